Context: an optimization exercise on an open-source flow, tuned for small area. The choices shown serve that exercise and are no tape-out recipe. In this exercise RTL edits were held to simulation tests only and were not proved equivalent to the original. Runs are listed by start time; runs that overlapped did not see each other's results, and the first one shown may already differ from the original design. Not every run is shown, and edits may drop behaviour that the tests do not exercise. Power is estimated from default activity; no workload was simulated.

**design/flow/design.v**
```verilog
module acc_scale24 (
    input  wire [7:0] c,
    output wire [2:0] level
);
    wire [10:0] prod = c * 11'd5;
    wire [10:0] quot = prod / 11'd255;
    assign level = quot[2:0];
endmodule
module acc_rgb_code (
    input  wire [2:0] red,
    input  wire [2:0] green,
    input  wire [2:0] blue,
    output wire [7:0] code
);
    assign code = 8'd16 + 8'd36 * red + 8'd6 * green + blue;
endmodule
module acc_classify (
    input  wire [7:0]  code,
    output reg  [10:0] var_out
);
    wire [7:0] rem   = code - 8'd16;
    wire [7:0] red   = rem / 8'd36;
    wire [7:0] green = (rem / 8'd6) % 8'd6;
    wire [7:0] blue  = rem % 8'd6;
    wire [7:0] level = code - 8'd232;
    always @* begin
        if (code <= 8'd7)
            var_out = {2'd0, 6'd0, code[2:0]};
        else if (code <= 8'd15)
            var_out = {2'd1, 6'd0, code[2:0]};
        else if (code <= 8'd231)
            var_out = {2'd2, red[2:0], green[2:0], blue[2:0]};
        else
            var_out = {2'd3, 4'd0, level[4:0]};
    end
endmodule
module acc_var_encode (
    input  wire [10:0] var_in,
    output reg  [7:0]  code,
    output reg         illegal,
    output reg         range_err,
    output reg  [7:0]  bad_value
);
    wire [1:0] tag   = var_in[10:9];
    wire [2:0] red   = var_in[8:6];
    wire [2:0] green = var_in[5:3];
    wire [2:0] blue  = var_in[2:0];
    wire [4:0] level = var_in[4:0];
    wire [7:0] rgb_code;
    acc_rgb_code u_rgb (.red(red), .green(green), .blue(blue), .code(rgb_code));
    always @* begin
        code      = 8'd0;
        illegal   = 1'b0;
        range_err = 1'b0;
        bad_value = 8'd0;
        case (tag)
            2'd0: begin
                if (var_in[8:3] != 6'd0) illegal = 1'b1;
                else                     code = {5'd0, var_in[2:0]};
            end
            2'd1: begin
                if (var_in[8:3] != 6'd0) illegal = 1'b1;
                else                     code = 8'd8 + {5'd0, var_in[2:0]};
            end
            2'd2: begin
                if (red > 3'd5) begin
                    range_err = 1'b1;
                    bad_value = {5'd0, red};
                end else if (green > 3'd5) begin
                    range_err = 1'b1;
                    bad_value = {5'd0, green};
                end else if (blue > 3'd5) begin
                    range_err = 1'b1;
                    bad_value = {5'd0, blue};
                end else begin
                    code = rgb_code;
                end
            end
            default: begin
                if (var_in[8:5] != 4'd0) illegal = 1'b1;
                else if (level > 5'd23) begin
                    range_err = 1'b1;
                    bad_value = {3'd0, level};
                end else begin
                    code = 8'd232 + {3'd0, level};
                end
            end
        endcase
    end
endmodule
module acc (
    input  wire        clk,
    input  wire        rst,
    input  wire        req_valid,
    input  wire [31:0] req_word,
    output wire        rsp_valid,
    output wire [31:0] rsp_word
);
    localparam [3:0] ST_OK      = 4'd0;
    localparam [3:0] ST_RANGE   = 4'd1;
    localparam [3:0] ST_ILLEGAL = 4'd2;
    localparam [3:0] ST_END     = 4'd3;
    localparam [3:0] OP_ENC_NORMAL = 4'h1;
    localparam [3:0] OP_ENC_BRIGHT = 4'h2;
    localparam [3:0] OP_ENC_RGB    = 4'h3;
    localparam [3:0] OP_ENC_GREY   = 4'h4;
    localparam [3:0] OP_ENC_RGB24  = 4'h5;
    localparam [3:0] OP_ENC_VAR    = 4'h6;
    localparam [3:0] OP_CLASSIFY   = 4'h7;
    localparam [3:0] OP_FROMCODE   = 4'h8;
    localparam [3:0] OP_NEW_RGB    = 4'h9;
    localparam [3:0] OP_NEW_GREY   = 4'hA;
    localparam [3:0] OP_NEW_RGB24  = 4'hB;
    localparam [3:0] OP_SEQ_START  = 4'hC;
    localparam [3:0] OP_SEQ_NEXT   = 4'hD;
    wire [3:0] op    = req_word[31:28];
    wire [3:0] mbz   = req_word[27:24];
    wire [7:0] red   = req_word[23:16];
    wire [7:0] green = req_word[15:8];
    wire [7:0] blue  = req_word[7:0];
    wire [7:0] level = req_word[7:0];
    wire [7:0] code  = req_word[7:0];
    wire [2:0] idx   = req_word[2:0];
    wire [2:0] sel   = req_word[2:0];
    reg       seq_active;
    reg [7:0] seq_cur;
    reg [7:0] seq_last;
    reg       rgb_bad;
    reg [7:0] rgb_bad_value;
    always @* begin
        rgb_bad       = 1'b1;
        rgb_bad_value = 8'd0;
        if (red > 8'd5)        rgb_bad_value = red;
        else if (green > 8'd5) rgb_bad_value = green;
        else if (blue > 8'd5)  rgb_bad_value = blue;
        else                   rgb_bad = 1'b0;
    end
    wire grey_bad = level > 8'd23;
    wire [7:0] rgb_code;
    acc_rgb_code u_rgb_code (
        .red(red[2:0]), .green(green[2:0]), .blue(blue[2:0]), .code(rgb_code)
    );
    wire [2:0] s_red, s_green, s_blue;
    acc_scale24 u_scale_r (.c(red),   .level(s_red));
    acc_scale24 u_scale_g (.c(green), .level(s_green));
    acc_scale24 u_scale_b (.c(blue),  .level(s_blue));
    wire [7:0] rgb24_code;
    acc_rgb_code u_rgb24_code (
        .red(s_red), .green(s_green), .blue(s_blue), .code(rgb24_code)
    );
    wire [7:0] venc_code;
    wire       venc_illegal, venc_range;
    wire [7:0] venc_bad;
    acc_var_encode u_var_encode (
        .var_in(req_word[10:0]), .code(venc_code), .illegal(venc_illegal),
        .range_err(venc_range), .bad_value(venc_bad)
    );
    wire [10:0] cls_var;
    acc_classify u_classify (.code(code), .var_out(cls_var));
    reg  [3:0]  status;
    reg  [23:0] data;
    reg         do_start;
    reg         do_next;
    always @* begin
        status   = ST_OK;
        data     = 24'd0;
        do_start = 1'b0;
        do_next  = 1'b0;
        if (mbz != 4'd0) begin
            status = ST_ILLEGAL;
        end else begin
            case (op)
                OP_ENC_NORMAL: begin
                    if (req_word[23:3] != 21'd0) status = ST_ILLEGAL;
                    else                         data = {21'd0, idx};
                end
                OP_ENC_BRIGHT: begin
                    if (req_word[23:3] != 21'd0) status = ST_ILLEGAL;
                    else                         data = 24'd8 + {21'd0, idx};
                end
                OP_ENC_RGB: begin
                    if (rgb_bad) begin
                        status = ST_RANGE;
                        data   = {16'd0, rgb_bad_value};
                    end else begin
                        data = {16'd0, rgb_code};
                    end
                end
                OP_ENC_GREY: begin
                    if (req_word[23:8] != 16'd0) status = ST_ILLEGAL;
                    else if (grey_bad) begin
                        status = ST_RANGE;
                        data   = {16'd0, level};
                    end else begin
                        data = 24'd232 + {16'd0, level};
                    end
                end
                OP_ENC_RGB24: begin
                    data = {16'd0, rgb24_code};
                end
                OP_ENC_VAR: begin
                    if (req_word[23:11] != 13'd0 || venc_illegal) status = ST_ILLEGAL;
                    else if (venc_range) begin
                        status = ST_RANGE;
                        data   = {16'd0, venc_bad};
                    end else begin
                        data = {16'd0, venc_code};
                    end
                end
                OP_CLASSIFY: begin
                    if (req_word[23:8] != 16'd0) status = ST_ILLEGAL;
                    else                         data = {13'd0, cls_var};
                end
                OP_FROMCODE: begin
                    if (req_word[23:8] != 16'd0) status = ST_ILLEGAL;
                    else                         data = {16'd0, code};
                end
                OP_NEW_RGB: begin
                    if (rgb_bad) begin
                        status = ST_RANGE;
                        data   = {16'd0, rgb_bad_value};
                    end else begin
                        data = {13'd0, 2'd2, red[2:0], green[2:0], blue[2:0]};
                    end
                end
                OP_NEW_GREY: begin
                    if (req_word[23:8] != 16'd0) status = ST_ILLEGAL;
                    else if (grey_bad) begin
                        status = ST_RANGE;
                        data   = {16'd0, level};
                    end else begin
                        data = {13'd0, 2'd3, 4'd0, level[4:0]};
                    end
                end
                OP_NEW_RGB24: begin
                    data = {13'd0, 2'd2, s_red, s_green, s_blue};
                end
                OP_SEQ_START: begin
                    if (req_word[23:3] != 21'd0 || sel > 3'd4) status = ST_ILLEGAL;
                    else                                       do_start = 1'b1;
                end
                OP_SEQ_NEXT: begin
                    if (req_word[23:0] != 24'd0) status = ST_ILLEGAL;
                    else if (!seq_active)        status = ST_END;
                    else begin
                        data    = {16'd0, seq_cur};
                        do_next = 1'b1;
                    end
                end
                default: status = ST_ILLEGAL;
            endcase
        end
    end
    reg [7:0] sel_first, sel_last;
    always @* begin
        case (sel)
            3'd1:    begin sel_first = 8'd0;   sel_last = 8'd7;   end
            3'd2:    begin sel_first = 8'd8;   sel_last = 8'd15;  end
            3'd3:    begin sel_first = 8'd16;  sel_last = 8'd231; end
            3'd4:    begin sel_first = 8'd232; sel_last = 8'd255; end
            default: begin sel_first = 8'd0;   sel_last = 8'd255; end
        endcase
    end
    wire accept = req_valid && !rst;
    always @(posedge clk) begin
        if (rst) begin
            seq_active <= 1'b0;
            seq_cur    <= 8'd0;
            seq_last   <= 8'd0;
        end else if (accept && do_start) begin
            seq_active <= 1'b1;
            seq_cur    <= sel_first;
            seq_last   <= sel_last;
        end else if (accept && do_next) begin
            if (seq_cur == seq_last) seq_active <= 1'b0;
            else                     seq_cur    <= seq_cur + 8'd1;
        end
    end
    assign rsp_valid = accept;
    assign rsp_word  = {status, 4'd0, data};
endmodule
```
**design/flow/run.sh**
```bash
#!/bin/bash
# synth_recipe.tcl (not shown) runs the flow's synth.tcl, then flattens the netlist and writes it again
# the make line also repeats each setting of config.mk as NAME=value (left out here)
make -C /OpenROAD-flow-scripts/flow DESIGN_CONFIG=/design/flow/config.mk WORK_HOME=/design/flow/orfs CLKGATE_MAP_FILE= SYNTH_SCRIPT=/design/flow/synth_recipe.tcl finish
```
**design/flow/config.mk**
```make
export PLATFORM = sky130hd
export DESIGN_NAME = acc
export DESIGN_NICKNAME = acc
export VERILOG_FILES = /design/flow/design.v
export SDC_FILE = /design/flow/constraint.sdc
export NUM_CORES = 4
export LEC_CHECK = 0
export CAP_MARGIN = 20
export CORE_MARGIN = 2
export CORE_UTILIZATION = 40
export SLEW_MARGIN = 20
```
**design/flow/constraint.sdc**
```tcl
create_clock -name core_clock -period 20.0 [get_ports {clk}]
set_input_delay 4.0000 -clock core_clock [delete_from_list [all_inputs] [get_ports {clk}]]
set_output_delay 4.0000 -clock core_clock [all_outputs]
set_load 0.01 [all_outputs]
```
==> results of run 1 <==
-- worst min-delay path: cells and delay by family, from the launching register on --
family | cells | cell delay (ns)
AO/OA/AOI/OAI | 2 | 0.12
flip-flops | 1 | 0.31
-- power groups by stage --
stage	sequential [W]	combinational (W)	clock [W]
2_1_floorplan	0.0000265	0.000194	0
3_3_place_gp	0.0000265	0.000248	0
3_5_place_dp	0.0000265	0.000250	0
4_1_cts	0.0000260	0.000252	0.0000389
5_1_grt	0.0000260	0.000284	0.0000398
6_report	0.0000260	0.000255	0.0000385
-- per-layer routing --
metal  wire [microns]  vias up  global-route usage [%]
li1                 -     3614                       -
met4              707        0                    7.49
met5                0        -                       0
met1             9900     3425                    32.0
met2             9410      274                    38.0
met3             1310       50                    2.27
-- flip-flops by register name (all words and copies together) (netlist names) --
name / flops
seq_active: 1
seq_last: 4
seq_cur: 8
-- logic make-up (layout without fill, tap and decap cells) --
group           after synthesis  after routing  synth area share (%)
simple gates                334            334                  24.7
compound gates              327            327                  32.1
buf+inv                     122            124                  8.39
fa+ha+maj                   109            109                  21.3
xor+xnor                     53             53                  7.05
mux                          17             17                  2.58
flops                        13             13                  3.83
other cells                   1             19                0.0552
-- layout by cell type (no fill, tap or decap), types with 15 or more instances in the layout --
master / count
clkdlybuf4s50_1: 48
a21o_1: 28
nand4_1: 18
nand2b_1: 15
nor3_1: 18
conb_1: 19
a31oi_1: 19
ha_1: 95
xor2_1: 18
inv_1: 60
a21oi_1: 86
nor2_1: 80
o21ai_0: 65
xnor2_1: 33
nand2_1: 82
nand3_1: 43
-- how the worst min path moves through the flow --
stage / from / to / depth (start not counted) / slack (ns)
2_1_floorplan: seq_last[2] / seq_last[2] / 2 / 0.46
3_3_place_gp: seq_last[2] / seq_last[2] / 2 / 0.48
3_5_place_dp: seq_active / seq_active / 2 / 0.48
4_1_cts: seq_active / seq_active / 2 / 0.49
5_1_grt: seq_active / seq_active / 2 / 0.51
6_report: seq_active / seq_active / 2 / 0.48
-- layout make-up --
type | count | area, sq um
Clock buffer | 4 | 78.8
Multi-Input combinational cell | 859 | 6040
Fill cell | 1781 | 9150
Timing Repair Buffer | 57 | 548
Inverter | 63 | 236
Sequential cell | 13 | 260
Tap cell | 220 | 275
-- stage by stage --
stage	total power (W)	cell area [sq um]	util, %	std cells	hold slack, ns
after floorplan	0.000221	6870	-	994	0.457
after global placement	0.000274	7360	44.4	1212	0.480
after detailed placement	0.000277	7360	44.4	1212	0.480
after CTS	0.000317	7430	44.8	1216	0.488
after global routing	0.000350	7430	44.8	1216	0.513
final	0.000319	7430	44.8	1216	0.484
==> flow_summary.json, run 1 <==
{
  "clock.fmax_ghz": 0.0612,
  "die_area_sq_um": 18100,
  "p_int_w": 0.000157,
  "synthTopCellsByArea": "ha_1, a21oi_1, o21ai_0, nand2_1, nor2_1",
  "drive_above_1_share_pct": 4.42,
  "synth-edff-count": 0,
  "path_class": "primary input to primary output",
  "fin_nets": 1139,
  "seq_power_share_pct": 8.1,
  "finalCriticalPeriod_ns": 16.33,
  "cts_inserted_buffers": 3,
  "path_depth": 27,
  "yosys.area.top_type_share_pct": 17.5,
  "rrSetupSlack_ns": 17.67,
  "drc": 0,
  "cts_hold_buf": 0,
  "post_cts_resized": 0,
  "clkSlewWorstSetupHoldPaths_ns": 0.04,
  "crit_arrival_ns": 12.33,
  "rr_endpoint": "seq_cur[4]",
  "worstSetupStartpoint": "req_word[9]",
  "portBuffers": 48,
  "yosysMostFrequentCell": "ha_1",
  "grt_pass1_wl_mm": 34.6,
  "synthArstFlopShare_pct": 0,
  "die_w_microns": 134,
  "syn_to_final_growth_pct": 9.35,
  "power_switching_w": 0.000162,
  "cts_sinks": 13,
  "reg2reg_depth": 9,
  "cap_viol_max_count": 0,
  "clock_latency_ns": 0.25,
  "cts_root_buf": "clkbuf_16",
  "crit_end": "rsp_word[5]",
  "relSlewSlack_pct": 30.0,
  "fin_tns_setup_ns": 0,
  "crit_fanout": 16,
  "core_area_sq_um": 16600,
  "peakVddDrop_uv": 27.1,
  "cp_common_cell": "ha_1",
  "vias_per_cell": 6.06,
  "leakage_nw": 3.09,
  "initial_utilization_pct": 41.0,
  "post-route-period-util_pct": 81.7,
  "globalplace.congestion": 0.949,
  "cp_num_buf_inv": 3,
  "r2r_start": "seq_cur[5]",
  "end_kind": "primary output",
  "grt_usage_pct": 23.2,
  "postCtsSetupRepairBufs": 0,
  "antenna_found_initial": 0,
  "maxSlewViolCount": 0,
  "drt_iter0_drc": 490,
  "max_stage_delay_ns": 0.78,
  "grt_remaining_overflow": 0,
  "switching_share_pct": 50.8,
  "ys_ff_latch": 13,
  "post-place-ws_ns": 3.83,
  "dr.pass1.iters": 5,
  "routed_wl_mm": 21.3,
  "setup_viol": 0,
  "hold_viol": 0,
  "status": "finished clean",
  "setup_slack_ns": 3.67,
  "p_clk_share_pct": 12.0,
  "cp_slowest_cell": "a2111oi_0",
  "ios": 68,
  "synth_area_leader_cell": "ha_1",
  "dp_hpwl_mm": 16.4,
  "diodes": 0,
  "crit_path_start_kind": "primary input",
  "htreeDepth": 1,
  "p_per_area_nw_per_um2": 43.0,
  "critPathRequiredTime_ns": 16.00,
  "grt_pass1_vias": 6871,
  "ys_types": 93,
  "die_h_microns": 134,
  "syn_avg_cell_area_sq_um": 6.97,
  "rsz0062_at_grt": "false",
  "hold_path.class": "flip-flop to flip-flop",
  "syn_inst": 976,
  "grt_max_degree": 44,
  "crit_family": "compound AO/OA/AOI/OAI gates",
  "cts_tree": "built",
  "ys_seq_area_share_pct": 3.83,
  "yosys-top-cells-count": "ha_1, a21oi_1, nand2_1",
  "clock-skew-final_ns": 0.00266,
  "pwr-share-comb_pct": 79.8,
  "ys.flop_type": "dfxtp_1",
  "vias": 7363,
  "netlist_area_sq_um": 6800,
  "wire_per_inst_microns": 17.5,
  "tightest_slew_ns": 1.05,
  "yosysWarnings": 3,
  "cts.path.max_buffers": 2,
  "antenna_left": 0,
  "rows": 47
}
==> inputs of run 2 (changes only) <==
==> design/flow/design.v (replaced) <==
module acc_scale24 (
    input  wire [7:0] c,
    output wire [2:0] level
);
    wire ge51  = c >= 8'd51;
    wire ge102 = c >= 8'd102;
    wire ge153 = c >= 8'd153;
    wire ge204 = c >= 8'd204;
    wire ge255 = c == 8'd255;
    assign level[2] = ge204;
    assign level[1] = ge102 & ~ge204;
    assign level[0] = (ge51 & ~ge102) | (ge153 & ~ge204) | ge255;
endmodule
module acc_rgb_code (
    input  wire [2:0] red,
    input  wire [2:0] green,
    input  wire [2:0] blue,
    output wire [7:0] code
);
    assign code = 8'd16 + 8'd36 * red + 8'd6 * green + blue;
endmodule
module acc_classify (
    input  wire [7:0]  code,
    output reg  [10:0] var_out
);
    wire [7:0] rem   = code - 8'd16;
    wire [7:0] red   = rem / 8'd36;
    wire [7:0] green = (rem / 8'd6) % 8'd6;
    wire [7:0] blue  = rem % 8'd6;
    always @* begin
        if (code[7:4] == 4'd0)
            var_out = {1'b0, code[3], 6'd0, code[2:0]};
        else if (code <= 8'd231)
            var_out = {2'd2, red[2:0], green[2:0], blue[2:0]};
        else
            var_out = {2'd3, 4'd0, code[4] & code[3], code[4] & ~code[3], code[2:0]};
    end
endmodule
module acc_var_encode;
endmodule
module acc (
    input  wire        clk,
    input  wire        rst,
    input  wire        req_valid,
    input  wire [31:0] req_word,
    output wire        rsp_valid,
    output wire [31:0] rsp_word
);
    wire [3:0]  op = req_word[31:28];
    wire [23:0] a  = req_word[23:0];
    reg  [1:0] seq_mode;
    reg  [7:0] seq_cur;
    wire       seq_active = seq_mode != 2'd0;
    wire op_norm  = op == 4'h1;
    wire op_brt   = op == 4'h2;
    wire op_rgb   = op == 4'h3;
    wire op_grey  = op == 4'h4;
    wire op_rgb24 = op == 4'h5;
    wire op_var   = op == 4'h6;
    wire op_cls   = op == 4'h7;
    wire op_code  = op == 4'h8;
    wire op_nrgb  = op == 4'h9;
    wire op_ngrey = op == 4'hA;
    wire op_nrgb24= op == 4'hB;
    wire op_start = op == 4'hC;
    wire op_next  = op == 4'hD;
    wire z_hi  = a[23:11] == 13'd0;
    wire z_mid = a[10:8] == 3'd0;
    wire z_8_5 = a[8:5] == 4'd0;
    wire z_7_3 = a[7:3] == 5'd0;
    wire z_8_3 = a[8:3] == 6'd0;
    wire [1:0] tag = a[10:9];
    wire       c24 = op[2] | (op[3] & op[1]);  
    wire [2:0] s_r, s_g, s_b;
    acc_scale24 u_scale_r (.c(a[23:16]), .level(s_r));
    acc_scale24 u_scale_g (.c(a[15:8]),  .level(s_g));
    acc_scale24 u_scale_b (.c(a[7:0]),   .level(s_b));
    wire [2:0] ch_r = op_var ? a[8:6] : c24 ? s_r : a[18:16];
    wire [2:0] ch_g = op_var ? a[5:3] : c24 ? s_g : a[10:8];
    wire [2:0] ch_b = (c24 && !op_var) ? s_b : a[2:0];
    wire [7:0] rgb_code;
    acc_rgb_code u_rgb_code (.red(ch_r), .green(ch_g), .blue(ch_b), .code(rgb_code));
    wire [7:0] rr = op_var ? {5'd0, a[8:6]} : a[23:16];
    wire [7:0] rg = op_var ? {5'd0, a[5:3]} : a[15:8];
    wire [7:0] rb = op_var ? {5'd0, a[2:0]} : a[7:0];
    wire bad_r = rr[7:3] != 5'd0 || (rr[2] && rr[1]);
    wire bad_g = rg[7:3] != 5'd0 || (rg[2] && rg[1]);
    wire bad_b = rb[7:3] != 5'd0 || (rb[2] && rb[1]);
    wire rgb_bad = bad_r | bad_g | bad_b;
    wire [7:0] rgb_bad_value = bad_r ? rr : bad_g ? rg : rb;
    wire grey_bad = a[7:5] != 3'd0 || (a[4] && a[3]);
    wire [7:0] grey_code = {3'b111, a[4] | a[3], ~a[3], a[2:0]};
    wire [10:0] cls_var;
    acc_classify u_classify (.code(a[7:0]), .var_out(cls_var));
    reg  [1:0]  status;
    reg  [10:0] data;
    always @* begin
        status = 2'd0;
        data   = 11'd0;
        if (req_word[27:24] != 4'd0) begin
            status = 2'd2;
        end else if (op_norm || op_brt) begin
            if (!(z_hi && z_mid && z_7_3)) status = 2'd2;
            else data = {7'd0, op_brt, a[2:0]};
        end else if (op_rgb || op_nrgb || (op_var && tag == 2'd2 && z_hi)) begin
            if (rgb_bad) begin
                status = 2'd1;
                data   = {3'd0, rgb_bad_value};
            end else if (op_nrgb) data = {2'b10, ch_r, ch_g, ch_b};
            else                  data = {3'd0, rgb_code};
        end else if (op_rgb24) begin
            data = {3'd0, rgb_code};
        end else if (op_nrgb24) begin
            data = {2'b10, ch_r, ch_g, ch_b};
        end else if (op_var) begin
            if (!z_hi) status = 2'd2;
            else if (!tag[1]) begin
                if (!z_8_3) status = 2'd2;
                else data = {7'd0, tag[0], a[2:0]};
            end else begin
                if (!z_8_5) status = 2'd2;
                else if (grey_bad) begin
                    status = 2'd1;
                    data   = {3'd0, a[7:0]};
                end else data = {3'd0, grey_code};
            end
        end else if (op_grey || op_ngrey || op_cls || op_code) begin
            if (!(z_hi && z_mid)) status = 2'd2;
            else if (op_cls)  data = cls_var;
            else if (op_code) data = {3'd0, a[7:0]};
            else if (grey_bad) begin
                status = 2'd1;
                data   = {3'd0, a[7:0]};
            end else if (op_grey) data = {3'd0, grey_code};
            else data = {2'b11, 4'd0, a[4:0]};
        end else if (op_start) begin
            if (!(z_hi && z_mid && z_7_3) || a[2] && (a[1] || a[0])) status = 2'd2;
        end else if (op_next) begin
            if (!(z_hi && z_mid && a[7:0] == 8'd0)) status = 2'd2;
            else if (!seq_active) status = 2'd3;
            else data = {3'd0, seq_cur};
        end else begin
            status = 2'd2;
        end
    end
    wire accept  = req_valid && !rst;
    wire legal_start = op_start && status == 2'd0;
    wire legal_next  = op_next && status == 2'd0;
    wire seq_end = seq_cur[2:0] == 3'b111 &&
                   (seq_mode == 2'd2 ||
                    (seq_cur[7:5] == 3'b111 && (seq_mode == 2'd3 || seq_cur[4:3] == 2'b11)));
    always @(posedge clk) begin
        if (rst) begin
            seq_mode <= 2'd0;
        end else if (accept && legal_start) begin
            case (a[2:0])
                3'd1:    begin seq_mode <= 2'd2; seq_cur <= 8'd0;   end
                3'd2:    begin seq_mode <= 2'd2; seq_cur <= 8'd8;   end
                3'd3:    begin seq_mode <= 2'd3; seq_cur <= 8'd16;  end
                3'd4:    begin seq_mode <= 2'd1; seq_cur <= 8'd232; end
                default: begin seq_mode <= 2'd1; seq_cur <= 8'd0;   end
            endcase
        end else if (accept && legal_next) begin
            if (seq_end) seq_mode <= 2'd0;
            else         seq_cur  <= seq_cur + 8'd1;
        end
    end
    assign rsp_valid = accept;
    assign rsp_word  = {2'b00, status, 4'd0, 13'd0, data};
endmodule
==> run 2 against run 1 <==
Effect of this change: still clean; clock-buffer cell count did not move; via count fell by 26%; non-clock buffer count did not move; clock skew rose by 0.0048 ns; synthesized cell count fell by 31%; combinational power fell by 43%; flip-flop and latch count fell by 3; routed wire length fell by 28%; core utilization rose by 0.29 points; clock power fell by 44%.
==> flow_summary.json, run 2 <==
{
  "status": "finished clean",
  "dp_cells": 820,
  "relSlewSlack_pct": 25.1,
  "most-common-layout-cells": "a21oi_1, nand2_1, nor2_1, clkdlybuf4s50_1, o21ai_0",
  "cts_tree": "built",
  "syn_avg_cell_area_sq_um": 6.51,
  "hold_path.class": "flip-flop to flip-flop",
  "min-delay-start": "seq_mode[1]",
  "clock-skew-final_ns": 0.00750,
  "crit_path_start_kind": "primary input",
  "clock.fmax_ghz": 0.0694,
  "die_area_sq_um": 11900,
  "antenna_found_initial": 0,
  "rrSetupSlack_ns": 17.52,
  "cts_sinks": 10,
  "yosys.area.top_type_share_pct": 8.19,
  "ios": 68,
  "synthTopCellsByArea": "a21oi_1, ha_1, nand2_1, edfxtp_1, o21ai_0",
  "reg2reg_depth": 4,
  "rr_endpoint": "seq_cur[0]",
  "critPathRequiredTime_ns": 16.00,
  "vias_per_cell": 6.57,
  "cap_viol_max_count": 0,
  "wire_per_inst_microns": 18.5,
  "fin_nets": 745,
  "grt_pass1_vias": 4706,
  "post_cts_resized": 0,
  "setup_slack_ns": 5.60,
  "crit_fanout": 15,
  "worstHoldPathCells": 2,
  "finalPower_w": 0.000189,
  "largest_register_ffs": 8,
  "final_common_cell": "a21oi_1",
  "worstSetupStartpoint": "req_word[5]",
  "stdcell_count": 824,
  "power_switching_w": 0.0000973,
  "yosys-top-cells-count": "a21oi_1, nand2_1, nor2_1",
  "post-route-period-util_pct": 72.0,
  "antenna_left": 0,
  "p_int_w": 0.0000918,
  "yosysWarnings": 2,
  "drive_above_1_share_pct": 6.58,
  "core_area_sq_um": 10800,
  "grt_max_degree": 31,
  "leakage_nw": 1.76,
  "routed_wl_mm": 15.3,
  "htreeDepth": 1,
  "switching_share_pct": 51.5,
  "syn_to_final_growth_pct": 10.7,
  "clock_latency_ns": 0.24,
  "ys_seq_area_share_pct": 6.37,
  "synth_area_leader_cell": "a21oi_1",
  "reg.largest.list": "seq_cur x8, seq_mode x2",
  "seq_power_share_pct": 11.8,
  "crit_arrival_ns": 10.40,
  "dp_hpwl_mm": 11.2,
  "ys_types": 86,
  "pwr-share-comb_pct": 76.8,
  "p_per_area_nw_per_um2": 38.8,
  "netlist_area_sq_um": 4400,
  "yosysMostFrequentCell": "a21oi_1",
  "clkSlewWorstSetupHoldPaths_ns": 0.04,
  "setup_viol": 0,
  "grt_remaining_overflow": 0,
  "finalCriticalPeriod_ns": 14.40,
  "cts_root_buf": "clkbuf_8",
  "worstHoldEndpoint": "seq_mode[1]",
  "grt_pass1_wl_mm": 23.8,
  "path_class": "primary input to primary output",
  "cts_hold_buf": 0,
  "maxSlewViolCount": 0,
  "hold_viol": 0,
  "end_kind": "primary output",
  "drc": 0,
  "ys_ff_latch": 10,
  "vias": 5417,
  "globalplace.congestion": 1.03,
  "initial_utilization_pct": 40.8,
  "synth-edff-count": 8,
  "ys.flop_type": "edfxtp_1",
  "grt_usage_pct": 24.4,
  "regMostFlops": "seq_cur",
  "dpl-instance-area_sq_um": 4820,
  "die_h_microns": 109,
  "post-place-ws_ns": 5.35,
  "portBuffers": 48,
  "cts_inserted_buffers": 3,
  "rsz0062_at_grt": "false",
  "die_w_microns": 109,
  "postCtsSetupRepairBufs": 0,
  "drt_iter0_drc": 773,
  "p_clk_share_pct": 11.4,
  "synthArstFlopShare_pct": 0,
  "peakVddDrop_uv": 40.2,
  "cts.path.max_buffers": 2,
  "fin_tns_setup_ns": 0,
  "r2r_start": "seq_mode[1]",
  "tightest_slew_ns": 1.12,
  "syn_inst": 676,
  "diodes": 0,
  "rows": 38,
  "fin_area_sq_um": 4870,
  "dr.pass1.iters": 6
}
==> run 2: changes by cell type in the layout (fill, tap and decap cells not counted), moves of 17 or more <==
cell / delta
inv_1: -39
nand3_1: -17
a21o_1: -23
nor2_1: -20
xnor2_1: -17
ha_1: -73
o21ai_0: -18
==> run 2: worst max-delay path by stage <==
| stage | to | slack [ns] |
|---|---|---|
| after floorplan | rsp_word[5] | 7.55 |
| after global placement | rsp_word[4] | 5.70 |
| after detailed placement | rsp_word[4] | 5.35 |
| after CTS | rsp_word[4] | 5.33 |
| after global routing | rsp_word[4] | 5.11 |
| final | rsp_word[4] | 5.60 |
==> run 2: cell type report <==
class | count | area, sq um
Clock buffer | 4 | 45.0
Sequential cell | 10 | 280
Timing Repair Buffer | 57 | 548
Multi-Input combinational cell | 590 | 3730
Tap cell | 140 | 175
Fill cell | 1127 | 5920
Inverter | 23 | 86.3
==> run 2: power by group through the flow <==
| stage | Clock [W] | Sequential, W | Combinational [W] |
|---|---|---|---|
| after global placement | 0 | 0.0000226 | 0.000138 |
| after global routing | 0.0000234 | 0.0000222 | 0.000158 |
| after detailed placement | 0 | 0.0000226 | 0.000141 |
| after CTS | 0.0000222 | 0.0000222 | 0.000142 |
| after floorplan | 0 | 0.0000226 | 0.000108 |
| final | 0.0000216 | 0.0000222 | 0.000145 |
==> run 2: per-layer routing <==
metal,up-vias,track usage [%],routed length [microns]
met1,2478,35.7,6730
met2,384,38.2,6680
met4,0,6.14,254
li1,2531,-,-
met5,-,0,0
met3,24,2.21,1580
==> run 2: cells by family (layout without fill, tap and decap cells) <==
family | after synthesis | count (layout) | share of synthesized area, %
and+or+nand+nor | 263 | 263 | 29.9
xor gates and xnor gates | 20 | 20 | 3.98
DFF | 10 | 10 | 6.37
AOI/OAI and AO/OA | 251 | 251 | 38.4
muxes | 11 | 11 | 2.87
other | 1 | 19 | 0.0852
buffers and inverters | 94 | 84 | 10.5
adders and majority gates | 26 | 26 | 7.85
==> run 2: worst max-delay path, stage by stage <==
cell             delay [ns]
clkdlybuf4s50_1        0.82
inv_1                  0.29
ha_1                   0.27
nand2b_1               0.25
and2_1                 0.23
o311a_1                0.39
nor2_1                 0.42
ha_1                   0.22
and3_1                 0.21
and4_4                 0.34
a2111oi_0              0.10
a21oi_1                0.25
ha_1                   0.28
nand2_1                0.09
a2111oi_0              0.38
a31oi_1                0.08
o211ai_1               0.16
nor2_2                 0.11
a2111oi_2              0.44
nor2_1                 0.09
a31o_1                 0.22
o31ai_2                0.18
clkdlybuf4s50_1        0.57
==> run 2: through the flow <==
step / hold WS [ns] / utilization, %
floorplan: 0.497 / -
global placement: 0.539 / 44.7
detailed placement: 0.550 / 44.7
CTS: 0.558 / 45.1
global route: 0.622 / 45.1
finish: 0.569 / 45.1
==> inputs of run 3 (changes only) <==
==> design/flow/flow/run.sh (new file) <==
#!/bin/bash
# Own layout flow: the standard synthesis, then the combinational logic
# between the registers re-optimised for area with ABC (registers kept as
# they are, with their names and cell types), then the standard layout
# steps, with one tie cell for the constant outputs and buf_1 port buffers.
set -euo pipefail
HERE=$(pwd)
RES=$HERE/orfs/results/$FLOW_PLATFORM/acc/base
YOSYS=$FLOW_HOME/../tools/install/yosys/bin/yosys
[ -x "$YOSYS" ] || YOSYS=$(command -v yosys)

bash standard.sh synth > $HERE/1_synth_std.log 2>&1
cp $RES/1_2_yosys.v $HERE/1_2_yosys_std.v

LIB=$FLOW_HOME/platforms/sky130hd/lib/sky130_fd_sc_hd__tt_025C_1v80.lib \
IN=$HERE/1_2_yosys_std.v OUT=$HERE/1_2_yosys_opt.v ABC_SCRIPT=$HERE/flow/area.abc \
  $YOSYS -c $HERE/flow/resynth.tcl > $HERE/resynth.log 2>&1

cp $HERE/1_2_yosys_opt.v $RES/1_2_yosys.v
rm -f $RES/1_synth.odb $RES/1_synth.sdc
bash standard.sh SKIP_REPAIR_TIE_FANOUT=1 \
  "BUFFER_PORTS_ARGS=-buffer_cell sky130_fd_sc_hd__buf_1" \
  "CTS_BUF_LIST=sky130_fd_sc_hd__clkbuf_1 sky130_fd_sc_hd__clkbuf_2" \
  finish > $HERE/layout.log 2>&1
==> design/flow/flow/area.abc (new file) <==
strash
&get -n
&deepsyn -T 60
&put
amap
topo
==> design/flow/flow/resynth.tcl (new file) <==
# Re-optimise the combinational logic of the standard synthesis for
# area. Register cells stay black boxes, so every register keeps its
# instance name and cell type; all other cells are flattened to logic,
# optimised by ABC and mapped to the library again.
yosys read_liberty -ignore_miss_func $::env(LIB)
yosys read_verilog $::env(IN)
yosys hierarchy -top acc
# black-box every library cell that holds a flip-flop or latch
set seq {}
foreach pat [list {*/t:$_DFF*} {*/t:$_SDFF*} {*/t:$_DLATCH*} {*/t:$_ALDFF*} {*/t:$_DFFSR*} {*/t:$_FF_*}] {
  foreach c [split [string trim [yosys tee -q -s result.string select -list $pat]] "\n"] {
    set c [string trim $c]
    if {$c ne ""} { lappend seq [lindex [split $c /] 0] }
  }
}
foreach m [lsort -unique $seq] { yosys blackbox $m }
yosys flatten
yosys hierarchy -top acc
yosys opt -full
yosys setundef -zero
yosys abc -liberty $::env(LIB) -script $::env(ABC_SCRIPT) -dont_use sky130_fd_sc_hd__probe_p_8 -dont_use sky130_fd_sc_hd__probec_p_8 -dont_use sky130_fd_sc_hd__lpflow_bleeder_1 -dont_use sky130_fd_sc_hd__lpflow_clkbufkapwr_1 -dont_use sky130_fd_sc_hd__lpflow_clkbufkapwr_16 -dont_use sky130_fd_sc_hd__lpflow_clkbufkapwr_2 -dont_use sky130_fd_sc_hd__lpflow_clkbufkapwr_4 -dont_use sky130_fd_sc_hd__lpflow_clkbufkapwr_8 -dont_use sky130_fd_sc_hd__lpflow_clkinvkapwr_1 -dont_use sky130_fd_sc_hd__lpflow_clkinvkapwr_16 -dont_use sky130_fd_sc_hd__lpflow_clkinvkapwr_2 -dont_use sky130_fd_sc_hd__lpflow_clkinvkapwr_4 -dont_use sky130_fd_sc_hd__lpflow_clkinvkapwr_8 -dont_use sky130_fd_sc_hd__lpflow_decapkapwr_12 -dont_use sky130_fd_sc_hd__lpflow_decapkapwr_3 -dont_use sky130_fd_sc_hd__lpflow_decapkapwr_4 -dont_use sky130_fd_sc_hd__lpflow_decapkapwr_6 -dont_use sky130_fd_sc_hd__lpflow_decapkapwr_8 -dont_use sky130_fd_sc_hd__lpflow_inputiso0n_1 -dont_use sky130_fd_sc_hd__lpflow_inputiso0p_1 -dont_use sky130_fd_sc_hd__lpflow_inputiso1n_1 -dont_use sky130_fd_sc_hd__lpflow_inputiso1p_1 -dont_use sky130_fd_sc_hd__lpflow_inputisolatch_1 -dont_use sky130_fd_sc_hd__lpflow_isobufsrc_1 -dont_use sky130_fd_sc_hd__lpflow_isobufsrc_16 -dont_use sky130_fd_sc_hd__lpflow_isobufsrc_2 -dont_use sky130_fd_sc_hd__lpflow_isobufsrc_4 -dont_use sky130_fd_sc_hd__lpflow_isobufsrc_8 -dont_use sky130_fd_sc_hd__lpflow_isobufsrckapwr_16 -dont_use sky130_fd_sc_hd__lpflow_lsbuf_lh_hl_isowell_tap_1 -dont_use sky130_fd_sc_hd__lpflow_lsbuf_lh_hl_isowell_tap_2 -dont_use sky130_fd_sc_hd__lpflow_lsbuf_lh_hl_isowell_tap_4 -dont_use sky130_fd_sc_hd__lpflow_lsbuf_lh_isowell_4 -dont_use sky130_fd_sc_hd__lpflow_lsbuf_lh_isowell_tap_1 -dont_use sky130_fd_sc_hd__lpflow_lsbuf_lh_isowell_tap_2 -dont_use sky130_fd_sc_hd__lpflow_lsbuf_lh_isowell_tap_4 -dont_use # -dont_use # -dont_use Define -dont_use fill -dont_use cells -dont_use export -dont_use FILL_CELLS -dont_use ?= -dont_use sky130_fd_sc_hd__fill_1 -dont_use sky130_fd_sc_hd__fill_2 -dont_use sky130_fd_sc_hd__fill_4 -dont_use sky130_fd_sc_hd__fill_8
yosys opt_clean -purge
yosys hilomap -singleton -hicell sky130_fd_sc_hd__conb_1 HI -locell sky130_fd_sc_hd__conb_1 LO
yosys insbuf -buf sky130_fd_sc_hd__buf_1 A X
yosys splitnets
# left out here: clean up, hide names made inside functions
yosys tee -o $::env(OUT).stat stat -liberty $::env(LIB)
yosys write_verilog -noattr -nohex -nodec $::env(OUT)
==> design/flow/standard.sh (new file) <==
#!/bin/bash
# synth_recipe.tcl (not shown) runs the flow's synth.tcl, then flattens the netlist and writes it again
# the make line also repeats each setting of config.mk as NAME=value (left out here)
make -C /OpenROAD-flow-scripts/flow DESIGN_CONFIG=/design/flow/config.mk WORK_HOME=/design/flow/orfs CLKGATE_MAP_FILE= SYNTH_SCRIPT=/design/flow/synth_recipe.tcl "${@:-finish}"
removed: design/flow/run.sh
==> run 3 against run 2 <==
Effect of this change: cell count down 37%; power down 56%; setup slack better by 1.4 ns; non-clock buffer count down 8; register-to-register slack worse by 0.62 ns; via count down 40%; routed wire length down 40%; hold slack worse by 0.045 ns; first-iteration DRC count down 49%; flip-flop and latch count unchanged; largest power group unchanged.
==> flow_summary.json, run 3 <==
{
  "critPathRequiredTime_ns": 16.00,
  "drive_above_1_share_pct": 0.899,
  "die_h_microns": 79.9,
  "r2r_start": "seq_mode[1]",
  "syn_inst": 411,
  "fin_tns_setup_ns": 0,
  "grt_remaining_overflow": 0,
  "syn_to_final_growth_pct": 9.77,
  "dr.pass1.iters": 5,
  "seqCellArea_sq_um": 280,
  "crit_fanout": 10,
  "path_class": "primary input to primary output",
  "tightest_slew_ns": 0.879,
  "max_stage_delay_ns": 0.61,
  "dp_cells": 513,
  "p_per_area_nw_per_um2": 32.6,
  "portBuffers": 48,
  "reg.largest.list": "seq_cur x8, seq_mode x2",
  "finalCriticalPeriod_ns": 13.03,
  "leakage_nw": 0.742,
  "cts_root_buf": "clkbuf_2",
  "fin_area_sq_um": 2530,
  "setup_slack_ns": 6.97,
  "multi_input_area_sq_um": 1680,
  "cap_viol_max_count": 0,
  "rows": 27,
  "die_area_sq_um": 6390,
  "maxSlewViolCount": 0,
  "cts_sinks": 10,
  "cp_common_cell": "nor2_1",
  "rrSetupSlack_ns": 16.90,
  "reg2reg_depth": 10,
  "hold_viol": 0,
  "crit_family": "compound AO/OA/AOI/OAI gates",
  "clkSlewWorstSetupHoldPaths_ns": 0.09,
  "largest_register_ffs": 8,
  "post-route-period-util_pct": 65.2,
  "relSlewSlack_pct": 40.8,
  "ios": 68,
  "cts_inserted_buffers": 3,
  "post-place-ws_ns": 7.07,
  "worstHoldPathCells": 2,
  "yosysWarnings": 2,
  "hold_path.class": "flip-flop to flip-flop",
  "regMostFlops": "seq_cur",
  "netlist_area_sq_um": 2310,
  "vias_per_cell": 6.32,
  "setup_viol": 0,
  "diodes": 0,
  "cts_tree": "built",
  "post_cts_resized": 0,
  "min-delay-start": "seq_mode[1]",
  "cts_hold_buf": 0,
  "rsz0062_at_grt": "false",
  "crit_path_start_kind": "primary input",
  "dp_hpwl_mm": 7.49,
  "antenna_found_initial": 0,
  "dpl-instance-area_sq_um": 2510,
  "grt_max_degree": 20,
  "postCtsSetupRepairBufs": 0,
  "cp_num_buf_inv": 5,
  "peakVddDrop_uv": 18.5,
  "stdcell_count": 517,
  "syn_avg_cell_area_sq_um": 5.61,
  "die_w_microns": 79.9,
  "drt_iter0_drc": 398,
  "cp_slowest_cell": "o22ai_1",
  "wire_per_inst_microns": 17.6,
  "grt_pass1_wl_mm": 14.6,
  "rr_endpoint": "seq_mode[0]",
  "clock-skew-final_ns": 0.0183,
  "clock_latency_ns": 0.26,
  "initial_utilization_pct": 41.6,
  "crit_arrival_ns": 9.03,
  "grt_pass1_vias": 2968,
  "htreeDepth": 1,
  "final_common_cell": "nor2_1",
  "drc": 0,
  "globalplace.congestion": 1.08,
  "end_kind": "primary output",
  "status": "finished clean",
  "fillers": 632,
  "cts.path.max_buffers": 2,
  "fin_nets": 481,
  "grt_usage_pct": 28.6,
  "vias": 3269,
  "antenna_left": 0,
  "most-common-layout-cells": "nor2_1, clkinv_1, buf_1, o21ai_0, nand2_1",
  "core_area_sq_um": 5540,
  "clock.fmax_ghz": 0.0767,
  "routed_wl_mm": 9.09,
  "worstHoldEndpoint": "seq_mode[1]"
}
-- run 3: report_power, final --
part           switching (W)  total [W]  internal, W
clock network     0.00000733  0.0000122   0.00000484
logic              0.0000341  0.0000483    0.0000142
registers       0.0000000135  0.0000222    0.0000221
total              0.0000414  0.0000826    0.0000412
-- run 3: worst min-delay path, cell delays in order, from the launching register on --
cell,delay [ns]
dfxtp_1,0.34
nor2_1,0.10
a211oi_1,0.05
-- run 3: how the worst max path moves through the flow --
stage                      start          end  cells after the start
global route        req_word[31]  rsp_word[6]                     25
detailed placement  req_word[31]  rsp_word[6]                     25
CTS                 req_word[31]  rsp_word[6]                     25
floorplan           req_word[29]  rsp_word[6]                     23
finish              req_word[31]  rsp_word[6]                     25
global placement    req_word[31]  rsp_word[6]                     25
-- run 3: per-stage QoR --
step                total power [W]  hold slack (ns)  util, %
CTS                       0.0000813            0.523     45.7
finish                    0.0000826            0.524     45.7
detailed placement        0.0000691            0.512     45.3
global placement          0.0000692            0.506     45.3
floorplan                 0.0000550            0.479        -
global route              0.0000889            0.574     45.7
-- run 3: layout make-up --
| type | instances | share of cell area, % |
|---|---|---|
| Clock buffer | 4 | 0.741 |
| Inverter | 73 | 10.8 |
| Multi-Input combinational cell | 309 | 66.4 |
| Sequential cell | 10 | 11.1 |
| Tap cell | 72 | 3.56 |
| Timing Repair Buffer | 49 | 7.41 |
-- run 3: metal layers --
layer	routed length [microns]	share of wire (%)	vias up	track usage (%)
li1	-	-	1548	-
met1	3990	44	1489	40.0
met5	0	0	-	0
met2	4030	44	211	45.8
met4	201	2.2	0	7.63
met3	875	9.6	21	3.96
==> inputs of run 4 (changes only) <==
--- a/design/flow/flow/run.sh
+++ b/design/flow/flow/run.sh
@@ -20,5 +20,5 @@
 rm -f $RES/1_synth.odb $RES/1_synth.sdc
 bash standard.sh SKIP_REPAIR_TIE_FANOUT=1 \
   "BUFFER_PORTS_ARGS=-buffer_cell sky130_fd_sc_hd__buf_1" \
-  "CTS_BUF_LIST=sky130_fd_sc_hd__clkbuf_1 sky130_fd_sc_hd__clkbuf_2" \
+  "CTS_BUF_LIST=sky130_fd_sc_hd__clkbuf_2" \
   finish > $HERE/layout.log 2>&1
==> run 4 against run 3 <==
Effect of this change: critical path type unchanged; highest routed layer unchanged; critical path depth stayed put; routed wire length is 0.12% lower; global-route usage stayed put; clock power is 3% higher; maximum frequency is 0.38% lower; still clean on timing, DRC and antenna; largest power group unchanged.
==> flow_summary.json, run 4 <==
{
  "dp_hpwl_mm": 7.49,
  "drt_iter0_drc": 413,
  "grt_remaining_overflow": 0,
  "highest-signal-layer": "met4",
  "setup_slack_ns": 6.92,
  "die_area_sq_um": 6390,
  "postCtsSetupRepairBufs": 0,
  "antenna_left": 0,
  "clock_latency_ns": 0.26,
  "ios": 68,
  "finalCriticalPeriod_ns": 13.08,
  "syn_inst": 411,
  "critPathRequiredTime_ns": 16.00,
  "cts_hold_buf": 0,
  "vias_per_cell": 6.27,
  "met1_length_mm": 3.90,
  "dr.pass1.iters": 5,
  "yosysWarnings": 2,
  "hold_viol": 0,
  "path_class": "primary input to primary output",
  "grt_pass1_vias": 2968,
  "dr_wl_met3_microns": 993,
  "fin_nets": 481,
  "max_stage_delay_ns": 0.60,
  "dpl-instance-area_sq_um": 2510,
  "post_cts_resized": 0,
  "antenna_found_initial": 0,
  "netlist_area_sq_um": 2310,
  "cts_sinks": 10,
  "grt_usage_pct": 28.6,
  "reg.largest.list": "seq_cur x8, seq_mode x2",
  "crit_arrival_ns": 9.08,
  "rows": 27,
  "drive_above_1_share_pct": 1.12,
  "vias": 3240,
  "grt_pass1_wl_mm": 14.6,
  "regMostFlops": "seq_cur",
  "core_area_sq_um": 5540,
  "die_w_microns": 79.9,
  "portBuffers": 48,
  "end_kind": "primary output",
  "crit_family": "compound AO/OA/AOI/OAI gates",
  "rsz0062_at_grt": "false",
  "htreeDepth": 1,
  "p_per_area_nw_per_um2": 32.8,
  "syn_avg_cell_area_sq_um": 5.61,
  "rrSetupSlack_ns": 16.92,
  "cts.path.max_buffers": 2,
  "cp_common_cell": "nor2_1",
  "cp_slowest_cell": "o22ai_1",
  "cap_viol_max_count": 0,
  "setup_viol": 0,
  "crit_path_start_kind": "primary input",
  "peakVddDrop_uv": 18.2,
  "die_h_microns": 79.9,
  "tightest_slew_ns": 0.842,
  "cp_num_buf_inv": 5,
  "diodes": 0,
  "wire_per_inst_microns": 17.6,
  "fin_area_sq_um": 2530,
  "syn_to_final_growth_pct": 9.82,
  "clock-skew-final_ns": 0.0184,
  "drc": 0,
  "fin_tns_setup_ns": 0,
  "routed_wl_mm": 9.08,
  "whs_ns": 0.523,
  "clkSlewWorstSetupHoldPaths_ns": 0.09,
  "cts_inserted_buffers": 3,
  "route.met2.wl_mm": 3.98,
  "grt_max_degree": 20,
  "globalplace.congestion": 1.08,
  "relSlewSlack_pct": 43.3,
  "cts_root_buf": "clkbuf_2",
  "final_common_cell": "nor2_1",
  "hold_path.class": "flip-flop to flip-flop",
  "status": "finished clean",
  "maxSlewViolCount": 0,
  "crit_fanout": 10,
  "cts_tree": "built",
  "most-common-layout-cells": "nor2_1, clkinv_1, buf_1, o21ai_0, nand2_1",
  "leakage_nw": 0.745,
  "initial_utilization_pct": 41.6,
  "post-route-period-util_pct": 65.4,
  "clock.fmax_ghz": 0.0764,
  "post-place-ws_ns": 7.07,
  "largest_register_ffs": 8
}
run 4: metrics by stage:
stage | total power (W) | utilization, % | instances
2_1_floorplan | 0.0000550 | - | 411
3_3_place_gp | 0.0000692 | 45.3 | 513
3_5_place_dp | 0.0000691 | 45.3 | 513
4_1_cts | 0.0000818 | 45.7 | 517
5_1_grt | 0.0000893 | 45.7 | 517
6_report | 0.0000830 | 45.7 | 517
run 4: power by group:
part / total (W) / switching (W) / leakage (nW) / internal, W
clock network: 0.0000126 / 0.00000734 / 0.0166 / 0.00000531
registers: 0.0000222 / 0.0000000139 / 0.0908 / 0.0000221
logic: 0.0000482 / 0.0000340 / 0.637 / 0.0000143
total: 0.0000830 / 0.0000413 / 0.745 / 0.0000417
run 4: cell type report:
type	instances	area [sq um]
inverters	73	274
multi-input cells	309	1680
clock buffers	4	20.0
flip-flops and latches	10	280
fillers	631	3010
repair buffers	49	188
well taps	72	90.1
run 4: final timing paths:
path	startpoint	to	cells past startpoint
worst max-delay path	req_word[31]	rsp_word[6]	25
worst min-delay path	seq_mode[1]	seq_mode[1]	2
worst max register to register	seq_mode[1]	seq_mode[0]	10
worst min register to register	seq_mode[1]	seq_mode[1]	2
run 4: worst register-to-register path, delay by kind of cell (launching register included):
family / cells / cell delay [ns]
AOI/OAI and AO/OA: 4 / 0.97
and+or+nand+nor: 4 / 1.23
DFF: 1 / 0.37
buffers and inverters: 2 / 0.44
run 4: routing by layer:
metal  vias to the layer above  global-route usage (%)
li1                       1554                       -
met4                         0                    7.63
met2                       211                    45.8
met1                      1450                    40.0
met5                         -                       0
met3                        25                    3.96
==> inputs of run 5 (changes only) <==
--- a/design/flow/design.v
+++ b/design/flow/design.v
@@ -149,20 +149,22 @@
     wire seq_end = seq_cur[2:0] == 3'b111 &&
                    (seq_mode == 2'd2 ||
                     (seq_cur[7:5] == 3'b111 && (seq_mode == 2'd3 || seq_cur[4:3] == 2'b11)));
+    wire [7:0] sel_first = (a[2:0] == 3'd2) ? 8'd8 : (a[2:0] == 3'd3) ? 8'd16 :
+                           (a[2:0] == 3'd4) ? 8'd232 : 8'd0;
+    wire do_start = accept && legal_start;
+    wire do_inc   = accept && op_next && req_word[27:0] == 28'd0;
     always @(posedge clk) begin
+        seq_cur <= do_start ? sel_first : seq_cur + {7'd0, do_inc};
         if (rst) begin
             seq_mode <= 2'd0;
-        end else if (accept && legal_start) begin
+        end else if (do_start) begin
             case (a[2:0])
-                3'd1:    begin seq_mode <= 2'd2; seq_cur <= 8'd0;   end
-                3'd2:    begin seq_mode <= 2'd2; seq_cur <= 8'd8;   end
-                3'd3:    begin seq_mode <= 2'd3; seq_cur <= 8'd16;  end
-                3'd4:    begin seq_mode <= 2'd1; seq_cur <= 8'd232; end
-                default: begin seq_mode <= 2'd1; seq_cur <= 8'd0;   end
+                3'd1, 3'd2: seq_mode <= 2'd2;
+                3'd3:       seq_mode <= 2'd3;
+                default:    seq_mode <= 2'd1;
             endcase
-        end else if (accept && legal_next) begin
-            if (seq_end) seq_mode <= 2'd0;
-            else         seq_cur  <= seq_cur + 8'd1;
+        end else if (accept && legal_next && seq_end) begin
+            seq_mode <= 2'd0;
         end
     end
     assign rsp_valid = accept;
==> design/flow/flow/run.sh (replaced) <==
#!/bin/bash
# Own layout flow: the standard synthesis, then the combinational logic
# between the registers re-optimised for area with ABC (registers kept as
# they are, with their names and cell types; several ABC seeds, the smallest
# result kept), then the standard layout steps, with one tie cell for the
# constant outputs and buf_1 port buffers.
set -euo pipefail
HERE=$(pwd)
RES=$HERE/orfs/results/$FLOW_PLATFORM/acc/base
YOSYS=$FLOW_HOME/../tools/install/yosys/bin/yosys
[ -x "$YOSYS" ] || YOSYS=$(command -v yosys)
LIB=$FLOW_HOME/platforms/sky130hd/lib/sky130_fd_sc_hd__tt_025C_1v80.lib

bash standard.sh synth > $HERE/1_synth_std.log 2>&1
cp $RES/1_2_yosys.v $HERE/1_2_yosys_std.v

SEEDS="1 2 3 4"
for s in $SEEDS; do
  sed "s/@SEED@/$s/" $HERE/flow/area.abc > $HERE/area_$s.abc
  LIB=$LIB IN=$HERE/1_2_yosys_std.v OUT=$HERE/1_2_yosys_opt_$s.v ABC_SCRIPT=$HERE/area_$s.abc \
    $YOSYS -c $HERE/flow/resynth.tcl > $HERE/resynth_$s.log 2>&1 &
done
wait
best=""; best_area=""
for s in $SEEDS; do
  a=$(awk '/Chip area for module/ {print $NF}' $HERE/1_2_yosys_opt_$s.v.stat 2>/dev/null || true)
  [ -n "$a" ] || continue
  echo "seed $s: area $a" >> $HERE/resynth_pick.log
  if [ -z "$best" ] || awk -v a=$a -v b=$best_area 'BEGIN{exit !(a<b)}'; then best=$s; best_area=$a; fi
done
echo "picked seed $best ($best_area)" >> $HERE/resynth_pick.log
cp $HERE/1_2_yosys_opt_$best.v $RES/1_2_yosys.v
rm -f $RES/1_synth.odb $RES/1_synth.sdc
bash standard.sh SKIP_REPAIR_TIE_FANOUT=1 \
  "BUFFER_PORTS_ARGS=-buffer_cell sky130_fd_sc_hd__buf_1" \
  "CTS_BUF_LIST=sky130_fd_sc_hd__clkbuf_4" \
  finish > $HERE/layout.log 2>&1
==> design/flow/flow/area.abc (replaced) <==
strash
&get -n
&deepsyn -T 90 -S @SEED@
&put
amap
topo
==> run 5 against run 4 <==
Effect of this change: still clean on timing, DRC and antenna; sequential share of layout area shrank 3.0 points; clock power grew about 10%; design area fell by 2.2%; setup slack better by 0.45 ns; die area fell by 2.5%; sequential power fell by 6%; combinational power grew 6.4%; clock skew fell by 0.015 ns; first-iteration DRC count fell by 12%; via count decreased by 1.0%; hold slack lost 0.028 ns; global-route usage increased by 1.2 points; largest power group unchanged; highest routed layer unchanged.
==> flow_summary.json, run 5 <==
{
  "seqCellArea_sq_um": 200,
  "tightest_slew_ns": 0.931,
  "grt_remaining_overflow": 0,
  "dp_cells": 519,
  "htreeDepth": 1,
  "ios": 68,
  "critPathRequiredTime_ns": 16.00,
  "fin_tns_setup_ns": 0,
  "die_w_microns": 78.9,
  "end_kind": "primary output",
  "portBuffers": 48,
  "crit_family": "compound AO/OA/AOI/OAI gates",
  "post-route-period-util_pct": 63.2,
  "cp_num_buf_inv": 5,
  "grt_pass1_vias": 2907,
  "status": "finished clean",
  "syn_to_final_growth_pct": 10.4,
  "finalPower_w": 0.0000860,
  "wire_per_inst_microns": 17.5,
  "crit_arrival_ns": 8.63,
  "leakage_nw": 0.781,
  "path_cells": "buf_1, clkinv_1, o21ai_0, clkinv_1, nor2_1, nor3_1, a21oi_1, clkinv_1, nor2_1, a21oi_1, o21ai_0, o21ai_0, a31oi_1, nand2_1, o21ai_0, and3_1, o21a_1, or2_0, a21oi_1, a311oi_1, buf_1",
  "multi_input_area_sq_um": 1720,
  "fin_nets": 487,
  "globalplace.congestion": 0.953,
  "setup_viol": 0,
  "crit_path_start_kind": "primary input",
  "fillers": 656,
  "peakVddDrop_uv": 30.6,
  "post_cts_resized": 0,
  "drive_above_1_share_pct": 0.887,
  "reg.largest.list": "seq_cur x8, seq_mode x2",
  "core_area_sq_um": 5470,
  "relSlewSlack_pct": 37.3,
  "cap_viol_max_count": 0,
  "clkSlewWorstSetupHoldPaths_ns": 0.06,
  "cts_root_buf": "clkbuf_4",
  "dp_hpwl_mm": 7.61,
  "finalCriticalPeriod_ns": 12.63,
  "rows": 27,
  "drt_iter0_drc": 364,
  "cts_hold_buf": 0,
  "max_stage_delay_ns": 0.69,
  "post-route-util_pct": 45.3,
  "path_class": "primary input to primary output",
  "clock_latency_ns": 0.26,
  "regMostFlops": "seq_cur",
  "largest_register_ffs": 8,
  "dr.pass1.iters": 5,
  "antenna_left": 0,
  "cp_slowest_cell": "o21ai_0",
  "netlist_area_sq_um": 2240,
  "maxSlewViolCount": 0,
  "antenna_found_initial": 0,
  "rsz0062_at_grt": "false",
  "grt_usage_pct": 29.8,
  "vias": 3207,
  "vias_per_cell": 6.13,
  "syn_avg_cell_area_sq_um": 5.38,
  "cp_common_cell": "o21ai_0",
  "die_area_sq_um": 6230,
  "cts_tree": "built",
  "hold_path.class": "flip-flop to flip-flop",
  "p_per_area_nw_per_um2": 34.7,
  "initial_utilization_pct": 41.0,
  "fin_area_sq_um": 2480,
  "diodes": 0,
  "grt_pass1_wl_mm": 14.6,
  "stdcell_count": 523,
  "hold_viol": 0,
  "cts.path.max_buffers": 2,
  "grt_max_degree": 20,
  "final_common_cell": "nor2_1",
  "cts_inserted_buffers": 3,
  "routed_wl_mm": 9.18,
  "cts_sinks": 10,
  "drc": 0,
  "clock.fmax_ghz": 0.0792,
  "most-common-layout-cells": "nor2_1, clkinv_1, buf_1, o21ai_0, nand2_1",
  "crit_fanout": 9,
  "yosysWarnings": 2,
  "clock-skew-final_ns": 0.00306,
  "die_h_microns": 78.9,
  "dpl-instance-area_sq_um": 2450,
  "syn_inst": 417,
  "postCtsSetupRepairBufs": 0
}
run 5: layer usage:
| metal | vias to the layer above | wire length [microns] | global-route usage, % |
|---|---|---|---|
| met3 | 20 | 775 | 2.73 |
| met4 | 0 | 203 | 8.79 |
| met1 | 1425 | 3950 | 38.8 |
| met2 | 186 | 4250 | 52.2 |
| li1 | 1576 | - | - |
| met5 | - | 0 | 0 |
run 5: layout make-up:
type | count | share of cell area (%)
well taps | 72 | 3.64
multi-input cells | 320 | 69.3
clock inverters | 1 | 0.152
clock buffers | 3 | 0.909
inverters | 68 | 10.3
repair buffers | 49 | 7.58
flip-flops and latches | 10 | 8.08
run 5: worst paths after layout:
path / start / slack, ns / cells after the start / to
max: req_word[31] / 7.37 / 21 / rsp_word[6]
min: seq_cur[2] / 0.50 / 2 / seq_cur[2]
max reg2reg: seq_mode[0] / 17.55 / 8 / seq_mode[1]
min reg2reg: seq_cur[2] / 0.50 / 2 / seq_cur[2]
run 5: power by group:
| group | internal, W | switching, W |
|---|---|---|
| clock | 0.00000720 | 0.00000667 |
| sequential | 0.0000204 | 0.000000377 |
| combinational | 0.0000151 | 0.0000362 |
run 5: tightest hold or removal path, cell delays in order, from the launching register on:
cell      delay, ns
dfxtp_1        0.30
clkinv_1       0.07
a211oi_1       0.07
run 5: per-stage QoR:
step / hold WS [ns] / worst slack (ns)
2_1_floorplan: 0.439 / 8.68
3_3_place_gp: 0.481 / 7.79
3_5_place_dp: 0.489 / 7.56
4_1_cts: 0.501 / 7.55
5_1_grt: 0.518 / 6.77
6_report: 0.495 / 7.37
==> inputs of run 6 (changes only) <==
--- a/design/flow/design.v
+++ b/design/flow/design.v
@@ -48,9 +48,9 @@
 );
     wire [3:0]  op = req_word[31:28];
     wire [23:0] a  = req_word[23:0];
-    reg  [1:0] seq_mode;
+    reg        seq_bnd;
     reg  [7:0] seq_cur;
-    wire       seq_active = seq_mode != 2'd0;
+    wire       seq_active = !(seq_bnd && seq_cur[7:5] == 3'b111 && (seq_cur[4] || seq_cur[3]));
     wire op_norm  = op == 4'h1;
     wire op_brt   = op == 4'h2;
     wire op_rgb   = op == 4'h3;
@@ -147,24 +147,30 @@
     wire legal_start = op_start && status == 2'd0;
     wire legal_next  = op_next && status == 2'd0;
     wire seq_end = seq_cur[2:0] == 3'b111 &&
-                   (seq_mode == 2'd2 ||
-                    (seq_cur[7:5] == 3'b111 && (seq_mode == 2'd3 || seq_cur[4:3] == 2'b11)));
+                   (seq_bnd ? (seq_cur[7:4] == 4'd0 || seq_cur[7:5] == 3'b111)
+                            : seq_cur[7:3] == 5'b11111);
     wire [7:0] sel_first = (a[2:0] == 3'd2) ? 8'd8 : (a[2:0] == 3'd3) ? 8'd16 :
                            (a[2:0] == 3'd4) ? 8'd232 : 8'd0;
     wire do_start = accept && legal_start;
-    wire do_inc   = accept && op_next && req_word[27:0] == 28'd0;
+    wire do_inc   = accept && legal_next;
+    wire do_stop  = rst || (accept && legal_next && seq_end);
+    wire [8:0] inc_c;
+    wire [7:0] inc_s;
+    assign inc_c[0] = do_inc;
+    genvar k;
+    generate
+        for (k = 0; k < 8; k = k + 1) begin : g_inc
+            assign inc_s[k]   = seq_cur[k] ^ inc_c[k];
+            assign inc_c[k+1] = seq_cur[k] & inc_c[k];
+        end
+    endgenerate
     always @(posedge clk) begin
-        seq_cur <= do_start ? sel_first : seq_cur + {7'd0, do_inc};
-        if (rst) begin
-            seq_mode <= 2'd0;
-        end else if (do_start) begin
-            case (a[2:0])
-                3'd1, 3'd2: seq_mode <= 2'd2;
-                3'd3:       seq_mode <= 2'd3;
-                default:    seq_mode <= 2'd1;
-            endcase
-        end else if (accept && legal_next && seq_end) begin
-            seq_mode <= 2'd0;
+        if (do_start) begin
+            seq_cur <= sel_first;
+            seq_bnd <= a[2:0] == 3'd1 || a[2:0] == 3'd2 || a[2:0] == 3'd3;
+        end else begin
+            seq_cur <= inc_s | (do_stop ? 8'd232 : 8'd0);
+            seq_bnd <= seq_bnd || do_stop;
         end
     end
     assign rsp_valid = accept;
--- a/design/flow/flow/run.sh
+++ b/design/flow/flow/run.sh
@@ -33,5 +33,5 @@
 rm -f $RES/1_synth.odb $RES/1_synth.sdc
 bash standard.sh SKIP_REPAIR_TIE_FANOUT=1 \
   "BUFFER_PORTS_ARGS=-buffer_cell sky130_fd_sc_hd__buf_1" \
-  "CTS_BUF_LIST=sky130_fd_sc_hd__clkbuf_4" \
+  "CTS_ARGS=-sink_clustering_enable -repair_clock_nets -dont_use_dummy_load -buf_list sky130_fd_sc_hd__clkbuf_4" \
   finish > $HERE/layout.log 2>&1
==> design/flow/flow/area.abc (replaced) <==
strash
&get -n
&deepsyn -T 240 -S @SEED@
&put
amap -m
topo
==> run 6 against run 5 <==
Effect of this change: design area down 4.7%; sequential share of layout area decreased by 0.45 points; still clean; highest routed layer unchanged; first-iteration DRC count rose by 17%.
==> flow_summary.json, run 6 <==
{
  "status": "finished clean",
  "ios": 68,
  "end_kind": "primary output",
  "syn_avg_cell_area_sq_um": 5.51,
  "cts_sinks": 9,
  "antenna_found_initial": 0,
  "met2_usage_pct": 48.6,
  "most-common-layout-cells": "nor2_1, clkinv_1, buf_1, o21ai_0, nand2_1",
  "cts_root_buf": "clkbuf_4",
  "htreeDepth": 1,
  "drive_above_1_share_pct": 0.713,
  "syn_to_final_growth_pct": 10.2,
  "cts_hold_buf": 0,
  "routed_wl_mm": 8.67,
  "cts_tree": "built",
  "busiest_layer": "met2",
  "whs_ns": 0.478,
  "largest_register_ffs": 8,
  "clkSlewWorstSetupHoldPaths_ns": 0.06,
  "syn_inst": 389,
  "dp_hpwl_mm": 6.91,
  "relSlewSlack_pct": 40.2,
  "leakage_nw": 0.731,
  "cap_viol_max_count": 0,
  "worstSetupStartpoint": "req_word[29]",
  "grt_pass1_vias": 2828,
  "crit_arrival_ns": 8.15,
  "post-route-util_pct": 45.9,
  "path_cells": "buf_1, clkinv_1, o21ai_0, clkinv_1, o21ai_0, a31oi_1, or2_0, a21boi_0, nor2_1, o21a_1, o21ai_0, nand2_1, o21a_1, nand2_1, nand2_1, nor2_1, a21oi_1, nand2_1, o21a_1, o21a_1, buf_1",
  "crit_family": "compound AO/OA/AOI/OAI gates",
  "rows": 26,
  "clock.fmax_ghz": 0.0823,
  "cts.path.max_buffers": 2,
  "diodes": 0,
  "tightest_slew_ns": 0.888,
  "max_stage_delay_ns": 0.62,
  "critPathRequiredTime_ns": 16.00,
  "post_cts_resized": 0,
  "grt_max_degree": 20,
  "drc": 0,
  "use_met3_pct": 2.71,
  "netlist_area_sq_um": 2140,
  "die_h_microns": 77.2,
  "clock-skew-final_ns": 0.00348,
  "gr-usage-met1_pct": 37.8,
  "r2r_start": "seq_cur[4]",
  "fin_nets": 458,
  "maxSlewViolCount": 0,
  "vias": 3101,
  "die_w_microns": 77.2,
  "cp_slowest_cell": "o21ai_0",
  "yosysWarnings": 2,
  "rsz0062_at_grt": "false",
  "min-delay-start": "seq_cur[1]",
  "reg.largest.list": "seq_cur x8, seq_bnd x1",
  "post-route-period-util_pct": 60.8,
  "cts_inserted_buffers": 3,
  "setup_viol": 0,
  "peakVddDrop_uv": 39.6,
  "clock_latency_ns": 0.27,
  "crit_path_start_kind": "primary input",
  "hold_path.class": "flip-flop to flip-flop",
  "crit_fanout": 10,
  "initial_utilization_pct": 41.7,
  "cp_num_buf_inv": 4,
  "regMostFlops": "seq_cur",
  "postCtsSetupRepairBufs": 0,
  "drt_iter0_drc": 426,
  "grt_usage_pct": 28.9,
  "dp_cells": 488,
  "core_area_sq_um": 5140,
  "grt_remaining_overflow": 0,
  "die_area_sq_um": 5960,
  "vias_per_cell": 6.32,
  "hold_viol": 0,
  "portBuffers": 48,
  "p_per_area_nw_per_um2": 36.1,
  "finalCriticalPeriod_ns": 12.15,
  "globalplace.congestion": 0.973,
  "fin_tns_setup_ns": 0,
  "final_common_cell": "nor2_1",
  "antenna_left": 0,
  "path_class": "primary input to primary output",
  "wire_per_inst_microns": 17.7,
  "grt_pass1_wl_mm": 14.0,
  "dr.pass1.iters": 5,
  "stdcell_count": 491
}
run 6: stage by stage:
step	setup slack, ns	power, W	cell area, sq um
after detailed placement	8.03	0.0000697	2340
after CTS	8.02	0.0000838	2360
final	7.85	0.0000852	2360
after global routing	7.41	0.0000914	2360
after floorplan	9.21	0.0000547	2140
after global placement	8.09	0.0000695	2340
run 6: final timing paths:
kind | end | slack, ns | depth (start not counted)
hold / removal | seq_cur[1] | 0.48 | 2
hold reg to reg | seq_cur[1] | 0.48 | 2
setup reg to reg | seq_bnd | 16.60 | 18
setup / recovery | rsp_word[6] | 7.85 | 21
run 6: power by group:
group | total, W | switching, W | internal [W] | leakage, nW
clock | 0.0000140 | 0.00000703 | 0.00000697 | 0.0138
sequential | 0.0000194 | 0.000000543 | 0.0000189 | 0.0733
combinational | 0.0000517 | 0.0000358 | 0.0000159 | 0.644
total | 0.0000852 | 0.0000434 | 0.0000418 | 0.731
run 6: cell type report:
type / instances / area (sq um)
Clock buffer: 3 / 22.5
Fill cell: 608 / 2780
Inverter: 57 / 214
Multi-Input combinational cell: 304 / 1680
Sequential cell: 9 / 180
Tap cell: 70 / 87.6
Timing Repair Buffer: 48 / 180
run 6: worst min-delay path, delay by kind of cell, from the launching register on:
kind                   cells  cell delay (ns)
flip-flops                 1             0.30
AO/OA/AOI/OAI              1             0.06
buffers and inverters      1             0.06
run 6: routing by layer:
layer,up-vias,part of all wire [%]
met5,-,0
met4,0,4.0
met3,29,8.2
met2,199,46
met1,1389,42
li1,1484,-
==> inputs of run 7 (changes only) <==
==> design/flow/design.v (replaced) <==
module acc_scale24 (
    input  wire [7:0] c,
    output wire [2:0] level
);
    wire ge51  = c >= 8'd51;
    wire ge102 = c >= 8'd102;
    wire ge153 = c >= 8'd153;
    wire ge204 = c >= 8'd204;
    wire ge255 = c == 8'd255;
    assign level[2] = ge204;
    assign level[1] = ge102 & ~ge204;
    assign level[0] = (ge51 & ~ge102) | (ge153 & ~ge204) | ge255;
endmodule
module acc_rgb_code (
    input  wire [2:0] red,
    input  wire [2:0] green,
    input  wire [2:0] blue,
    output wire [7:0] code
);
    assign code = 8'd16 + 8'd36 * red + 8'd6 * green + blue;
endmodule
module acc_classify (
    input  wire [7:0]  code,
    output reg  [10:0] var_out
);
    wire [7:0] rem   = code - 8'd16;
    wire [7:0] red   = rem / 8'd36;
    wire [7:0] green = (rem / 8'd6) % 8'd6;
    wire [7:0] blue  = rem % 8'd6;
    always @* begin
        if (code[7:4] == 4'd0)
            var_out = {1'b0, code[3], 6'd0, code[2:0]};
        else if (code <= 8'd231)
            var_out = {2'd2, red[2:0], green[2:0], blue[2:0]};
        else
            var_out = {2'd3, 4'd0, code[4] & code[3], code[4] & ~code[3], code[2:0]};
    end
endmodule
module acc_var_encode;
endmodule
module acc (
    input  wire        clk,
    input  wire        rst,
    input  wire        req_valid,
    input  wire [31:0] req_word,
    output wire        rsp_valid,
    output wire [31:0] rsp_word
);
    wire [3:0]  op = req_word[31:28];
    wire [23:0] a  = req_word[23:0];
    reg        seq_bnd;
    reg  [7:0] seq_cur;
    wire       seq_active = !(seq_bnd && seq_cur[7:5] == 3'b111 && (seq_cur[4] || seq_cur[3]));
    wire [1:0] tag = a[10:9];            
    wire z_hi  = a[23:11] == 13'd0;
    wire z_mid = a[10:8] == 3'd0;
    wire z_lo  = a[7:3] == 5'd0;
    wire fmt_n = z_hi && z_mid && z_lo;               
    wire fmt_b = z_hi && z_mid;                       
    wire var_ok = z_hi && (tag[1] ? (!tag[0] || a[8:5] == 4'd0) : (a[8:3] == 6'd0));
    reg  ill;
    always @* begin
        case (op)
            4'h1, 4'h2:             ill = !fmt_n;
            4'h3, 4'h5, 4'h9, 4'hB: ill = 1'b0;
            4'h4, 4'h7, 4'h8, 4'hA: ill = !fmt_b;
            4'h6:                   ill = !var_ok;
            4'hC:                   ill = !fmt_n || (a[2] && (a[1] || a[0]));
            4'hD:                   ill = !(fmt_n && a[2:0] == 3'd0);
            default:                ill = 1'b1;
        endcase
        if (req_word[27:24] != 4'd0) ill = 1'b1;
    end
    wire       ch_v  = op[2] & op[1];
    wire       ch_s  = (op[2] & ~op[1]) | (op[3] & op[1]);
    wire [2:0] s_r, s_g, s_b;
    acc_scale24 u_scale_r (.c(a[23:16]), .level(s_r));
    acc_scale24 u_scale_g (.c(a[15:8]),  .level(s_g));
    acc_scale24 u_scale_b (.c(a[7:0]),   .level(s_b));
    wire [2:0] ch_r = ch_v ? a[8:6] : ch_s ? s_r : a[18:16];
    wire [2:0] ch_g = ch_v ? a[5:3] : ch_s ? s_g : a[10:8];
    wire [2:0] ch_b = ch_s ? s_b : a[2:0];
    wire [7:0] rgb_code;
    acc_rgb_code u_rgb_code (.red(ch_r), .green(ch_g), .blue(ch_b), .code(rgb_code));
    wire [4:0] hi_r = a[23:19];
    wire [4:0] hi_g = a[15:11];
    wire [4:0] hi_b = ch_v ? 5'd0 : a[7:3];
    wire bad_r = hi_r != 5'd0 || (ch_r[2] && ch_r[1]);
    wire bad_g = hi_g != 5'd0 || (ch_g[2] && ch_g[1]);
    wire bad_b = hi_b != 5'd0 || (ch_b[2] && ch_b[1]);
    wire rgb_bad = bad_r | bad_g | bad_b;
    wire [7:0] bad_val = bad_r ? {hi_r, ch_r} : bad_g ? {hi_g, ch_g} : {hi_b, ch_b};
    wire grey_bad = a[7:5] != 3'd0 || (a[4] && a[3]);
    wire [7:0] grey_code = {3'b111, a[4] | a[3], ~a[3], a[2:0]};
    wire [10:0] cls_var;
    acc_classify u_classify (.code(a[7:0]), .var_out(cls_var));
    wire idx8 = (op[1] & ~op[2]) | (op[2] & a[9]);
    reg  rng;
    reg  [10:0] raw;
    always @* begin
        rng = 1'b0;
        raw = 11'bx;
        case (op)
            4'h1, 4'h2, 4'h8: raw = {3'd0, a[7:4], a[3] | idx8, a[2:0]};
            4'h3: begin rng = rgb_bad; raw = rgb_bad ? {3'd0, bad_val} : {3'd0, rgb_code}; end
            4'h9: begin rng = rgb_bad; raw = rgb_bad ? {3'd0, bad_val} : {2'b10, ch_r, ch_g, ch_b}; end
            4'h5: raw = {3'd0, rgb_code};
            4'hB: raw = {2'b10, ch_r, ch_g, ch_b};
            4'h4: begin rng = grey_bad; raw = {3'd0, grey_bad ? a[7:0] : grey_code}; end
            4'hA: begin rng = grey_bad; raw = {!grey_bad, !grey_bad, 1'b0, a[7:0]}; end
            4'h7: raw = cls_var;
            4'hC: raw = 11'd0;
            4'hD: raw = {3'd0, seq_cur};
            4'h6: case (tag)
                2'd0, 2'd1: raw = {3'd0, a[7:4], a[3] | idx8, a[2:0]};
                2'd2: begin rng = rgb_bad; raw = {3'd0, rgb_bad ? bad_val : rgb_code}; end
                default: begin rng = grey_bad; raw = {3'd0, grey_bad ? a[7:0] : grey_code}; end
            endcase
            default: ;
        endcase
    end
    wire op_start = op == 4'hC;
    wire op_next  = op == 4'hD;
    wire end_seq  = op_next && !seq_active;
    wire [1:0]  status = {ill | end_seq, !ill & (rng | end_seq)};
    wire [10:0] data   = (ill | end_seq) ? 11'd0 : raw;
    wire accept  = req_valid && !rst;
    wire legal_start = op_start && !ill;
    wire legal_next  = op_next && !ill && seq_active;
    wire seq_end = seq_cur[2:0] == 3'b111 &&
                   (seq_bnd ? (seq_cur[7:4] == 4'd0 || seq_cur[7:5] == 3'b111)
                            : seq_cur[7:3] == 5'b11111);
    wire [7:0] sel_first = (a[2:0] == 3'd2) ? 8'd8 : (a[2:0] == 3'd3) ? 8'd16 :
                           (a[2:0] == 3'd4) ? 8'd232 : 8'd0;
    wire do_start = accept && legal_start;
    wire do_inc   = accept && legal_next;
    wire do_stop  = rst || (accept && legal_next && seq_end);
    wire [8:0] inc_c;
    wire [7:0] inc_s;
    assign inc_c[0] = do_inc;
    genvar k;
    generate
        for (k = 0; k < 8; k = k + 1) begin : g_inc
            assign inc_s[k]   = seq_cur[k] ^ inc_c[k];
            assign inc_c[k+1] = seq_cur[k] & inc_c[k];
        end
    endgenerate
    always @(posedge clk) begin
        if (do_start) begin
            seq_cur <= sel_first;
            seq_bnd <= a[2:0] == 3'd1 || a[2:0] == 3'd2 || a[2:0] == 3'd3;
        end else begin
            seq_cur <= inc_s | (do_stop ? 8'd232 : 8'd0);
            seq_bnd <= seq_bnd || do_stop;
        end
    end
    assign rsp_valid = accept;
    assign rsp_word  = {2'b00, status, 4'd0, 13'd0, data};
endmodule
==> design/flow/flow/area.abc (replaced) <==
strash
&get -n
&deepsyn -T 300 -S @SEED@
&put
amap -m
topo
==> run 7 against run 6 <==
Effect of this change: core utilization is 0.73 points higher; power is 8.1% lower; combinational power is 9.5% lower; critical path depth is 2 lower; synthesized cell count is 1.0% lower; global-route usage is 1.7 points lower; sequential share of layout area is 0.44 points higher; clock-buffer cell count stayed put; hold slack worse by 0.0083 ns; sequential power is 6% lower; design area is 5.4% lower; via count is 6.7% lower.
==> flow_summary.json, run 7 <==
{
  "cp_common_cell": "nor2_1",
  "max_stage_delay_ns": 0.62,
  "setup_viol": 0,
  "cts_tree": "built",
  "hold_path.class": "flip-flop to flip-flop",
  "postCtsSetupRepairBufs": 0,
  "cts_hold_buf": 0,
  "initial_utilization_pct": 42.0,
  "relSlewSlack_pct": 36.4,
  "largest_register_ffs": 8,
  "critPathRequiredTime_ns": 16.00,
  "cts.path.max_buffers": 2,
  "rsz0062_at_grt": "false",
  "grt_pass1_vias": 2562,
  "grt_max_degree": 20,
  "syn_avg_cell_area_sq_um": 5.22,
  "rows": 25,
  "drt_iter0_drc": 468,
  "clock.fmax_ghz": 0.0810,
  "cts_sinks": 9,
  "multi_input_area_sq_um": 1500,
  "status": "finished clean",
  "path_cells": "buf_1, nor2_1, a21oi_1, buf_4, clkinv_1, o32ai_1, clkinv_1, a21oi_1, o21ai_0, nor2_1, o221ai_1, o21ai_0, nand2_1, clkinv_1, nand2_1, a221oi_1, nor2_1, nor2_1, buf_1",
  "grt_usage_pct": 27.2,
  "regMostFlops": "seq_cur",
  "dr.pass1.iters": 6,
  "cts_inserted_buffers": 3,
  "die_area_sq_um": 5610,
  "crit_fanout": 13,
  "antenna_left": 0,
  "maxSlewViolCount": 0,
  "crit_path_start_kind": "primary input",
  "vias_per_cell": 5.96,
  "routed_wl_mm": 7.48,
  "wire_per_inst_microns": 15.4,
  "core_area_sq_um": 4790,
  "post-route-period-util_pct": 61.7,
  "ios": 68,
  "cp_slowest_cell": "o32ai_1",
  "grt_pass1_wl_mm": 12.0,
  "fin_area_sq_um": 2230,
  "path_class": "primary input to primary output",
  "crit_arrival_ns": 8.34,
  "netlist_area_sq_um": 2010,
  "cts_root_buf": "clkbuf_4",
  "vias": 2893,
  "p_clk_share_pct": 16.9,
  "leakage_nw": 0.740,
  "syn_inst": 385,
  "seqCellArea_sq_um": 180,
  "end_kind": "primary output",
  "dpl-instance-area_sq_um": 2210,
  "hold_viol": 0,
  "drive_above_1_share_pct": 0.957,
  "tightest_slew_ns": 0.953,
  "power_switching_w": 0.0000390,
  "die_w_microns": 74.9,
  "clkSlewWorstSetupHoldPaths_ns": 0.05,
  "crit_family": "compound AO/OA/AOI/OAI gates",
  "finalCriticalPeriod_ns": 12.34,
  "fin_nets": 455,
  "switching_share_pct": 49.9,
  "yosysWarnings": 2,
  "globalplace.congestion": 0.996,
  "reg.largest.list": "seq_cur x8, seq_bnd x1",
  "seq_power_share_pct": 23.2,
  "p_int_w": 0.0000392,
  "dp_hpwl_mm": 6.13,
  "die_h_microns": 74.9,
  "post_cts_resized": 0,
  "antenna_found_initial": 0,
  "peakVddDrop_uv": 25.8,
  "fin_tns_setup_ns": 0,
  "syn_to_final_growth_pct": 11.1,
  "final_common_cell": "nor2_1",
  "most-common-layout-cells": "nor2_1, clkinv_1, buf_1, o21ai_0, nand2_1",
  "fillers": 561,
  "cp_num_buf_inv": 6,
  "portBuffers": 48,
  "p_per_area_nw_per_um2": 35.0,
  "htreeDepth": 1,
  "pwr-share-comb_pct": 59.8,
  "drc": 0,
  "grt_remaining_overflow": 0,
  "cap_viol_max_count": 0,
  "diodes": 0,
  "clock-skew-final_ns": 0.0210,
  "clock_latency_ns": 0.27
}
[run 7: layout make-up]
| class | count | share of cell area, % |
|---|---|---|
| Clock buffer | 3 | 1.01 |
| Inverter | 70 | 11.8 |
| Multi-Input combinational cell | 287 | 67.0 |
| Sequential cell | 9 | 8.07 |
| Tap cell | 67 | 3.75 |
| Timing Repair Buffer | 49 | 8.40 |
[run 7: power groups by stage]
stage	logic, W	registers, W	clock network (W)
finish	0.0000468	0.0000182	0.0000132
global route	0.0000518	0.0000182	0.0000142
CTS	0.0000453	0.0000182	0.0000138
detailed placement	0.0000450	0.0000186	0
global placement	0.0000458	0.0000186	0
floorplan	0.0000320	0.0000186	0
[run 7: metrics by stage]
| stage | hold WS [ns] | cells | util, % | total power [W] | setup slack [ns] |
|---|---|---|---|---|---|
| floorplan | 0.441 | 385 | - | 0.0000506 | 8.46 |
| global placement | 0.456 | 482 | 46.2 | 0.0000644 | 8.12 |
| detailed placement | 0.462 | 482 | 46.2 | 0.0000635 | 7.86 |
| CTS | 0.469 | 485 | 46.7 | 0.0000773 | 7.83 |
| global route | 0.486 | 485 | 46.7 | 0.0000842 | 7.25 |
| finish | 0.470 | 485 | 46.7 | 0.0000783 | 7.66 |
[run 7: worst min-delay path, delay by kind of cell, from the launching register on]
| family | cells | cell delay (ns) |
|---|---|---|
| compound gates | 1 | 0.05 |
| buf+inv | 1 | 0.06 |
| flops | 1 | 0.31 |
[run 7: metal layers]
layer | GRT usage, % | vias up | routed length [microns]
li1 | - | 1422 | -
met1 | 38.7 | 1273 | 3260
met2 | 43.4 | 185 | 3260
met3 | 2.68 | 13 | 823
met4 | 7.94 | 0 | 140
met5 | 0 | - | 0
[run 7: worst paths after layout]
| kind | start | to | slack (ns) | cells past startpoint |
|---|---|---|---|---|
| worst max register to register | seq_cur[6] | seq_cur[3] | 17.56 | 13 |
| worst min register to register | seq_cur[2] | seq_cur[2] | 0.47 | 2 |
| worst min-delay path | seq_cur[2] | seq_cur[2] | 0.47 | 2 |
| worst max-delay path | req_word[31] | rsp_word[4] | 7.66 | 19 |
==> inputs of run 8 (changes only) <==
--- a/design/flow/design.v
+++ b/design/flow/design.v
@@ -23,15 +23,29 @@
     input  wire [7:0]  code,
     output reg  [10:0] var_out
 );
-    wire [7:0] rem   = code - 8'd16;
-    wire [7:0] red   = rem / 8'd36;
-    wire [7:0] green = (rem / 8'd6) % 8'd6;
-    wire [7:0] blue  = rem % 8'd6;
+    function [8:0] div3_7(input [6:0] n);    
+        integer i; reg [1:0] r; reg [2:0] v; reg [6:0] q;
+        begin
+            r = 2'd0;
+            for (i = 6; i >= 0; i = i - 1) begin
+                v = {r, n[i]};
+                q[i] = v >= 3'd3;
+                r = q[i] ? v - 3'd3 : v[1:0];
+            end
+            div3_7 = {r, q};
+        end
+    endfunction
+    wire [6:0] h  = code[7:1] - 7'd8;
+    wire [8:0] d1 = div3_7(h);           
+    wire [8:0] d2 = div3_7({2'd0, d1[5:1]});   
+    wire [2:0] red   = d2[2:0];
+    wire [2:0] green = {d2[8:7], d1[0]};
+    wire [2:0] blue  = {d1[8:7], code[0]};
     always @* begin
         if (code[7:4] == 4'd0)
             var_out = {1'b0, code[3], 6'd0, code[2:0]};
         else if (code <= 8'd231)
-            var_out = {2'd2, red[2:0], green[2:0], blue[2:0]};
+            var_out = {2'd2, red, green, blue};
         else
             var_out = {2'd3, 4'd0, code[4] & code[3], code[4] & ~code[3], code[2:0]};
     end
@@ -94,36 +108,41 @@
     wire [7:0] grey_code = {3'b111, a[4] | a[3], ~a[3], a[2:0]};
     wire [10:0] cls_var;
     acc_classify u_classify (.code(a[7:0]), .var_out(cls_var));
-    wire idx8 = (op[1] & ~op[2]) | (op[2] & a[9]);
-    reg  rng;
-    reg  [10:0] raw;
-    always @* begin
-        rng = 1'b0;
-        raw = 11'bx;
-        case (op)
-            4'h1, 4'h2, 4'h8: raw = {3'd0, a[7:4], a[3] | idx8, a[2:0]};
-            4'h3: begin rng = rgb_bad; raw = rgb_bad ? {3'd0, bad_val} : {3'd0, rgb_code}; end
-            4'h9: begin rng = rgb_bad; raw = rgb_bad ? {3'd0, bad_val} : {2'b10, ch_r, ch_g, ch_b}; end
-            4'h5: raw = {3'd0, rgb_code};
-            4'hB: raw = {2'b10, ch_r, ch_g, ch_b};
-            4'h4: begin rng = grey_bad; raw = {3'd0, grey_bad ? a[7:0] : grey_code}; end
-            4'hA: begin rng = grey_bad; raw = {!grey_bad, !grey_bad, 1'b0, a[7:0]}; end
-            4'h7: raw = cls_var;
-            4'hC: raw = 11'd0;
-            4'hD: raw = {3'd0, seq_cur};
-            4'h6: case (tag)
-                2'd0, 2'd1: raw = {3'd0, a[7:4], a[3] | idx8, a[2:0]};
-                2'd2: begin rng = rgb_bad; raw = {3'd0, rgb_bad ? bad_val : rgb_code}; end
-                default: begin rng = grey_bad; raw = {3'd0, grey_bad ? a[7:0] : grey_code}; end
-            endcase
-            default: ;
-        endcase
-    end
+    wire o3 = op[3], o2 = op[2], o1 = op[1], o0 = op[0];
+    wire v_rgb  = tag == 2'd2;                        
+    wire v_grey = tag == 2'd3;                        
+    wire op_var = ~o3 & o2 & o1 & ~o0;
+    wire g_idx  = ~o2 & ~(o0 & (o1 | o3));            
+    wire g_grey = (~o3 & o2 & ~o1 & ~o0) | (op_var & v_grey);     
+    wire g_chk  = (~o2 & o0 & (o1 ^ o3)) | (op_var & v_rgb);      
+    wire g_s24  = ~o3 & o2 & ~o1 & o0 | o3 & ~o2 & o1 & o0;        
+    wire g_cls  = o2 & o1 & o0;                       
+    wire g_next = o3 & o2 & o0;                       
+    wire g_pack = o3 & ~o2 & o0;                      
+    wire g_vlow = op_var & ~tag[1];                   
+    wire idx8 = (o1 & ~o2 & ~o3) | (o2 & a[9]);
+    wire ngrey = o3 & ~o2 & o1 & ~o0;                 
+    wire rng = (g_chk & rgb_bad) | ((g_grey | ngrey) & grey_bad);
+    wire [7:0] a_idx = {a[7:4], a[3] | idx8, a[2:0]};
+    wire t_a    = g_idx | g_vlow | ((g_grey | ngrey) & grey_bad);
+    wire t_grey = g_grey & ~grey_bad;
+    wire t_code = ((g_chk & ~o3) & ~rgb_bad) | (g_s24 & ~o3);
+    wire t_pack = g_pack & ~(g_chk & rgb_bad);
+    wire t_bad  = g_chk & rgb_bad;
+    wire t_next = g_next & seq_active;
+    wire [7:0] pack = {ch_r[1:0], ch_g, ch_b};
+    wire [7:0] raw_lo = ({8{t_a}} & a_idx) | ({8{t_grey}} & grey_code) |
+                        ({8{t_code}} & rgb_code) | ({8{t_pack}} & pack) |
+                        ({8{t_bad}} & bad_val) | ({8{g_cls}} & cls_var[7:0]) |
+                        ({8{t_next}} & seq_cur);
+    wire [2:0] raw_hi = ({3{t_pack}} & {2'b10, ch_r[2]}) |
+                        ({3{ngrey & ~grey_bad}} & 3'b110) |
+                        ({3{g_cls}} & cls_var[10:8]);
     wire op_start = op == 4'hC;
     wire op_next  = op == 4'hD;
     wire end_seq  = op_next && !seq_active;
     wire [1:0]  status = {ill | end_seq, !ill & (rng | end_seq)};
-    wire [10:0] data   = (ill | end_seq) ? 11'd0 : raw;
+    wire [10:0] data   = ill ? 11'd0 : {raw_hi, raw_lo};
     wire accept  = req_valid && !rst;
     wire legal_start = op_start && !ill;
     wire legal_next  = op_next && !ill && seq_active;
--- a/design/flow/flow/run.sh
+++ b/design/flow/flow/run.sh
@@ -14,12 +14,15 @@
 bash standard.sh synth > $HERE/1_synth_std.log 2>&1
 cp $RES/1_2_yosys.v $HERE/1_2_yosys_std.v
 
-SEEDS="1 2 3 4"
-for s in $SEEDS; do
-  sed "s/@SEED@/$s/" $HERE/flow/area.abc > $HERE/area_$s.abc
-  LIB=$LIB IN=$HERE/1_2_yosys_std.v OUT=$HERE/1_2_yosys_opt_$s.v ABC_SCRIPT=$HERE/area_$s.abc \
-    $YOSYS -c $HERE/flow/resynth.tcl > $HERE/resynth_$s.log 2>&1 &
-done
+SEEDS="1 2 3 4 5 6 7 8"
+run_seed() {
+  sed "s/@SEED@/$1/" $HERE/flow/area.abc > $HERE/area_$1.abc
+  LIB=$LIB IN=$HERE/1_2_yosys_std.v OUT=$HERE/1_2_yosys_opt_$1.v ABC_SCRIPT=$HERE/area_$1.abc \
+    $YOSYS -c $HERE/flow/resynth.tcl > $HERE/resynth_$1.log 2>&1 || true
+}
+for s in 1 2 3 4; do run_seed $s & done
+wait
+for s in 5 6 7 8; do run_seed $s & done
 wait
 best=""; best_area=""
 for s in $SEEDS; do
==> design/flow/flow/area.abc (replaced) <==
strash
&get -n
&deepsyn -T 150 -S @SEED@
&put
amap -m
topo
==> run 8 against run 7 <==
Effect of this change: non-clock buffer count stayed put; area after synthesis is 2.6% lower; cell count is 3.3% lower; still clean on timing, DRC and antenna; via count is 0.66% lower; power is 0.12% higher; clock skew is 0.0067 ns lower; design area is 2.3% lower; flip-flop and latch count stayed put; maximum frequency is 2.0% lower; global-route usage is 1.4 points higher; sequential share of layout area is 0.19 points higher; critical endpoint is now rsp_word[2]; routed wire length is 5.1% higher.
==> flow_summary.json, run 8 <==
{
  "globalplace.congestion": 1.02,
  "peakVddDrop_uv": 35.8,
  "diodes": 0,
  "cts_hold_buf": 0,
  "path_cells": "buf_1, clkinv_1, o22ai_1, and3_1, nand2_1, o21ai_0, o21ai_0, o21ai_0, clkinv_1, a31oi_1, nand2_1, nor2_1, clkinv_1, nor2_1, nor2_1, nor2_1, nor2_1, mux2_1, nor2_1, a21oi_1, nor2_1, buf_1",
  "clock.fmax_ghz": 0.0794,
  "post-route-period-util_pct": 63.0,
  "rows": 25,
  "syn_to_final_growth_pct": 11.4,
  "yosysWarnings": 2,
  "crit_fanout": 12,
  "post_cts_resized": 0,
  "dpl-instance-area_sq_um": 2160,
  "fin_tns_setup_ns": 0,
  "reg2reg_depth": 15,
  "syn_avg_cell_area_sq_um": 5.31,
  "crit_arrival_ns": 8.60,
  "cp_num_buf_inv": 5,
  "critPathRequiredTime_ns": 16.00,
  "drc": 0,
  "htreeDepth": 1,
  "cts_sinks": 9,
  "dp_cells": 466,
  "maxSlewViolCount": 0,
  "cap_viol_max_count": 0,
  "vias": 2874,
  "crit_family": "compound AO/OA/AOI/OAI gates",
  "end_kind": "primary output",
  "hold_viol": 0,
  "wire_per_inst_microns": 16.8,
  "leakage_nw": 0.729,
  "postCtsSetupRepairBufs": 0,
  "cp_slowest_cell": "o22ai_1",
  "dr.pass1.iters": 6,
  "cts_root_buf": "clkbuf_4",
  "syn_inst": 369,
  "crit_path_start_kind": "primary input",
  "drive_above_1_share_pct": 0.995,
  "hold_path.class": "flip-flop to flip-flop",
  "most-common-layout-cells": "nor2_1, clkinv_1, buf_1, nand2_1, a21oi_1",
  "max_stage_delay_ns": 0.76,
  "vias_per_cell": 6.13,
  "antenna_found_initial": 0,
  "setup_viol": 0,
  "antenna_left": 0,
  "worstHoldPathCells": 2,
  "cts_inserted_buffers": 3,
  "grt_remaining_overflow": 0,
  "die_w_microns": 74.0,
  "rsz0062_at_grt": "false",
  "grt_usage_pct": 28.6,
  "fin_area_sq_um": 2180,
  "post-route-util_pct": 46.2,
  "cp_common_cell": "nor2_1",
  "tightest_slew_ns": 0.972,
  "clock-skew-final_ns": 0.0143,
  "finalPower_w": 0.0000784,
  "drt_iter0_drc": 406,
  "core_area_sq_um": 4720,
  "grt_pass1_wl_mm": 12.2,
  "grt_max_degree": 20,
  "status": "finished clean",
  "dp_hpwl_mm": 6.50,
  "ios": 68,
  "finalCriticalPeriod_ns": 12.60,
  "routed_wl_mm": 7.86,
  "cts_tree": "built",
  "relSlewSlack_pct": 35.2,
  "initial_utilization_pct": 41.5,
  "fin_nets": 439,
  "die_h_microns": 74.0,
  "regMostFlops": "seq_cur",
  "cts.path.max_buffers": 2,
  "p_per_area_nw_per_um2": 35.9,
  "portBuffers": 48,
  "stdcell_count": 469,
  "path_depth": 22,
  "clock_latency_ns": 0.26,
  "grt_pass1_vias": 2539,
  "final_common_cell": "nor2_1",
  "die_area_sq_um": 5470,
  "path_class": "primary input to primary output",
  "netlist_area_sq_um": 1960,
  "reg.largest.list": "seq_cur x8, seq_bnd x1",
  "largest_register_ffs": 8,
  "clkSlewWorstSetupHoldPaths_ns": 0.05
}
-- run 8: changes by cell type in the layout (fill, tap and decap cells not counted), moves of 3 or more --
cell      previous run  this run
a211oi_1             5         2
a21oi_1             19        35
a222oi_1             6         3
clkinv_1            70        54
nand2_1             30        46
nor2_1             102        77
nor3_1              12         9
nor4_1               7         3
o21ai_0             34        27
o22ai_1              6         9
or2_0                1         4
-- run 8: stage by stage --
stage,hold slack (ns),setup slack [ns]
after floorplan,0.443,8.88
after global placement,0.475,7.84
after detailed placement,0.476,7.62
after CTS,0.485,7.60
after global routing,0.507,6.92
final,0.484,7.40
-- run 8: worst min-delay path: cells and delay by family, from the launching register on --
| family | cells | cell delay [ns] |
|---|---|---|
| flip-flops | 1 | 0.32 |
| buffers and inverters | 1 | 0.06 |
| AO/OA/AOI/OAI | 1 | 0.06 |
-- run 8: layer usage --
layer	vias up	part of all wire, %	track usage (%)
met5	-	0	0
met2	193	45	47.7
met1	1289	41	38.3
li1	1370	-	-
met4	0	2.7	6.67
met3	22	12	5.28
-- run 8: path summary, 6_finish.rpt --
path                 from          end  slack [ns]
min reg2reg    seq_cur[1]   seq_cur[1]        0.48
max reg2reg    seq_cur[5]      seq_bnd       17.42
max          req_word[31]  rsp_word[2]        7.40
min            seq_cur[1]   seq_cur[1]        0.48
-- run 8: power breakdown --
part / total (W) / switching (W) / internal, W
clock network: 0.0000127 / 0.00000584 / 0.00000689
registers: 0.0000181 / 0.0000000569 / 0.0000180
logic: 0.0000476 / 0.0000331 / 0.0000145
total: 0.0000784 / 0.0000390 / 0.0000394
-- run 8: layout make-up --
cell class              count  area [sq um]
clock buffers               3          22.5
fillers                   532          2540
inverters                  54           203
multi-input cells         287          1510
flip-flops and latches      9           180
well taps                  67          83.8
repair buffers             49           188
==> inputs of run 9 (changes only) <==
--- a/design/flow/flow/run.sh
+++ b/design/flow/flow/run.sh
@@ -14,16 +14,17 @@
 bash standard.sh synth > $HERE/1_synth_std.log 2>&1
 cp $RES/1_2_yosys.v $HERE/1_2_yosys_std.v
 
-SEEDS="1 2 3 4 5 6 7 8"
+SEEDS=$(seq 1 16)
 run_seed() {
   sed "s/@SEED@/$1/" $HERE/flow/area.abc > $HERE/area_$1.abc
   LIB=$LIB IN=$HERE/1_2_yosys_std.v OUT=$HERE/1_2_yosys_opt_$1.v ABC_SCRIPT=$HERE/area_$1.abc \
     $YOSYS -c $HERE/flow/resynth.tcl > $HERE/resynth_$1.log 2>&1 || true
 }
-for s in 1 2 3 4; do run_seed $s & done
-wait
-for s in 5 6 7 8; do run_seed $s & done
-wait
+# four ABC runs at a time (the layout's share of the machine)
+for round in 0 1 2 3; do
+  for i in 1 2 3 4; do run_seed $((round * 4 + i)) & done
+  wait
+done
 best=""; best_area=""
 for s in $SEEDS; do
   a=$(awk '/Chip area for module/ {print $NF}' $HERE/1_2_yosys_opt_$s.v.stat 2>/dev/null || true)
==> run 9 against run 8 <==
Effect of this change: still clean on timing, DRC and antenna; critical path depth unchanged; clock skew unchanged; core utilization unchanged; non-clock buffer count unchanged; sequential share of layout area unchanged; synthesized cell count unchanged; hold slack unchanged; maximum frequency unchanged; cell count unchanged; first-iteration DRC count unchanged; clock power about the same; critical path type unchanged.
==> flow_summary.json, run 9 <==
{
  "peakVddDrop_uv": 35.8,
  "reg.largest.list": "seq_cur x8, seq_bnd x1",
  "most-common-layout-cells": "nor2_1, clkinv_1, buf_1, nand2_1, a21oi_1",
  "cap_viol_max_count": 0,
  "grt_max_degree": 20,
  "use_met3_pct": 5.28,
  "dp_cells": 466,
  "status": "finished clean",
  "cts.path.max_buffers": 2,
  "met2_usage_pct": 47.7,
  "netlist_area_sq_um": 1960,
  "rows": 25,
  "drt_iter0_drc": 406,
  "crit_arrival_ns": 8.60,
  "max_stage_delay_ns": 0.76,
  "leakage_nw": 0.729,
  "setup_viol": 0,
  "p_per_area_nw_per_um2": 35.9,
  "clock-skew-final_ns": 0.0143,
  "cp_num_buf_inv": 5,
  "stdcell_count": 469,
  "syn_to_final_growth_pct": 11.4,
  "ios": 68,
  "largest_register_ffs": 8,
  "final_common_cell": "nor2_1",
  "rsz0062_at_grt": "false",
  "grt_remaining_overflow": 0,
  "initial_utilization_pct": 41.5,
  "core_area_sq_um": 4720,
  "cts_sinks": 9,
  "die_h_microns": 74.0,
  "clock.fmax_ghz": 0.0794,
  "antenna_found_initial": 0,
  "end_kind": "primary output",
  "path_class": "primary input to primary output",
  "crit_fanout": 12,
  "critPathRequiredTime_ns": 16.00,
  "cts_hold_buf": 0,
  "post_cts_resized": 0,
  "grt_pass1_vias": 2539,
  "dr.pass1.iters": 6,
  "antenna_left": 0,
  "drc": 0,
  "cts_inserted_buffers": 3,
  "dpl-instance-area_sq_um": 2160,
  "clock_latency_ns": 0.26,
  "whs_ns": 0.484,
  "diodes": 0,
  "regMostFlops": "seq_cur",
  "vias": 2874,
  "drive_above_1_share_pct": 0.995,
  "fin_area_sq_um": 2180,
  "cts_tree": "built",
  "fin_tns_setup_ns": 0,
  "path_cells": "buf_1, clkinv_1, o22ai_1, and3_1, nand2_1, o21ai_0, o21ai_0, o21ai_0, clkinv_1, a31oi_1, nand2_1, nor2_1, clkinv_1, nor2_1, nor2_1, nor2_1, nor2_1, mux2_1, nor2_1, a21oi_1, nor2_1, buf_1",
  "cts_root_buf": "clkbuf_4",
  "cp_common_cell": "nor2_1",
  "hold_viol": 0,
  "die_w_microns": 74.0,
  "syn_inst": 369,
  "routed_wl_mm": 7.86,
  "fin_nets": 439,
  "vias_per_cell": 6.13,
  "post-route-period-util_pct": 63.0,
  "portBuffers": 48,
  "grt_usage_pct": 28.6,
  "globalplace.congestion": 1.02,
  "grt_pass1_wl_mm": 12.2,
  "clkSlewWorstSetupHoldPaths_ns": 0.05,
  "die_area_sq_um": 5470,
  "yosysWarnings": 2,
  "relSlewSlack_pct": 35.2,
  "tightest_slew_ns": 0.972,
  "maxSlewViolCount": 0,
  "cp_slowest_cell": "o22ai_1",
  "wire_per_inst_microns": 16.8,
  "hold_path.class": "flip-flop to flip-flop",
  "busiest_layer": "met2",
  "finalCriticalPeriod_ns": 12.60,
  "syn_avg_cell_area_sq_um": 5.31,
  "htreeDepth": 1,
  "postCtsSetupRepairBufs": 0,
  "crit_family": "compound AO/OA/AOI/OAI gates",
  "dp_hpwl_mm": 6.50,
  "post-route-util_pct": 46.2,
  "crit_path_start_kind": "primary input",
  "gr-usage-met1_pct": 38.3
}
-- run 9: area by class of cell --
type / count / area [sq um]
multi-input cells: 287 / 1510
repair buffers: 49 / 188
fillers: 532 / 2540
flip-flops and latches: 9 / 180
well taps: 67 / 83.8
inverters: 54 / 203
clock buffers: 3 / 22.5
-- run 9: per-stage QoR --
| step | setup slack (ns) | total power (W) |
|---|---|---|
| 6_report | 7.40 | 0.0000784 |
| 3_3_place_gp | 7.84 | 0.0000651 |
| 2_1_floorplan | 8.88 | 0.0000506 |
| 4_1_cts | 7.60 | 0.0000775 |
| 3_5_place_dp | 7.62 | 0.0000643 |
| 5_1_grt | 6.92 | 0.0000847 |
-- run 9: tightest hold or removal path: stages (launching register included) --
cell,delay [ns]
dfxtp_1,0.32
clkinv_1,0.06
a211oi_1,0.06
-- run 9: routing by layer --
layer	up-vias	share of wire, %
li1	1370	-
met1	1289	41
met2	193	45
met3	22	12
met4	0	2.7
met5	-	0
-- run 9: worst paths after layout --
check | cells after the start | slack, ns | startpoint | endpoint
setup / recovery | 22 | 7.40 | req_word[31] | rsp_word[2]
hold / removal | 2 | 0.48 | seq_cur[1] | seq_cur[1]
setup reg to reg | 15 | 17.42 | seq_cur[5] | seq_bnd
hold reg to reg | 2 | 0.48 | seq_cur[1] | seq_cur[1]
-- run 9: where the power goes --
group / switching (W) / internal, W
clock network: 0.00000584 / 0.00000689
registers: 0.0000000569 / 0.0000180
logic: 0.0000331 / 0.0000145
total: 0.0000390 / 0.0000394

## static timing again, ports no longer ideal
How much do the figures lean on ideal ports? The routed layouts below were timed once more, with nothing changed but the port constraints. Step 1 (the two cells are an assumption about what drives the block):
set clk [get_ports {clk}]
set_driving_cell -lib_cell sky130_fd_sc_hd__clkbuf_16 $clk
set_driving_cell -lib_cell sky130_fd_sc_hd__buf_2 [delete_from_list [all_inputs] $clk]
Step 2 times the ports against the registers' clock, not the clock port: input delays grow and output delays shrink by t, the midpoint of the rising clock arrivals with the driver on. Three values: no drivers, after step 1, after step 2; two values: the first two.
| run | t (ns) | setup slack, ns | clock arrival spread, ns | slew at the worst register clock pin (ns) | pins driven straight from the clock port |
|---|---|---|---|---|---|
| run 1 | 0.267 | 3.667 / 3.646 / 3.646 | 0.003 / 0.003 | 0.05 / 0.05 | 1 |
| run 2 | 0.254 | 5.596 / 5.566 / 5.566 | 0.007 / 0.008 | 0.05 / 0.05 | 1 |
| run 3 | 0.269 | 6.967 / 6.943 / 6.943 | 0.019 / 0.018 | 0.12 / 0.12 | 1 |
| run 4 | 0.270 | 6.917 / 6.893 / 6.893 | 0.018 / 0.018 | 0.12 / 0.12 | 1 |
| run 5 | 0.276 | 7.369 / 7.336 / 7.336 | 0.003 / 0.003 | 0.06 / 0.06 | 1 |
| run 6 | 0.286 | 7.846 / 7.823 / 7.823 | 0.003 / 0.003 | 0.06 / 0.06 | 1 |
| run 7 | 0.279 | 7.655 / 7.630 / 7.630 | 0.021 / 0.021 | 0.07 / 0.07 | 1 |
| run 8 | 0.269 | 7.402 / 7.380 / 7.380 | 0.014 / 0.015 | 0.06 / 0.06 | 1 |
| run 9 | 0.269 | 7.402 / 7.380 / 7.380 | 0.014 / 0.015 | 0.06 / 0.06 | 1 |
After both steps setup and hold are still met in every run listed. The setup slack of run 5, which loses most, moves by -0.033 ns with the drivers and by -0.033 ns with both steps.
